This design comes from an exercise in tuning for small area, a short achievable clock period and few clock cycles on the open sky130 flow, not from production work. Only simulation tests tie the RTL to the original design; equivalence was not proved. Order is by start time. A run may have started before the one above it ended, and the first run may already hold edits. The series may have gaps, and a smaller design here may also do less where the tests do not look. No activity file was given, so power comes from the tool's default toggle rates.

==> design.v <==
module fp_mul (
    input  wire [31:0] a,
    input  wire [31:0] b,
    output reg  [31:0] y
);
    wire        sa = a[31];
    wire        sb = b[31];
    wire [7:0]  ea = a[30:23];
    wire [7:0]  eb = b[30:23];
    wire [22:0] ma = a[22:0];
    wire [22:0] mb = b[22:0];
    wire a_nan  = (ea == 8'hFF) && (ma != 0);
    wire b_nan  = (eb == 8'hFF) && (mb != 0);
    wire a_inf  = (ea == 8'hFF) && (ma == 0);
    wire b_inf  = (eb == 8'hFF) && (mb == 0);
    wire a_zero = (ea == 8'h00) && (ma == 0);
    wire b_zero = (eb == 8'h00) && (mb == 0);
    wire sy = sa ^ sb;
    wire [23:0] siga = {ea != 0, ma};
    wire [23:0] sigb = {eb != 0, mb};
    wire [9:0]  xa   = (ea == 0) ? 10'd1 : {2'b00, ea};
    wire [9:0]  xb   = (eb == 0) ? 10'd1 : {2'b00, eb};
    wire [47:0] prod = siga * sigb;
    reg [5:0] lz;
    integer k;
    always @* begin
        lz = 6'd48;
        for (k = 0; k < 48; k = k + 1)
            if (prod[k]) lz = 6'd47 - k[5:0];
    end
    wire [47:0] pn = prod << lz;
    wire signed [11:0] e = $signed({2'b00, xa}) + $signed({2'b00, xb}) - 12'sd126 - $signed({6'b0, lz});
    reg [47:0] m;
    reg        st;
    reg [7:0]  ef;
    reg [95:0] sh;
    reg [6:0]  shamt;
    reg [30:0] mag;
    reg        rup;
    always @* begin
        m  = pn;
        st = 1'b0;
        ef = 8'd0;
        sh = 96'd0;
        shamt = 7'd0;
        if (e >= 12'sd1) begin
            ef = e[7:0];
        end else begin
            if (e < -12'sd60) shamt = 7'd61;
            else              shamt = 7'd1 - e[6:0];
            sh = {pn, 48'd0} >> shamt;
            m  = sh[95:48];
            st = |sh[47:0];
            ef = 8'd0;
        end
        rup = m[23] & ((|m[22:0]) | st | m[24]);
        mag = {ef, m[46:24]} + {30'd0, rup};
        if (a_nan || b_nan || (a_inf && b_zero) || (a_zero && b_inf))
            y = 32'h7FC00000;
        else if (a_inf || b_inf)
            y = {sy, 8'hFF, 23'd0};
        else if (a_zero || b_zero)
            y = {sy, 31'd0};
        else if (e >= 12'sd255)
            y = {sy, 8'hFF, 23'd0};
        else if (mag[30:23] == 8'hFF)
            y = {sy, 8'hFF, 23'd0};
        else
            y = {sy, mag};
    end
endmodule
module fp_add (
    input  wire [31:0] a,
    input  wire [31:0] b,
    output reg  [31:0] y
);
    wire a_nan = (a[30:23] == 8'hFF) && (a[22:0] != 0);
    wire b_nan = (b[30:23] == 8'hFF) && (b[22:0] != 0);
    wire a_inf = (a[30:23] == 8'hFF) && (a[22:0] == 0);
    wire b_inf = (b[30:23] == 8'hFF) && (b[22:0] == 0);
    wire        swap = b[30:0] > a[30:0];
    wire [31:0] x    = swap ? b : a;
    wire [31:0] z    = swap ? a : b;
    wire [7:0]  ex   = (x[30:23] == 0) ? 8'd1 : x[30:23];
    wire [7:0]  ez   = (z[30:23] == 0) ? 8'd1 : z[30:23];
    wire [26:0] mx   = {x[30:23] != 0, x[22:0], 3'b000};
    wire [26:0] mz   = {z[30:23] != 0, z[22:0], 3'b000};
    wire [7:0]  d    = ex - ez;
    wire [5:0]  dc   = (d > 8'd31) ? 6'd31 : d[5:0];
    wire [53:0] zs   = {mz, 27'd0} >> dc;
    wire [26:0] mza  = {zs[53:28], zs[27] | (|zs[26:0])};
    wire        sub  = x[31] ^ z[31];
    wire [27:0] s    = sub ? ({1'b0, mx} - {1'b0, mza}) : ({1'b0, mx} + {1'b0, mza});
    reg [4:0]  lz;
    integer    k;
    always @* begin
        lz = 5'd27;
        for (k = 0; k < 27; k = k + 1)
            if (s[k]) lz = 5'd26 - k[4:0];
    end
    reg [27:0] n;
    reg [8:0]  en;
    reg [4:0]  shl;
    reg [7:0]  ef;
    reg        rup;
    reg [30:0] mag;
    always @* begin
        n   = s;
        en  = {1'b0, ex};
        shl = 5'd0;
        if (s[27]) begin
            n  = {1'b0, s[27:2], s[1] | s[0]};
            en = {1'b0, ex} + 9'd1;
        end else if (!s[26]) begin
            if ({3'd0, lz} < ex) shl = lz;
            else                 shl = ex[4:0] - 5'd1;
            n  = s << shl;
            en = {1'b0, ex} - {4'd0, shl};
        end
        ef  = n[26] ? en[7:0] : 8'd0;
        rup = n[2] & (n[1] | n[0] | n[3]);
        mag = {ef, n[25:3]} + {30'd0, rup};
        if (a_nan || b_nan || (a_inf && b_inf && (a[31] != b[31])))
            y = 32'h7FC00000;
        else if (a_inf)
            y = a;
        else if (b_inf)
            y = b;
        else if (s == 0)
            y = {a[31] & b[31], 31'd0};
        else if (en >= 9'd255 || mag[30:23] == 8'hFF)
            y = {x[31], 8'hFF, 23'd0};
        else
            y = {x[31], mag};
    end
endmodule
module fp_quant (
    input  wire [31:0] x,
    output reg  [15:0] q,
    output wire        nan
);
    wire [31:0] v;
    fp_mul u_scale (.a(x), .b(32'h46FFFE00), .y(v));
    assign nan = (v[30:23] == 8'hFF) && (v[22:0] != 0);
    reg [38:0] ip;
    reg [16:0] mag;
    always @* begin
        ip  = 39'd0;
        mag = 17'd0;
        if (!v[31] && v[30:0] > 31'h46FFFE00)
            q = 16'h7FFF;                        
        else if (v[31] && v[30:0] > 31'h47000000)
            q = 16'h8000;                        
        else begin
            if (v[30:23] >= 8'd127) begin
                ip  = {15'd0, 1'b1, v[22:0]} << (v[30:23] - 8'd127);
                mag = {1'b0, ip[38:23]};
            end
            q = v[31] ? (16'd0 - mag[15:0]) : mag[15:0];
        end
    end
endmodule
module pdm_fe (
    input  wire         clk,
    input  wire         rst,
    input  wire         cmd_valid,
    output wire         cmd_ready,
    input  wire [39:0]  cmd,
    output reg          rsp_valid,
    output reg  [3:0]   rsp_status,
    output reg  [3:0]   rsp_count,
    output wire [255:0] rsp_data
);
    localparam MAXTAPS = 16;
    localparam OP_CLR    = 8'h01, OP_SETLEN = 8'h02, OP_SETFAC = 8'h03,
               OP_LDC    = 8'h04, OP_INIT   = 8'h05, OP_APPLY  = 8'h10,
               OP_UNPK   = 8'h20, OP_DSYNC  = 8'h30, OP_DEC    = 8'h31,
               OP_QNT    = 8'h32, OP_CONV   = 8'h40, OP_RDS    = 8'h50,
               OP_RDC    = 8'h51, OP_RDD    = 8'h52;
    localparam ST_OK = 4'd0, ST_ILLEGAL = 4'd1, ST_STATE = 4'd2, ST_CONFIG = 4'd3,
               ST_RESOURCE = 4'd4, ST_ARG = 4'd5, ST_RANGE = 4'd6, ST_NAN = 4'd7;
    localparam F_POS1 = 32'h3F800000, F_NEG1 = 32'hBF800000;
    localparam S_IDLE = 2'd0, S_EXEC = 2'd1, S_MAC = 2'd2, S_QNT = 2'd3;
    reg         ready_st;                
    reg  [31:0] len_r;
    reg  [31:0] fac_r;
    reg  [4:0]  cptr_r;
    reg  [31:0] phase_r;
    reg  [31:0] coef [0:MAXTAPS-1];
    reg  [31:0] dly  [0:MAXTAPS-1];
    reg  [1:0]  fsm;
    reg  [7:0]  op_q;
    reg  [31:0] a_q;
    reg  [3:0]  k_q;                     
    reg  [3:0]  i_q;                     
    reg  [31:0] acc_q;
    reg  [31:0] y_q;                     
    reg  [31:0] ph_q;                    
    reg  [3:0]  nout_q;
    reg         kept_q;
    reg  [31:0] obuf [0:7];
    assign cmd_ready = (fsm == S_IDLE);
    genvar g;
    generate
        for (g = 0; g < 8; g = g + 1) begin : g_out
            assign rsp_data[32*g +: 32] = obuf[g];
        end
    endgenerate
    wire [7:0]  op = op_q;
    wire [31:0] a  = a_q;
    wire known = (op == OP_CLR)  || (op == OP_SETLEN) || (op == OP_SETFAC) ||
                 (op == OP_LDC)  || (op == OP_INIT)   || (op == OP_APPLY)  ||
                 (op == OP_UNPK) || (op == OP_DSYNC)  || (op == OP_DEC)    ||
                 (op == OP_QNT)  || (op == OP_CONV)   || (op == OP_RDS)    ||
                 (op == OP_RDC)  || (op == OP_RDD);
    wire kind_none = (op == OP_CLR) || (op == OP_INIT) || (op == OP_DSYNC);
    wire kind_u8   = (op == OP_UNPK) || (op == OP_CONV);
    wire illegal   = !known || (kind_none && a != 0) || (kind_u8 && a[31:8] != 0);
    wire need_uninit = (op == OP_SETLEN) || (op == OP_SETFAC) || (op == OP_LDC) || (op == OP_INIT);
    wire need_ready  = (op == OP_APPLY) || (op == OP_DSYNC) || (op == OP_DEC) ||
                       (op == OP_CONV) || (op == OP_RDD);
    wire bad_state   = (need_uninit && ready_st) || (need_ready && !ready_st);
    wire is_conv = (op == OP_CONV);
    function [31:0] new_sample;
        input [3:0] j;
        begin
            if (is_conv) new_sample = a[{2'b00, j[2:0]}] ? F_POS1 : F_NEG1;
            else         new_sample = a;
        end
    endfunction
    reg [31:0] tap_d;
    always @* begin
        if (i_q <= k_q) tap_d = new_sample(k_q - i_q);
        else            tap_d = dly[i_q - k_q - 4'd1];
    end
    wire [31:0] prod;
    wire [31:0] acc_n;
    fp_mul u_mul (.a(tap_d), .b(coef[i_q]), .y(prod));
    fp_add u_add (.a(acc_q), .b(prod), .y(acc_n));
    wire last_tap  = ({1'b0, i_q} == len_r[4:0] - 5'd1);
    wire keep      = (ph_q == fac_r - 32'd1);
    wire [31:0] qin = (fsm == S_QNT) ? y_q : a;
    wire [15:0] q_val;
    wire        q_nan;
    fp_quant u_qnt (.x(qin), .q(q_val), .nan(q_nan));
    integer j;
    always @(posedge clk) begin
        rsp_valid <= 1'b0;
        if (rst) begin
            fsm      <= S_IDLE;
            ready_st <= 1'b0;
            len_r    <= 32'd0;
            fac_r    <= 32'd0;
            cptr_r   <= 5'd0;
            phase_r  <= 32'd0;
        end else begin
            case (fsm)
            S_IDLE: begin
                if (cmd_valid) begin
                    op_q <= cmd[39:32];
                    a_q  <= cmd[31:0];
                    fsm  <= S_EXEC;
                end
            end
            S_EXEC: begin
                rsp_valid  <= 1'b1;
                rsp_status <= ST_OK;
                rsp_count  <= 4'd0;
                fsm        <= S_IDLE;
                if (illegal) begin
                    rsp_status <= ST_ILLEGAL;
                end else if (bad_state) begin
                    rsp_status <= ST_STATE;
                end else begin
                    case (op)
                    OP_CLR: begin
                        ready_st <= 1'b0;
                        len_r    <= 32'd0;
                        fac_r    <= 32'd0;
                        cptr_r   <= 5'd0;
                        phase_r  <= 32'd0;
                    end
                    OP_SETLEN: begin
                        len_r  <= a;
                        cptr_r <= 5'd0;
                    end
                    OP_SETFAC: begin
                        fac_r <= a;
                    end
                    OP_LDC: begin
                        if (cptr_r >= MAXTAPS) begin
                            rsp_status <= ST_RESOURCE;
                        end else begin
                            coef[cptr_r[3:0]] <= a;
                            cptr_r <= cptr_r + 5'd1;
                        end
                    end
                    OP_INIT: begin
                        if ($signed(len_r) < 1 || $signed(fac_r) < 1)
                            rsp_status <= ST_CONFIG;
                        else if ($signed(len_r) > MAXTAPS)
                            rsp_status <= ST_RESOURCE;
                        else if (len_r != {27'd0, cptr_r})
                            rsp_status <= ST_ARG;
                        else begin
                            for (j = 0; j < MAXTAPS; j = j + 1)
                                dly[j] <= 32'd0;
                            phase_r  <= 32'd0;
                            ready_st <= 1'b1;
                        end
                    end
                    OP_APPLY, OP_CONV: begin
                        rsp_valid <= 1'b0;
                        k_q    <= 4'd0;
                        i_q    <= 4'd0;
                        acc_q  <= 32'd0;
                        ph_q   <= phase_r;
                        nout_q <= 4'd0;
                        fsm    <= S_MAC;
                    end
                    OP_UNPK: begin
                        rsp_count <= 4'd8;
                        for (j = 0; j < 8; j = j + 1)
                            obuf[j] <= a[j] ? F_POS1 : F_NEG1;
                    end
                    OP_DSYNC: begin
                        phase_r <= 32'd0;
                    end
                    OP_DEC: begin
                        if (phase_r == fac_r - 32'd1) begin
                            phase_r   <= 32'd0;
                            rsp_count <= 4'd1;
                            obuf[0]   <= a;
                        end else begin
                            phase_r <= phase_r + 32'd1;
                        end
                    end
                    OP_QNT: begin
                        if (q_nan) begin
                            rsp_status <= ST_NAN;
                        end else begin
                            rsp_count <= 4'd1;
                            obuf[0]   <= {{16{q_val[15]}}, q_val};
                        end
                    end
                    OP_RDS: begin
                        rsp_count <= 4'd1;
                        case (a)
                        32'd0: obuf[0] <= {31'd0, ready_st};
                        32'd1: obuf[0] <= len_r;
                        32'd2: obuf[0] <= fac_r;
                        32'd3: obuf[0] <= {27'd0, cptr_r};
                        32'd4: obuf[0] <= phase_r;
                        32'd5: obuf[0] <= MAXTAPS;
                        default: begin
                            rsp_status <= ST_RANGE;
                            rsp_count  <= 4'd0;
                        end
                        endcase
                    end
                    OP_RDC: begin
                        if (a >= {27'd0, cptr_r}) begin
                            rsp_status <= ST_RANGE;
                        end else begin
                            rsp_count <= 4'd1;
                            obuf[0]   <= coef[a[3:0]];
                        end
                    end
                    OP_RDD: begin
                        if (a >= len_r) begin
                            rsp_status <= ST_RANGE;
                        end else begin
                            rsp_count <= 4'd1;
                            obuf[0]   <= dly[a[3:0]];
                        end
                    end
                    default: ;
                    endcase
                end
            end
            S_MAC: begin
                if (!last_tap) begin
                    acc_q <= acc_n;
                    i_q   <= i_q + 4'd1;
                end else if (!is_conv) begin
                    for (j = MAXTAPS - 1; j > 0; j = j - 1)
                        dly[j] <= dly[j-1];
                    dly[0]     <= a;
                    obuf[0]    <= acc_n;
                    rsp_valid  <= 1'b1;
                    rsp_status <= ST_OK;
                    rsp_count  <= 4'd1;
                    fsm        <= S_IDLE;
                end else begin
                    y_q    <= acc_n;
                    kept_q <= keep;
                    acc_q  <= 32'd0;
                    i_q    <= 4'd0;
                    ph_q   <= keep ? 32'd0 : ph_q + 32'd1;
                    fsm    <= S_QNT;
                end
            end
            S_QNT: begin
                if (kept_q && q_nan) begin
                    rsp_valid  <= 1'b1;
                    rsp_status <= ST_NAN;
                    rsp_count  <= 4'd0;
                    fsm        <= S_IDLE;
                end else begin
                    if (kept_q)
                        obuf[nout_q[2:0]] <= {{16{q_val[15]}}, q_val};
                    if (k_q == 4'd7) begin
                        for (j = 0; j < MAXTAPS; j = j + 1)
                            if (j < 8) dly[j] <= a[7-j] ? F_POS1 : F_NEG1;
                            else       dly[j] <= dly[j-8];
                        phase_r    <= ph_q;
                        rsp_valid  <= 1'b1;
                        rsp_status <= ST_OK;
                        rsp_count  <= nout_q + {3'd0, kept_q};
                        fsm        <= S_IDLE;
                    end else begin
                        nout_q <= nout_q + {3'd0, kept_q};
                        k_q    <= k_q + 4'd1;
                        fsm    <= S_MAC;
                    end
                end
            end
            endcase
        end
    end
endmodule
==> run.sh <==
#!/bin/bash
# synth_recipe.tcl (not shown) runs the flow's synth.tcl, then flattens the netlist and writes it again
# the make line also repeats each setting of config.mk as NAME=value (left out here)
make -C /OpenROAD-flow-scripts/flow DESIGN_CONFIG=/design/flow/config.mk WORK_HOME=/design/flow/orfs CLKGATE_MAP_FILE= SYNTH_SCRIPT=/design/flow/synth_recipe.tcl finish
==> config.mk <==
export PLATFORM = sky130hd
export DESIGN_NAME = pdm_fe
export DESIGN_NICKNAME = pdm_fe
export VERILOG_FILES = /design/flow/design.v
export SDC_FILE = /design/flow/constraint.sdc
export NUM_CORES = 4
export LEC_CHECK = 0
export CAP_MARGIN = 20
export CORE_MARGIN = 2
export CORE_UTILIZATION = 22
export PLACE_DENSITY = 0.3
export SLEW_MARGIN = 20
==> constraint.sdc <==
create_clock -name core_clock -period 45.0 [get_ports {clk}]
set_input_delay 9.0000 -clock core_clock [delete_from_list [all_inputs] [get_ports {clk}]]
set_output_delay 9.0000 -clock core_clock [all_outputs]
set_load 0.01 [all_outputs]
==> results of run 1 <==
registers in the layout, summed over array words and instances, names as in the netlist, named ones only:
register / cells
kept_q: 1
ready_st: 1
len_r: 32
fsm: 2
k_q: 4
cptr_r: 5
obuf: 200
a_q: 32
nout_q: 4
dly: 512
acc_q: 32
fac_r: 32
coef: 512
rsp_count: 4
op_q: 8
rsp_status: 3
i_q: 4
phase_r: 32
rsp_valid: 1
y_q: 32
ph_q: 32
worst reg2reg max path, delay by kind of cell (launching register included):
| family | cells | cell delay [ns] |
|---|---|---|
| fa+ha+maj | 21 | 8.21 |
| simple gates | 70 | 12.95 |
| xor+xnor | 3 | 0.95 |
| flops | 1 | 0.51 |
| mux | 2 | 1.04 |
| buf+inv | 15 | 4.20 |
| compound gates | 50 | 13.94 |
layout by cell type (no fill, tap or decap), types with 367 or more instances in the layout:
cell	n
sky130_fd_sc_hd__inv_1	876
sky130_fd_sc_hd__edfxtp_1	1324
sky130_fd_sc_hd__nor2_1	1074
sky130_fd_sc_hd__a22oi_1	367
sky130_fd_sc_hd__o21ai_0	530
sky130_fd_sc_hd__ha_1	465
sky130_fd_sc_hd__buf_4	531
sky130_fd_sc_hd__fa_1	663
sky130_fd_sc_hd__and2_1	369
sky130_fd_sc_hd__a21oi_1	729
sky130_fd_sc_hd__nand2_1	1402
sky130_fd_sc_hd__nand3_1	463
area by class of cell:
type,instances,area [sq um]
Fill cell,65630,455300
Sequential cell,1493,43170
Clock buffer,239,4927
Multi-Input combinational cell,10730,84650
Tap cell,8092,10120
Antenna cell,34,85.08
Clock inverter,99,955.9
Timing Repair Buffer,848,7231
Inverter,889,3341
worst paths after layout:
kind | start | to | slack [ns] | cells after the start
setup / recovery | i_q[0] | obuf[0][9] | 2.94 | 161
hold / removal | obuf[1][24] | obuf[1][24] | 0.47 | 2
hold reg to reg | obuf[1][24] | obuf[1][24] | 0.47 | 2
setup reg to reg | i_q[0] | obuf[0][9] | 2.94 | 161
repair_timing:
action	in CTS	in global routing
gates resized for setup	0	16
endpoints found under the hold margin	0	0
setup buffers	0	17
endpoints found under the setup margin	0	93
hold buffers	0	0
logic make-up (layout without fill, tap and decap cells):
kind of cell | count (synthesis) | count (layout) | share of synthesized area
simple gates | 4807 | 4807 | 0.1741
compound gates | 3804 | 3804 | 0.2031
buf+inv | 1914 | 2075 | 0.05703
flops | 1493 | 1493 | 0.3211
fa+ha+maj | 1139 | 1139 | 0.1430
mux | 586 | 586 | 0.07597
xor+xnor | 391 | 391 | 0.02565
other cells | 1 | 35 | 0.00002791
layer usage:
metal  up-vias  routed length [um]  part of all wire
li1      52960                   -                 -
met1     63230              336400              0.46
met2      4553              335900              0.46
met3       873               40750             0.056
met4        10               20980             0.029
met5         -                  68          0.000093
through the flow:
stage | cell area (sq um) | setup WS [ns] | util | cells
floorplan | 134400 | 9.316 | - | 14140
global placement | 148200 | 1.462 | 0.2430 | 22030
detailed placement | 148200 | 1.833 | 0.2431 | 22030
CTS | 154100 | 1.663 | 0.2527 | 22370
global route | 154400 | 0.1065 | 0.2533 | 22410
finish | 154500 | 2.940 | 0.2533 | 22420
==> flow_summary.rst, run 1 <==
.. list-table::
   :header-rows: 1

   * - Metric
     - Value
   * - Largest fanout on the critical path
     - 50
   * - Initial core utilization
     - 0.2203
   * - Kind of start point of the critical path
     - register
   * - Buffer and inverter count on the worst path
     - 15
   * - Upper clock frequency limit
     - 23.78 MHz
   * - CP Capture Type
     - register
   * - Setup violation total in the final timing report
     - 0
   * - Cell with the most instances after synthesis
     - sky130_fd_sc_hd__nand2_1
   * - Main area contributors after synthesis
     - sky130_fd_sc_hd__edfxtp_1 (30%), sky130_fd_sc_hd__fa_1 (9.9%), sky130_fd_sc_hd__mux4_2 (5.7%)
   * - Number of pins with negative max-slew slack in the final report
     - 0
   * - Average via count per standard cell
     - 5.425
   * - Path category of the worst min-delay check
     - register to register
   * - Clock latency on the worst-skew pair
     - 0.91 ns
   * - Total die area
     - 617000 sq um
   * - Arrival @ worst endpoint
     - 42.69 ns
   * - Estimated wirelength of the detail-placed design
     - 544600 um
   * - Depth of the CTS H-tree
     - 4
   * - Ys async rst share
     - 0
   * - Maximum clock path buffer count
     - 4
   * - Primary FF master, synth
     - sky130_fd_sc_hd__edfxtp_1
   * - Tightest Pin Transition
     - 1.305 ns
   * - Cell type with the highest occurrence count on the critical path
     - sky130_fd_sc_hd__nor2_1
   * - Required time of the critical path
     - about 46 ns
   * - Final Wtd Congestion
     - 0.8785
   * - Met2 track utilization from global routing
     - 0.3705
   * - Number of vias after detailed routing
     - 121600
   * - Met1 Resource Use GR
     - 0.3245
   * - DRT Pass-1 Iters
     - 8
   * - Total length of routed wires
     - about 730000 um
   * - Detailed-route wire length per cell
     - about 33 um
   * - FF+latch count, synth
     - 1493
   * - Layout Nets
     - 15320
   * - Clock transition at the registers of the reported paths
     - 0.06 ns
   * - TritonCTS clock tree
     - built
   * - Status
     - no timing/DRC/antenna violations
   * - Time the worst path needs with I/O delays and setup
     - 42.06 ns
   * - Chip Width
     - 785.5 um
   * - Synthesized area divided by synthesized cell count
     - between 9 and 10 sq um
   * - Buffers on Ports
     - 307
   * - Layout cell share with drive strength beyond 1
     - 0.1137
   * - Global-route wire length before repair
     - 1018000 um
   * - Iteration-0 DRC Markers
     - 13290
   * - Share of the synthesized area in the top cell type
     - 0.2959
   * - Num CTS Buffers
     - around 190
   * - I/O pin cnt
     - 309
   * - Most Used Layer, Global Route
     - met2
   * - Post-synthesis cell count
     - 14140
   * - EDFF count, synth
     - between 1000 and 1500
   * - Max Clock Skew
     - roughly 0.07 ns
   * - Antenna Nets Post-Route
     - 0
   * - Largest net degree at the start of global routing
     - about 140
   * - Share of the yosys chip area belonging to registers
     - 0.3211
   * - CORE AREA
     - 609700 sq um
   * - Vertical extent of the die
     - 785.5 um
   * - Max-cap violation count
     - 0
   * - Unique cell type count in the Yosys netlist
     - 148
   * - Delay of the slowest critical-path stage
     - 0.90 ns
   * - Slew Limit Headroom
     - 0.1277
   * - Post-synthesis cell type with the largest combined area
     - sky130_fd_sc_hd__edfxtp_1
   * - Number of antenna violations at the first check in global routing
     - 87
   * - Crit path max-delay cell type
     - sky130_fd_sc_hd__o31ai_4
   * - Category of the most critical setup path
     - register to register
   * - Final hold violation count
     - 0
   * - Hold slack final
     - ~0.47 ns
   * - CTS sink cnt
     - 1493
   * - Post-Route Setup TNS
     - 0 ns
   * - Row Count
     - about 290
   * - DRC violation count after routing
     - 0
   * - Clock Root Buffer
     - sky130_fd_sc_hd__clkbuf_16
   * - Remaining global-route overflow
     - 0
   * - Number of global-route vias before repair
     - 121300
   * - Leading cell types by count after synthesis
     - sky130_fd_sc_hd__nand2_1 (1411), sky130_fd_sc_hd__edfxtp_1 (1324), sky130_fd_sc_hd__nor2_1 (1122)
   * - Setup repair after global routing missed its margin
     - no
   * - Layout Area Growth over Synthesis
     - 14.98%
   * - Yosys warnings
     - 6
   * - Final cycle utilization of the critical path
     - 0.9347
   * - Synthesized cell area
     - 134400 sq um
   * - Fraction of met3 tracks used by global routing
     - 0.02825
   * - Largest delay contributor family on the critical path
     - compound AO/OA/AOI/OAI gates
   * - Number of nets produced by synthesis
     - between 15000 and 20000
   * - Global-route usage over all layers
     - 0.2296
Testbench counts, summed over its fixed seeds: cycles 180,296.
Power of run 1 is left out: the tool's default activity adds up to more than one toggle a clock period on the data nets, which glitch-free logic cannot reach.
==> inputs of run 2 (changes only) <==
==> design.v (replaced) <==
module fp_mul_seq (
    input  wire        clk,
    input  wire        rst,
    input  wire        start,
    input  wire [31:0] a,
    input  wire [31:0] b,
    output reg         done,
    output reg  [31:0] y
);
    localparam M_IDLE = 2'd0, M_MUL = 2'd1, M_NORM = 2'd2, M_RND = 2'd3;
    wire [7:0] ea = a[30:23];
    wire [7:0] eb = b[30:23];
    wire a_nan  = (ea == 8'hFF) && (a[22:0] != 0);
    wire b_nan  = (eb == 8'hFF) && (b[22:0] != 0);
    wire a_inf  = (ea == 8'hFF) && (a[22:0] == 0);
    wire b_inf  = (eb == 8'hFF) && (b[22:0] == 0);
    wire a_zero = (ea == 8'h00) && (a[22:0] == 0);
    wire b_zero = (eb == 8'h00) && (b[22:0] == 0);
    wire sy0    = a[31] ^ b[31];
    reg  [1:0]  st;
    reg         sy;
    reg  [25:0] m1, m3;              
    reg  [23:0] mq;                  
    reg  [47:0] p;
    reg  [3:0]  cnt;
    reg  signed [10:0] e;            
    reg         stk;
    wire [25:0] addend = (mq[1:0] == 2'd0) ? 26'd0 :
                         (mq[1:0] == 2'd1) ? m1 :
                         (mq[1:0] == 2'd2) ? {m1[24:0], 1'b0} : m3;
    wire [26:0] psum = {3'd0, p[47:24]} + {1'b0, addend};
    wire        rup = p[23] & ((|p[22:0]) | stk | p[24]);
    wire [30:0] mag = {(p[47] ? e[7:0] : 8'd0), p[46:24]} + {30'd0, rup};
    always @(posedge clk) begin
        done <= 1'b0;
        if (rst) begin
            st <= M_IDLE;
        end else begin
            case (st)
            M_IDLE: if (start) begin
                sy <= sy0;
                if (a_nan || b_nan || (a_inf && b_zero) || (a_zero && b_inf)) begin
                    y <= 32'h7FC00000; done <= 1'b1;
                end else if (a_inf || b_inf) begin
                    y <= {sy0, 8'hFF, 23'd0}; done <= 1'b1;
                end else if (a_zero || b_zero || (ea == 0 && eb == 0)) begin
                    y <= {sy0, 31'd0}; done <= 1'b1;
                end else begin
                    m1  <= {2'b00, ea != 0, a[22:0]};
                    m3  <= {2'b00, ea != 0, a[22:0]} + {1'b0, ea != 0, a[22:0], 1'b0};
                    mq  <= {eb != 0, b[22:0]};
                    p   <= 48'd0;
                    cnt <= 4'd0;
                    e   <= $signed({3'd0, (ea == 0) ? 8'd1 : ea}) + $signed({3'd0, (eb == 0) ? 8'd1 : eb}) - 11'sd126;
                    stk <= 1'b0;
                    st  <= M_MUL;
                end
            end
            M_MUL: begin
                p   <= {psum[25:0], p[23:2]};
                mq  <= {2'b00, mq[23:2]};
                cnt <= cnt + 4'd1;
                if (cnt == 4'd11) st <= M_NORM;
            end
            M_NORM: begin
                if (e < -11'sd26) begin
                    p   <= 48'd0;
                    stk <= 1'b1;
                    e   <= 11'sd1;
                    st  <= M_RND;
                end else if (e < -11'sd2) begin
                    p   <= {4'd0, p[47:4]};
                    stk <= stk | (|p[3:0]);
                    e   <= e + 11'sd4;
                end else if (e < 11'sd1) begin
                    p   <= {1'b0, p[47:1]};
                    stk <= stk | p[0];
                    e   <= e + 11'sd1;
                end else if (!p[47] && p[46:44] == 3'd0 && e > 11'sd4) begin
                    p   <= {p[43:0], 4'd0};
                    e   <= e - 11'sd4;
                end else if (!p[47] && e > 11'sd1) begin
                    p   <= {p[46:0], 1'b0};
                    e   <= e - 11'sd1;
                end else begin
                    st  <= M_RND;
                end
            end
            M_RND: begin
                if (e >= 11'sd255 || mag[30:23] == 8'hFF)
                    y <= {sy, 8'hFF, 23'd0};
                else
                    y <= {sy, mag};
                done <= 1'b1;
                st   <= M_IDLE;
            end
            endcase
        end
    end
endmodule
module fp_add2 (
    input  wire        clk,
    input  wire        v,
    input  wire [31:0] a,
    input  wire [31:0] b,
    output reg  [31:0] y
);
    wire [7:0] ea = a[30:23];
    wire [7:0] eb = b[30:23];
    wire a_nan = (ea == 8'hFF) && (a[22:0] != 0);
    wire b_nan = (eb == 8'hFF) && (b[22:0] != 0);
    wire a_inf = (ea == 8'hFF) && (a[22:0] == 0);
    wire b_inf = (eb == 8'hFF) && (b[22:0] == 0);
    wire        swap = b[30:0] > a[30:0];
    wire [7:0]  xa   = (ea == 0) ? 8'd1 : ea;
    wire [7:0]  xb   = (eb == 0) ? 8'd1 : eb;
    wire [7:0]  dab  = xa - xb;
    wire [7:0]  dba  = xb - xa;
    wire [7:0]  d    = swap ? dba : dab;
    wire [23:0] ma   = {ea != 0, a[22:0]};
    wire [23:0] mb   = {eb != 0, b[22:0]};
    wire [23:0] mx   = swap ? mb : ma;
    wire [23:0] mz   = swap ? ma : mb;
    wire [7:0]  ex   = swap ? xb : xa;
    wire        sx   = swap ? b[31] : a[31];
    wire [4:0]  dc   = (d[7:5] != 0) ? 5'd31 : d[4:0];
    wire [53:0] zs   = {mz, 30'd0} >> dc;
    wire [26:0] mza  = {zs[53:28], zs[27] | (|zs[26:0])};
    reg        r_v, r_sub, r_sx, r_nan, r_inf, r_infs, r_zs;
    reg [7:0]  r_ex;
    reg [23:0] r_mx;
    reg [26:0] r_mza;
    always @(posedge clk) begin
        r_v    <= v;
        r_sub  <= a[31] ^ b[31];
        r_sx   <= sx;
        r_nan  <= a_nan || b_nan || (a_inf && b_inf && (a[31] != b[31]));
        r_inf  <= a_inf || b_inf;
        r_infs <= a_inf ? a[31] : b[31];
        r_zs   <= a[31] & b[31];
        r_ex   <= ex;
        r_mx   <= mx;
        r_mza  <= mza;
    end
    wire [26:0] mx27 = {r_mx, 3'b000};
    wire [27:0] s = r_sub ? ({1'b0, mx27} - {1'b0, r_mza}) : ({1'b0, mx27} + {1'b0, r_mza});
    reg [4:0] lz;
    integer   k;
    always @* begin
        lz = 5'd27;
        for (k = 0; k < 27; k = k + 1)
            if (s[k]) lz = 5'd26 - k[4:0];
    end
    reg [27:0] n;
    reg [8:0]  en;
    reg [4:0]  shl;
    reg [7:0]  ef;
    reg        rup;
    reg [30:0] mag;
    reg [31:0] res;
    always @* begin
        n   = s;
        en  = {1'b0, r_ex};
        shl = 5'd0;
        if (s[27]) begin
            n  = {1'b0, s[27:2], s[1] | s[0]};
            en = {1'b0, r_ex} + 9'd1;
        end else if (!s[26]) begin
            if ({3'd0, lz} < r_ex) shl = lz;
            else                   shl = r_ex[4:0] - 5'd1;
            n  = s << shl;
            en = {1'b0, r_ex} - {4'd0, shl};
        end
        ef  = n[26] ? en[7:0] : 8'd0;
        rup = n[2] & (n[1] | n[0] | n[3]);
        mag = {ef, n[25:3]} + {30'd0, rup};
        if (r_nan)
            res = 32'h7FC00000;
        else if (r_inf)
            res = {r_infs, 8'hFF, 23'd0};
        else if (s == 0)
            res = {r_zs, 31'd0};
        else if (en >= 9'd255 || mag[30:23] == 8'hFF)
            res = {r_sx, 8'hFF, 23'd0};
        else
            res = {r_sx, mag};
    end
    always @(posedge clk)
        if (r_v) y <= res;
endmodule
module fp_quant (
    input  wire [31:0] x,
    output reg  [15:0] q,
    output wire        nan
);
    wire [7:0]  e = x[30:23];
    assign nan = (e == 8'hFF) && (x[22:0] != 0);
    wire [23:0] m  = {1'b1, x[22:0]};
    wire [38:0] r  = {m, 15'd0} - {15'd0, m};           
    wire        hi = r[38];
    wire [23:0] sg = hi ? r[38:15] : r[37:14];
    wire        rb = hi ? r[14] : r[13];
    wire        st = hi ? (|r[13:0]) : (|r[12:0]);
    wire [24:0] sr = {1'b0, sg} + {24'd0, rb & (st | sg[0])};
    wire [7:0]  sh = (hi ? 8'd135 : 8'd136) - e;        
    wire [24:0] ip = sr >> sh[4:0];
    wire        big  = e[7];                             
    wire        tiny = (e < 8'd110);                     
    reg [16:0] mg;
    always @* begin
        if (big)                  mg = 17'h10000;
        else if (tiny)            mg = 17'd0;
        else if (ip[24:16] != 0)  mg = 17'h10000;
        else                      mg = {1'b0, ip[15:0]};
        if (!x[31])
            q = (mg > 17'd32767) ? 16'h7FFF : mg[15:0];
        else
            q = (mg > 17'd32768) ? 16'h8000 : (16'd0 - mg[15:0]);
    end
endmodule
module pdm_fe (
    input  wire         clk,
    input  wire         rst,
    input  wire         cmd_valid,
    output reg          cmd_ready,
    input  wire [39:0]  cmd,
    output reg          rsp_valid,
    output reg  [3:0]   rsp_status,
    output reg  [3:0]   rsp_count,
    output wire [255:0] rsp_data
);
    localparam MAXTAPS = 16;
    localparam NL = 4;                   
    localparam NV = 2 * NL;              
    localparam OP_CLR    = 8'h01, OP_SETLEN = 8'h02, OP_SETFAC = 8'h03,
               OP_LDC    = 8'h04, OP_INIT   = 8'h05, OP_APPLY  = 8'h10,
               OP_UNPK   = 8'h20, OP_DSYNC  = 8'h30, OP_DEC    = 8'h31,
               OP_QNT    = 8'h32, OP_CONV   = 8'h40, OP_RDS    = 8'h50,
               OP_RDC    = 8'h51, OP_RDD    = 8'h52;
    localparam ST_OK = 4'd0, ST_ILLEGAL = 4'd1, ST_STATE = 4'd2, ST_CONFIG = 4'd3,
               ST_RESOURCE = 4'd4, ST_ARG = 4'd5, ST_RANGE = 4'd6, ST_NAN = 4'd7;
    localparam F_POS1 = 32'h3F800000, F_NEG1 = 32'hBF800000;
    localparam SL_IDLE = 3'd0, SL_SAMP = 3'd1, SL_TAP = 3'd2, SL_MUL = 3'd3,
               SL_ISSUE = 3'd4, SL_WAIT = 3'd5, SL_Y = 3'd6, SL_COMMIT = 3'd7;
    integer j, s;
    reg  [39:0] ia, ib;
    reg         iav, ibv;
    wire        hv = iav | ibv;
    wire [39:0] hc = ibv ? ib : ia;
    wire        pop;
    reg iav_n, ibv_n;
    always @* begin
        iav_n = iav;
        ibv_n = ibv;
        if (ibv) begin
            if (pop) begin ibv_n = iav; iav_n = 1'b0; end
        end else if (iav) begin
            if (pop) iav_n = 1'b0;
            else begin ibv_n = 1'b1; iav_n = 1'b0; end
        end
        if (cmd_ready) iav_n = cmd_valid;
    end
    always @(posedge clk) begin
        if (cmd_ready) ia <= cmd;
        if (ibv ? pop : (iav && !pop)) ib <= ia;
        if (rst) begin
            iav       <= 1'b0;
            ibv       <= 1'b0;
            cmd_ready <= 1'b1;
        end else begin
            iav       <= iav_n;
            ibv       <= ibv_n;
            cmd_ready <= !(iav_n && ibv_n);
        end
    end
    reg         ready_st;
    reg  [31:0] len_r;
    reg  [31:0] fac_r;
    reg  [4:0]  cptr_r;
    reg  [31:0] phase_r;
    reg  [31:0] coef [0:MAXTAPS-1];
    reg  [31:0] pay  [0:MAXTAPS-1];
    reg  [15:0] gsg;
    reg  [15:0] sgn;
    reg  [4:0]  cnt_r;
    reg  [3:0]  wp_r;
    reg  [4:0]  len_act;                 
    reg         cfin;                    
    wire [7:0]  op = hc[39:32];
    wire [31:0] a  = hc[31:0];
    wire known = (op == OP_CLR)  || (op == OP_SETLEN) || (op == OP_SETFAC) ||
                 (op == OP_LDC)  || (op == OP_INIT)   || (op == OP_APPLY)  ||
                 (op == OP_UNPK) || (op == OP_DSYNC)  || (op == OP_DEC)    ||
                 (op == OP_QNT)  || (op == OP_CONV)   || (op == OP_RDS)    ||
                 (op == OP_RDC)  || (op == OP_RDD);
    wire kind_none = (op == OP_CLR) || (op == OP_INIT) || (op == OP_DSYNC);
    wire kind_u8   = (op == OP_UNPK) || (op == OP_CONV);
    wire illegal   = !known || (kind_none && a != 0) || (kind_u8 && a[31:8] != 0);
    wire need_uninit = (op == OP_SETLEN) || (op == OP_SETFAC) || (op == OP_LDC) || (op == OP_INIT);
    wire need_ready  = (op == OP_APPLY) || (op == OP_DSYNC) || (op == OP_DEC) ||
                       (op == OP_CONV) || (op == OP_RDD);
    wire bad_state   = (need_uninit && ready_st) || (need_ready && !ready_st);
    wire err_cmd     = illegal || bad_state;
    wire [31:0] kdist = fac_r - 32'd1 - phase_r;      
    reg  [7:0]  kmask;
    reg  [2:0]  jl;
    reg  [5:0]  pp;
    integer     m;
    always @* begin
        kmask = 8'd0;
        jl    = 3'd0;
        pp    = {3'd0, kdist[2:0]};
        if (kdist[31:3] == 0) begin
            if (fac_r[31:3] != 0) begin
                kmask[kdist[2:0]] = 1'b1;
                jl = kdist[2:0];
            end else begin
                for (m = 0; m < 8; m = m + 1) begin
                    if (pp < 6'd8) begin
                        kmask[pp[2:0]] = 1'b1;
                        jl = pp[2:0];
                    end
                    pp = pp + {3'd0, fac_r[2:0]};
                end
            end
        end
    end
    wire [31:0] ph_new = (kdist[31:3] != 0) ? phase_r + 32'd8 : {29'd0, 3'd7 - jl};
    reg  [3:0]  pc;                      
    reg  [15:0] psg [0:NV-1];
    reg  [4:0]  pnz [0:NV-1];
    reg  [1:0]  pte [0:NV-1];
    reg         ptl [0:NV-1];
    reg  [5:0]  pend_r;                  
    reg  [15:0] asg [0:NV-1];
    reg  [4:0]  anz [0:NV-1];
    reg         atv [0:NV-1];
    reg  [1:0]  ate [0:NV-1];
    reg         atl [0:NV-1];
    reg         ftv [0:NV-1];
    reg  [1:0]  fte [0:NV-1];
    reg         ftl [0:NV-1];
    reg         running;
    reg  [3:0]  t;
    reg         ph;
    reg  [31:0] creg;
    reg  [6:0]  debt;                    
    reg  [1:0]  pend_e;                  
    reg         conv_cont;
    reg  [7:0]  conv_rem;
    wire        jobs_if = (pc != 0) || (debt != 0);
    wire        busy    = jobs_if || (pend_e != 0);
    wire [4:0]  lm1        = len_act - 5'd1;
    wire        last_issue = running && ph && (t == lm1[3:0]);
    wire        debt_ok    = (debt == 0) || ({1'b0, debt} + 8'd4 <= {2'b00, len_act, 1'b0});
    wire        start_now  = (pc != 0) && debt_ok && (!running || last_issue);
    reg  [2:0]  sst;
    reg         s_apply;
    reg  [31:0] s_a;
    reg  [7:0]  s_mask;
    reg  [31:0] s_phn;
    reg  [2:0]  s_k;
    reg  [3:0]  s_i;
    reg  [3:0]  s_w;
    reg  [31:0] p_slow;
    reg         s_issue;
    reg         s_wc;
    wire        slow_act = (sst != SL_IDLE);
    reg  [3:0]  cidx;
    always @* begin
        if (slow_act)                   cidx = s_i;
        else if (running || start_now)  cidx = start_now ? 4'd0 : t + 4'd1;
        else                            cidx = a[3:0];
    end
    wire [31:0] cval = coef[cidx];
    reg  [3:0]  dpos;
    wire [3:0]  dphys = wp_r - 4'd1 - dpos;
    wire [31:0] dpay = pay[dphys];
    wire        dgen = gsg[dpos];
    wire        dzero = ({1'b0, dpos} >= cnt_r);
    wire [31:0] dval = dzero ? 32'd0 : dgen ? dpay : (sgn[dpos] ? F_NEG1 : F_POS1);
    wire        fast_ok   = cfin && (gsg == 16'd0);
    wire [7:0]  kuse      = conv_cont ? conv_rem : kmask;
    reg  [2:0]  kk;
    always @* begin
        kk = 3'd0;
        for (m = 7; m >= 0; m = m - 1)
            if (kuse[m]) kk = m[2:0];
    end
    wire [7:0]  krest     = kuse & ~(8'd1 << kk);
    wire [23:0] sseq      = {sgn, ~a[0], ~a[1], ~a[2], ~a[3], ~a[4], ~a[5], ~a[6], ~a[7]};
    wire [23:0] wshift    = sseq >> (3'd7 - kk);
    wire [15:0] job_sg    = wshift[15:0];
    wire [4:0]  job_nz    = cnt_r + {2'b00, kk} + 5'd1;
    wire [31:0] acc [0:NL-1];
    reg  [31:0] lb  [0:NL-1];
    genvar g;
    generate
        for (g = 0; g < NL; g = g + 1) begin : g_lane
            wire        sg0 = ph ? asg[NL + g][0] : asg[g][0];
            wire [4:0]  nz0 = ph ? anz[NL + g] : anz[g];
            wire        z0  = ({1'b0, t} >= nz0);
            wire [31:0] pf  = z0 ? {creg[31], 31'd0} : {creg[31] ^ sg0, creg[30:0]};
            wire [31:0] pb;
            wire        iss;
            wire        fst;
            if (g == 0) begin : g_l0
                assign pb  = slow_act ? p_slow : pf;
                assign iss = running | s_issue;
                assign fst = slow_act ? (s_i == 4'd0) : (t == 4'd0);
            end else begin : g_ln
                assign pb  = pf;
                assign iss = running;
                assign fst = (t == 4'd0);
            end
            fp_add2 u_add (
                .clk(clk), .v(iss),
                .a(fst ? 32'd0 : acc[g]), .b(pb), .y(acc[g])
            );
        end
    endgenerate
    reg         f1, f1ph, f2, f2ph;
    reg         chv [0:NV-1];
    reg  [31:0] chy [0:NV-1];
    reg  [1:0]  che [0:NV-1];
    reg         chl [0:NV-1];
    reg         qv;
    reg  [15:0] qq;
    reg  [1:0]  qe;
    reg         ql;
    reg  [2:0]  w;
    wire        q_act  = qv && (qe == 2'd0);
    wire        q_free = !qv || q_act;
    wire        ch_pop = chv[0] && !f2 && q_free;
    wire        dec_qnt = !slow_act && !busy && (op == OP_QNT);
    wire [31:0] qin = slow_act ? acc[0] : (dec_qnt ? a : chy[0]);
    wire [15:0] q_val;
    wire        q_nan;
    fp_quant u_qnt (.x(qin), .q(q_val), .nan(q_nan));
    reg  [31:0] w0;
    reg  [15:0] qk [1:7];
    reg         unpk;
    assign rsp_data[31:0] = w0;
    generate
        for (g = 1; g < 8; g = g + 1) begin : g_out
            assign rsp_data[32*g +: 32] = unpk ? {qk[g][15], 8'h7F, 23'd0}
                                               : {{16{qk[g][15]}}, qk[g]};
        end
    endgenerate
    reg         mul_start;
    reg  [31:0] mul_a;
    wire        mul_done;
    wire [31:0] mul_y;
    fp_mul_seq u_mul (
        .clk(clk), .rst(rst), .start(mul_start), .a(mul_a), .b(cval),
        .done(mul_done), .y(mul_y)
    );
    reg         sd_gen;
    reg         sd_zero;
    reg         sd_sgn;
    reg  [31:0] sd_val;
    always @* begin
        dpos    = a[3:0];
        sd_gen  = 1'b0;
        sd_zero = 1'b0;
        sd_sgn  = 1'b0;
        sd_val  = 32'd0;
        if (slow_act) begin
            if (s_apply) begin
                dpos = s_i - 4'd1;
                if (s_i == 4'd0) begin
                    sd_gen = 1'b1;
                    sd_val = s_a;
                end
            end else begin
                dpos = s_i - {1'b0, s_k} - 4'd1;
                if (s_i <= {1'b0, s_k})
                    sd_sgn = !s_a[s_k - s_i[2:0]];
            end
            if (!(s_apply ? (s_i == 4'd0) : (s_i <= {1'b0, s_k}))) begin
                sd_zero = dzero;
                sd_gen  = !dzero && dgen;
                sd_sgn  = sgn[dpos];
                sd_val  = dpay;
            end
        end
    end
    wire c_nan = (cval[30:23] == 8'hFF) && (cval[22:0] != 0);
    wire c_inf = (cval[30:23] == 8'hFF) && (cval[22:0] == 0);
    wire [31:0] sprod = sd_zero ? ((c_nan || c_inf) ? 32'h7FC00000 : {cval[31], 31'd0})
                                : (c_nan ? 32'h7FC00000 : {cval[31] ^ sd_sgn, cval[30:0]});
    reg         d_pop;
    reg         d_job;               
    reg         d_pend;              
    reg         d_conv_commit;
    reg         d_direct;            
    reg         d_slow;              
    assign pop = d_pop;
    always @* begin
        d_pop = 1'b0; d_job = 1'b0; d_pend = 1'b0; d_conv_commit = 1'b0;
        d_direct = 1'b0; d_slow = 1'b0;
        if (hv && !slow_act) begin
            if (!err_cmd && op == OP_CONV && fast_ok) begin
                if (kuse == 8'd0) begin
                    if (jobs_if) begin
                        if (pend_e != 2'd3) begin
                            d_pend = 1'b1; d_conv_commit = 1'b1; d_pop = 1'b1;
                        end
                    end else if (pend_e == 2'd0) begin
                        d_direct = 1'b1; d_conv_commit = 1'b1; d_pop = 1'b1;
                    end
                end else if (jobs_if || pend_e == 2'd0) begin
                    if (start_now || pc != NV) begin
                        d_job = 1'b1;
                        if (krest == 8'd0) begin
                            d_conv_commit = 1'b1; d_pop = 1'b1;
                        end
                    end
                end
            end else if (!busy) begin
                d_pop = 1'b1;
                if (!err_cmd && (op == OP_APPLY || op == OP_CONV))
                    d_slow = 1'b1;
                else
                    d_direct = 1'b1;
            end
        end
    end
    reg fin_all;
    always @* begin
        fin_all = 1'b1;
        for (m = 0; m < MAXTAPS; m = m + 1)
            if (m < len_r[4:0] && coef[m][30:23] == 8'hFF) fin_all = 1'b0;
    end
    wire        conv_commit = d_conv_commit || (sst == SL_COMMIT);
    wire [31:0] cc_a  = slow_act ? s_a : a;
    wire [31:0] cc_ph = slow_act ? s_phn : ph_new;
    reg  [3:0]  wslot;
    always @* wslot = start_now ? 4'd0 : pc;
    always @(posedge clk) begin
        rsp_valid <= 1'b0;
        mul_start <= 1'b0;
        s_issue   <= 1'b0;
        if (d_job) begin
            for (s = 0; s < NV; s = s + 1)
                if (wslot == s) begin
                    psg[s] <= job_sg;
                    pnz[s] <= job_nz;
                    pte[s] <= conv_cont ? 2'd0 : pend_e;
                    ptl[s] <= (krest == 8'd0);
                end
        end
        if (start_now) begin
            for (s = 0; s < NV; s = s + 1) begin
                asg[s] <= psg[s];
                anz[s] <= pnz[s];
                atv[s] <= (s < pc);
                ate[s] <= pte[s];
                atl[s] <= ptl[s];
            end
        end else if (running) begin
            for (s = 0; s < NV; s = s + 1)
                if ((s >= NL) == ph) asg[s] <= {1'b0, asg[s][15:1]};
        end
        if (last_issue) begin
            for (s = 0; s < NV; s = s + 1) begin
                ftv[s] <= atv[s];
                fte[s] <= ate[s];
                ftl[s] <= atl[s];
            end
        end
        if (start_now || (running && ph)) creg <= cval;
        if (f2) begin
            for (j = 0; j < NL; j = j + 1) begin
                chy[f2ph ? NL + j : j] <= acc[j];
                che[f2ph ? NL + j : j] <= fte[f2ph ? NL + j : j];
                chl[f2ph ? NL + j : j] <= ftl[f2ph ? NL + j : j];
            end
        end else if (ch_pop) begin
            for (s = 0; s < NV - 1; s = s + 1) begin
                chy[s] <= chy[s + 1];
                che[s] <= che[s + 1];
                chl[s] <= chl[s + 1];
            end
        end
        if (ch_pop) begin
            qq <= q_val;
            qe <= che[0];
            ql <= chl[0];
        end else if (qv && qe != 2'd0) begin
            qe <= qe - 2'd1;
        end
        if (rst) begin
            ready_st  <= 1'b0;
            len_r     <= 32'd0;
            fac_r     <= 32'd0;
            cptr_r    <= 5'd0;
            phase_r   <= 32'd0;
            pc        <= 4'd0;
            pend_r    <= 6'd0;
            running   <= 1'b0;
            debt      <= 7'd0;
            pend_e    <= 2'd0;
            conv_cont <= 1'b0;
            f1        <= 1'b0;
            f2        <= 1'b0;
            qv        <= 1'b0;
            w         <= 3'd0;
            sst       <= SL_IDLE;
            for (s = 0; s < NV; s = s + 1) chv[s] <= 1'b0;
        end else begin
            if (start_now) begin
                running <= 1'b1;
                t       <= 4'd0;
                ph      <= 1'b0;
            end else if (last_issue) begin
                running <= 1'b0;
            end else if (running) begin
                ph <= ~ph;
                if (ph) t <= t + 4'd1;
            end
            f1   <= running && (t == lm1[3:0]);
            f1ph <= ph;
            f2   <= f1;
            f2ph <= f1ph;
            if (start_now) begin
                pc     <= d_job ? 4'd1 : 4'd0;
                pend_r <= d_job ? 6'd1 + {4'd0, (conv_cont ? 2'd0 : pend_e)} : 6'd0;
            end else if (d_job) begin
                pc     <= pc + 4'd1;
                pend_r <= pend_r + 6'd1 + {4'd0, (conv_cont ? 2'd0 : pend_e)};
            end
            if (f2) begin
                for (j = 0; j < NL; j = j + 1)
                    chv[f2ph ? NL + j : j] <= ftv[f2ph ? NL + j : j];
            end else if (ch_pop) begin
                for (s = 0; s < NV - 1; s = s + 1) chv[s] <= chv[s + 1];
                chv[NV - 1] <= 1'b0;
            end
            if (ch_pop)     qv <= 1'b1;
            else if (q_act) qv <= 1'b0;
            debt <= debt + (start_now ? {1'b0, pend_r} : 7'd0) - ((qv || 1'b0) ? 7'd1 : 7'd0);
            if (qv) begin
                if (qe != 2'd0) begin
                    rsp_valid  <= 1'b1;
                    rsp_status <= ST_OK;
                    rsp_count  <= 4'd0;
                end else begin
                    if (w == 3'd0) w0 <= {{16{qq[15]}}, qq};
                    else           qk[w] <= qq;
                    unpk <= 1'b0;
                    if (ql) begin
                        rsp_valid  <= 1'b1;
                        rsp_status <= ST_OK;
                        rsp_count  <= {1'b0, w} + 4'd1;
                        w          <= 3'd0;
                    end else begin
                        w <= w + 3'd1;
                    end
                end
            end else if (!jobs_if && pend_e != 2'd0) begin
                rsp_valid  <= 1'b1;
                rsp_status <= ST_OK;
                rsp_count  <= 4'd0;
            end
            if (d_pend)
                pend_e <= pend_e + 2'd1;
            else if (d_job)
                pend_e <= 2'd0;
            else if (!qv && !jobs_if && pend_e != 2'd0)
                pend_e <= pend_e - 2'd1;
            if (d_job) begin
                conv_cont <= (krest != 8'd0);
                conv_rem  <= krest;
            end
            if (conv_commit) begin
                for (s = 0; s < MAXTAPS; s = s + 1) begin
                    if (s < 8) begin
                        gsg[s] <= 1'b0;
                        sgn[s] <= !cc_a[7 - s];
                    end else begin
                        gsg[s] <= gsg[s - 8];
                        sgn[s] <= sgn[s - 8];
                    end
                end
                cnt_r   <= (cnt_r >= 5'd8) ? 5'd16 : cnt_r + 5'd8;
                wp_r    <= wp_r + 4'd8;
                phase_r <= cc_ph;
            end
            if (d_direct) begin
                rsp_valid  <= 1'b1;
                rsp_status <= ST_OK;
                rsp_count  <= 4'd0;
                if (illegal) begin
                    rsp_status <= ST_ILLEGAL;
                end else if (bad_state) begin
                    rsp_status <= ST_STATE;
                end else begin
                    case (op)
                    OP_CLR: begin
                        ready_st <= 1'b0;
                        len_r    <= 32'd0;
                        fac_r    <= 32'd0;
                        cptr_r   <= 5'd0;
                        phase_r  <= 32'd0;
                    end
                    OP_SETLEN: begin
                        len_r  <= a;
                        cptr_r <= 5'd0;
                    end
                    OP_SETFAC: begin
                        fac_r <= a;
                    end
                    OP_LDC: begin
                        if (cptr_r >= MAXTAPS) begin
                            rsp_status <= ST_RESOURCE;
                        end else begin
                            coef[cptr_r[3:0]] <= a;
                            cptr_r <= cptr_r + 5'd1;
                        end
                    end
                    OP_INIT: begin
                        if ($signed(len_r) < 1 || $signed(fac_r) < 1)
                            rsp_status <= ST_CONFIG;
                        else if ($signed(len_r) > MAXTAPS)
                            rsp_status <= ST_RESOURCE;
                        else if (len_r != {27'd0, cptr_r})
                            rsp_status <= ST_ARG;
                        else begin
                            gsg      <= 16'd0;
                            cnt_r    <= 5'd0;
                            wp_r     <= 4'd0;
                            phase_r  <= 32'd0;
                            ready_st <= 1'b1;
                            len_act  <= len_r[4:0];
                            cfin     <= fin_all;
                        end
                    end
                    OP_UNPK: begin
                        rsp_count <= 4'd8;
                        w0        <= a[0] ? F_POS1 : F_NEG1;
                        for (j = 1; j < 8; j = j + 1)
                            qk[j] <= {!a[j], 15'd0};
                        unpk      <= 1'b1;
                    end
                    OP_DSYNC: begin
                        phase_r <= 32'd0;
                    end
                    OP_DEC: begin
                        if (phase_r == fac_r - 32'd1) begin
                            phase_r   <= 32'd0;
                            rsp_count <= 4'd1;
                            w0        <= a;
                        end else begin
                            phase_r <= phase_r + 32'd1;
                        end
                    end
                    OP_QNT: begin
                        if (q_nan) begin
                            rsp_status <= ST_NAN;
                        end else begin
                            rsp_count <= 4'd1;
                            w0        <= {{16{q_val[15]}}, q_val};
                        end
                    end
                    OP_CONV: begin
                    end
                    OP_RDS: begin
                        rsp_count <= 4'd1;
                        case (a)
                        32'd0: w0 <= {31'd0, ready_st};
                        32'd1: w0 <= len_r;
                        32'd2: w0 <= fac_r;
                        32'd3: w0 <= {27'd0, cptr_r};
                        32'd4: w0 <= phase_r;
                        32'd5: w0 <= MAXTAPS;
                        default: begin
                            rsp_status <= ST_RANGE;
                            rsp_count  <= 4'd0;
                        end
                        endcase
                    end
                    OP_RDC: begin
                        if (a >= {27'd0, cptr_r}) begin
                            rsp_status <= ST_RANGE;
                        end else begin
                            rsp_count <= 4'd1;
                            w0        <= cval;
                        end
                    end
                    OP_RDD: begin
                        if (a >= len_r) begin
                            rsp_status <= ST_RANGE;
                        end else begin
                            rsp_count <= 4'd1;
                            w0        <= dval;
                        end
                    end
                    default: ;
                    endcase
                end
            end
            case (sst)
            SL_IDLE: begin
                if (d_slow) begin
                    s_apply <= (op == OP_APPLY);
                    s_a     <= a;
                    s_mask  <= (op == OP_APPLY) ? 8'd1 : kmask;
                    s_phn   <= ph_new;
                    s_w     <= 4'd0;
                    sst     <= SL_SAMP;
                end
            end
            SL_SAMP: begin
                if (s_mask == 8'd0) begin
                    sst <= SL_COMMIT;
                end else begin
                    for (m = 7; m >= 0; m = m - 1)
                        if (s_mask[m]) s_k <= m[2:0];
                    s_i <= 4'd0;
                    sst <= SL_TAP;
                end
            end
            SL_TAP: begin
                if (sd_gen) begin
                    mul_a     <= sd_val;
                    mul_start <= 1'b1;
                    sst       <= SL_MUL;
                end else begin
                    p_slow <= sprod;
                    sst    <= SL_ISSUE;
                end
            end
            SL_MUL: begin
                if (mul_done) begin
                    p_slow <= mul_y;
                    sst    <= SL_ISSUE;
                end
            end
            SL_ISSUE: begin
                s_issue <= 1'b1;
                s_wc    <= 1'b0;
                sst     <= SL_WAIT;
            end
            SL_WAIT: begin
                s_wc <= 1'b1;
                if (s_wc) begin
                    if ({1'b0, s_i} == lm1) begin
                        sst <= SL_Y;
                    end else begin
                        s_i <= s_i + 4'd1;
                        sst <= SL_TAP;
                    end
                end
            end
            SL_Y: begin
                if (s_apply) begin
                    rsp_valid  <= 1'b1;
                    rsp_status <= ST_OK;
                    rsp_count  <= 4'd1;
                    w0         <= acc[0];
                    pay[wp_r]  <= s_a;
                    wp_r       <= wp_r + 4'd1;
                    gsg        <= {gsg[14:0], 1'b1};
                    sgn        <= {sgn[14:0], 1'b0};
                    cnt_r      <= (cnt_r == 5'd16) ? 5'd16 : cnt_r + 5'd1;
                    sst        <= SL_IDLE;
                end else if (q_nan) begin
                    rsp_valid  <= 1'b1;
                    rsp_status <= ST_NAN;
                    rsp_count  <= 4'd0;
                    sst        <= SL_IDLE;
                end else begin
                    if (s_w == 4'd0) w0 <= {{16{q_val[15]}}, q_val};
                    else             qk[s_w[2:0]] <= q_val;
                    unpk   <= 1'b0;
                    s_w    <= s_w + 4'd1;
                    s_mask <= s_mask & ~(8'd1 << s_k);
                    sst    <= SL_SAMP;
                end
            end
            SL_COMMIT: begin
                rsp_valid  <= 1'b1;
                rsp_status <= ST_OK;
                rsp_count  <= s_w;
                sst        <= SL_IDLE;
            end
            default: sst <= SL_IDLE;
            endcase
        end
    end
endmodule
==> run 2 against run 1 <==
Compared with the run above:
- worst hold slack lost 0.058 ns
- cell area grew 36%
- synthesized cell count grew 26%
- clock skew grew 0.0093 ns
- cell count grew 30%
- flip-flop and latch count grew 1439
- global-route usage shrank 1.8 points
- critical endpoint is now ib[17]
==> flow_summary.rst, run 2 <==
.. list-table::
   :header-rows: 1

   * - Metric
     - Value
   * - Detailed-route wire length per cell
     - 31.21 um (-4.7%)
   * - Yosys warnings
     - 28 (+22)
   * - Power Dens Cells
     - 34.37 nW/um^2
   * - Time the worst path needs with I/O delays and setup
     - 13.05 ns (-29.01 ns)
   * - Row Count
     - 332 (+16%)
   * - Proportion of synthesized area in mux cells
     - 0.07950 (+0.003530)
   * - Crit path max-delay cell type
     - sky130_fd_sc_hd__a211oi_2
   * - Share of the synthesized area in the top cell type
     - 0.4205 (+0.1246)
   * - Count of fill cells added during filler insertion
     - 87040 (+33%)
   * - Final core occ
     - 0.2567 (+0.003374)
   * - Adder and majority cell fraction of the synthesized area
     - 0.05255 (-0.09042)
   * - Final hold violation count
     - 0 (unchanged)
   * - # Post-CTS Setup Buffers
     - 0 (unchanged)
   * - Initial core utilization
     - 0.2209 (+0.0005586)
   * - Sequential cell fraction of total power
     - 0.429
   * - Number of vias after detailed routing
     - 149300 (+23%)
   * - Most frequent standard cell in the layout excluding fill and tap cells
     - sky130_fd_sc_hd__edfxtp_1
   * - Vertical extent of the die
     - 910.0 um (+16%)
   * - Final Wtd Congestion
     - 0.9097 (+3.6%)
   * - Kind of start point of the critical path
     - register
   * - Number of pins with negative max-slew slack in the final report
     - 0 (unchanged)
   * - Total die area
     - 828100 sq um (+34%)
   * - Status
     - no timing/DRC/antenna violations
   * - I/O pin cnt
     - 309 (unchanged)
   * - Setup repair after global routing missed its margin
     - no
   * - CTS sink cnt
     - 2932 (+96%)
   * - Share of the yosys chip area belonging to registers
     - 0.4652 (+0.1441)
   * - Layout Area Growth over Synthesis
     - 16.21%
   * - Synthesized area divided by synthesized cell count
     - 10.13 sq um (+6.5%)
   * - Number of nets produced by synthesis
     - 18620 (+22%)
   * - CORE AREA
     - 817500 sq um (+34%)
   * - Clock share of power
     - 0.418
   * - Post-Route Setup TNS
     - 0 ns (unchanged)
   * - Largest fanout on the critical path
     - 40 (-20%)
   * - Chip Width
     - 910.0 um (+16%)
   * - Maximum clock path buffer count
     - 4 (unchanged)
   * - Largest net degree at the start of global routing
     - 166 (+15%)
   * - Global-route wire length before repair
     - 1248000 um (+23%)
   * - Fraction of power spent switching nets
     - 0.2964
   * - Combinational share of power
     - 0.153
   * - DRC violation count after routing
     - 0 (unchanged)
   * - Path category of the worst min-delay check
     - register to register
   * - Post-synthesis cell count
     - 17840 (+26%)
   * - Setup violation total in the final timing report
     - 0 (unchanged)
   * - Primary FF master, synth
     - sky130_fd_sc_hd__edfxtp_1
   * - R2r worst-path depth
     - 42 (-74%)
   * - Count of instances resized after the clock tree is built
     - 0 (unchanged)
   * - Compound-cell area share of the yosys netlist
     - 0.1683 (-0.03485)
   * - Arrival @ worst endpoint
     - 13.71 ns (-28.98 ns)
   * - Average via count per standard cell
     - 5.120 (-5.6%)
   * - Remaining global-route overflow
     - 0 (unchanged)
   * - Dominant combinational cell family by area after synthesis
     - compound AO/OA/AOI/OAI gates
   * - Ys async rst share
     - 0 (unchanged)
   * - EDFF count, synth
     - 2529 (+91%)
   * - CP Capture Type
     - register
   * - TritonCTS clock tree
     - built
   * - Max-cap violation count
     - 0 (unchanged)
   * - Switching Power
     - 2.138 mW
   * - Final cycle utilization of the critical path
     - 0.2899 (-0.6447)
   * - Number of global-route vias before repair
     - 145800 (+20%)
   * - Estimated wirelength of the detail-placed design
     - 678700 um (+25%)
   * - Max Clock Skew
     - 0.07878 ns (+0.009332 ns)
   * - Leading cell types by count after synthesis
     - sky130_fd_sc_hd__edfxtp_1 (2529), sky130_fd_sc_hd__nand2_1 (2222), sky130_fd_sc_hd__nor2_1 (1297)
   * - Number of antenna violations at the first check in global routing
     - 152 (+75%)
   * - Static leakage power
     - 73.72 nW
   * - Required time of the critical path
     - 45.66 ns (+0.03 ns)
   * - Global-route usage over all layers
     - 0.2113 (-0.01833)
   * - Iteration-0 DRC Markers
     - 15460 (+16%)
   * - Peak supply drop
     - around 0.032 mV
   * - Total length of routed wires
     - 909900 um (+24%)
   * - CTS Hold Bufs
     - 0 (unchanged)
   * - DRT Pass-1 Iters
     - 10 (+2)
   * - Layout Nets
     - 18700 (+22%)
   * - Delay of the slowest critical-path stage
     - 0.84 ns (-0.06 ns)
   * - Cell with the most instances after synthesis
     - sky130_fd_sc_hd__edfxtp_1
   * - Num CTS Buffers
     - 369 (+96%)
   * - Cell type with the highest occurrence count on the critical path
     - sky130_fd_sc_hd__ha_1
   * - Commonest cells after routing, fill and taps aside
     - sky130_fd_sc_hd__edfxtp_1 (2529), sky130_fd_sc_hd__nand2_1 (2218), sky130_fd_sc_hd__nor2_1 (1268), sky130_fd_sc_hd__o21ai_0 (902), sky130_fd_sc_hd__a21oi_1 (853)
   * - Unique cell type count in the Yosys netlist
     - 153 (+3.4%)
   * - Layout cell share with drive strength beyond 1
     - 0.1133 (-0.0003933)
   * - Internal power
     - 5.076 mW
   * - Slew Limit Headroom
     - 0.1387 (+0.01096)
   * - Buffers on Ports
     - 308 (+0.33%)
   * - Xor and xnor area share after synthesis
     - 0.02805 (+0.002399)
   * - Clock Root Buffer
     - sky130_fd_sc_hd__clkbuf_16
   * - Post-synthesis cell type with the largest combined area
     - sky130_fd_sc_hd__edfxtp_1
   * - Antenna Nets Post-Route
     - 0 (unchanged)
   * - Tightest Pin Transition
     - 1.292 ns (-0.01314 ns)
   * - Main area contributors after synthesis
     - sky130_fd_sc_hd__edfxtp_1 (42%), sky130_fd_sc_hd__ha_1 (4.9%), sky130_fd_sc_hd__nand2_1 (4.6%)
   * - Clock transition at the registers of the reported paths
     - 0.06 ns (about the same)
   * - Synthesized cell area
     - 180600 sq um (+34%)
   * - Instance count along the most critical hold path
     - 0 (-2)
   * - Fraction of the mapped netlist area in simple logic gates
     - 0.1631 (-0.01106)
   * - Category of the most critical setup path
     - register to register
   * - Clock latency on the worst-skew pair
     - 1.04 ns (+0.13 ns)
   * - Depth of the CTS H-tree
     - 5 (+1)
   * - Upper clock frequency limit
     - 76.64 MHz (+220%)
   * - FF+latch count, synth
     - 2932 (+96%)
-- run 2: cells by family (layout without fill, tap and decap cells) --
| logic type | count (synthesis) | count (layout) |
|---|---|---|
| adders and majority gates | 739 | 739 |
| and+or+nand+nor | 6188 | 6188 |
| DFF | 2932 | 2932 |
| other | 1 | 75 |
| muxes | 1005 | 1005 |
| buffers and inverters | 1921 | 2316 |
| AOI/OAI and AO/OA | 4474 | 4474 |
| xor gates and xnor gates | 575 | 575 |
-- run 2: path summary, 6_finish.rpt --
check,start,end,slack [ns]
worst min register to register,ate[7][1],fte[7][1],0.41
worst max-delay path,fac_r[1],ib[17],31.95
worst max register to register,fac_r[1],ib[17],31.95
worst min-delay path,ate[7][1],fte[7][1],0.41
-- run 2: through the flow --
step	cells	hold slack, ns	setup WS [ns]	power, mW	instance area, sq um
after CTS	29080	0.4050	31.95	7.317	209600
after global routing	29110	0.4217	30.99	7.460	209800
final	29160	0.4111	31.95	7.213	209900
after detailed placement	28400	0.4045	31.96	4.260	197700
after floorplan	17840	0.3895	30.19	3.689	180600
after global placement	28400	0.4012	31.90	4.265	197600
-- run 2: cell type report --
| cell class | instances | area (sq um) | area share |
|---|---|---|---|
| diodes | 74 | 185.2 | 0.0008823 |
| clock buffers | 469 | 9847 | 0.04692 |
| clock inverters | 210 | 2054 | 0.009789 |
| inverters | 781 | 2963 | 0.01412 |
| multi-input cells | 12980 | 89850 | 0.4281 |
| flip-flops and latches | 2932 | 84030 | 0.4004 |
| well taps | 10860 | 13580 | 0.06471 |
| repair buffers | 856 | 7366 | 0.03510 |
-- run 2: layer usage --
layer	track usage	routed length [um]	up-vias
met5	0	87	-
met4	0.05658	28060	14
met3	0.02908	50550	921
met2	0.3316	404600	4844
met1	0.3039	426600	76210
li1	-	-	67300
-- run 2: power by group through the flow --
stage                     registers [mW]  clock network, mW  logic [mW]
after detailed placement            3.15                  0        1.11
after global placement              3.15                  0        1.11
final                               3.09               3.01        1.11
after global routing                3.10               3.20        1.16
after floorplan                     3.11                  0       0.580
after CTS                           3.09               3.11        1.11
-- run 2: critical path, delay by kind of cell, from the launching register on --
kind | cells | cell delay [ns]
adders and majority gates | 9 | 3.16
xor gates and xnor gates | 8 | 3.07
buffers and inverters | 9 | 2.10
AOI/OAI and AO/OA | 6 | 2.02
and+or+nand+nor | 9 | 1.78
DFF | 1 | 0.30
muxes | 1 | 0.20
Testbench counts for the RTL of run 2, summed over its fixed seeds: cycles 6,704.
==> inputs of run 3 (changes only) <==
--- a/design.v
+++ b/design.v
@@ -5,7 +5,7 @@
     input  wire [31:0] a,
     input  wire [31:0] b,
     output reg         done,
-    output reg  [31:0] y
+    output wire [31:0] y
 );
     localparam M_IDLE = 2'd0, M_MUL = 2'd1, M_NORM = 2'd2, M_RND = 2'd3;
     wire [7:0] ea = a[30:23];
@@ -16,21 +16,24 @@
     wire b_inf  = (eb == 8'hFF) && (b[22:0] == 0);
     wire a_zero = (ea == 8'h00) && (a[22:0] == 0);
     wire b_zero = (eb == 8'h00) && (b[22:0] == 0);
-    wire sy0    = a[31] ^ b[31];
     reg  [1:0]  st;
     reg         sy;
-    reg  [25:0] m1, m3;              
+    reg         nan_r;
+    reg  [23:0] m1;                  
     reg  [23:0] mq;                  
     reg  [47:0] p;
     reg  [3:0]  cnt;
     reg  signed [10:0] e;            
     reg         stk;
+    wire [25:0] m3     = {2'b00, m1} + {1'b0, m1, 1'b0};
     wire [25:0] addend = (mq[1:0] == 2'd0) ? 26'd0 :
-                         (mq[1:0] == 2'd1) ? m1 :
-                         (mq[1:0] == 2'd2) ? {m1[24:0], 1'b0} : m3;
-    wire [26:0] psum = {3'd0, p[47:24]} + {1'b0, addend};
+                         (mq[1:0] == 2'd1) ? {2'b00, m1} :
+                         (mq[1:0] == 2'd2) ? {1'b0, m1, 1'b0} : m3;
+    wire [26:0] psum   = {3'd0, p[47:24]} + {1'b0, addend};
     wire        rup = p[23] & ((|p[22:0]) | stk | p[24]);
     wire [30:0] mag = {(p[47] ? e[7:0] : 8'd0), p[46:24]} + {30'd0, rup};
+    assign y = nan_r ? 32'h7FC00000 :
+               (e >= 11'sd255 || mag[30:23] == 8'hFF) ? {sy, 8'hFF, 23'd0} : {sy, mag};
     always @(posedge clk) begin
         done <= 1'b0;
         if (rst) begin
@@ -38,21 +41,22 @@
         end else begin
             case (st)
             M_IDLE: if (start) begin
-                sy <= sy0;
-                if (a_nan || b_nan || (a_inf && b_zero) || (a_zero && b_inf)) begin
-                    y <= 32'h7FC00000; done <= 1'b1;
-                end else if (a_inf || b_inf) begin
-                    y <= {sy0, 8'hFF, 23'd0}; done <= 1'b1;
+                sy    <= a[31] ^ b[31];
+                nan_r <= a_nan || b_nan || (a_inf && b_zero) || (a_zero && b_inf);
+                stk   <= 1'b0;
+                if (a_nan || b_nan || a_inf || b_inf) begin
+                    e    <= 11'sd255;
+                    st   <= M_RND;
                 end else if (a_zero || b_zero || (ea == 0 && eb == 0)) begin
-                    y <= {sy0, 31'd0}; done <= 1'b1;
+                    p    <= 48'd0;
+                    e    <= 11'sd1;
+                    st   <= M_RND;
                 end else begin
-                    m1  <= {2'b00, ea != 0, a[22:0]};
-                    m3  <= {2'b00, ea != 0, a[22:0]} + {1'b0, ea != 0, a[22:0], 1'b0};
+                    m1  <= {ea != 0, a[22:0]};
                     mq  <= {eb != 0, b[22:0]};
                     p   <= 48'd0;
                     cnt <= 4'd0;
                     e   <= $signed({3'd0, (ea == 0) ? 8'd1 : ea}) + $signed({3'd0, (eb == 0) ? 8'd1 : eb}) - 11'sd126;
-                    stk <= 1'b0;
                     st  <= M_MUL;
                 end
             end
@@ -87,10 +91,6 @@
                 end
             end
             M_RND: begin
-                if (e >= 11'sd255 || mag[30:23] == 8'hFF)
-                    y <= {sy, 8'hFF, 23'd0};
-                else
-                    y <= {sy, mag};
                 done <= 1'b1;
                 st   <= M_IDLE;
             end
@@ -124,8 +124,10 @@
     wire [7:0]  ex   = swap ? xb : xa;
     wire        sx   = swap ? b[31] : a[31];
     wire [4:0]  dc   = (d[7:5] != 0) ? 5'd31 : d[4:0];
-    wire [53:0] zs   = {mz, 30'd0} >> dc;
-    wire [26:0] mza  = {zs[53:28], zs[27] | (|zs[26:0])};
+    wire [26:0] fz   = {mz, 3'b000};
+    wire [26:0] fs   = fz >> dc;
+    wire [26:0] tmsk = ~(27'h7FFFFFF << dc);            
+    wire [26:0] mza  = {fs[26:1], fs[0] | (|(fz & tmsk))};
     reg        r_v, r_sub, r_sx, r_nan, r_inf, r_infs, r_zs;
     reg [7:0]  r_ex;
     reg [23:0] r_mx;
@@ -240,37 +242,34 @@
     localparam ST_OK = 4'd0, ST_ILLEGAL = 4'd1, ST_STATE = 4'd2, ST_CONFIG = 4'd3,
                ST_RESOURCE = 4'd4, ST_ARG = 4'd5, ST_RANGE = 4'd6, ST_NAN = 4'd7;
     localparam F_POS1 = 32'h3F800000, F_NEG1 = 32'hBF800000;
-    localparam SL_IDLE = 3'd0, SL_SAMP = 3'd1, SL_TAP = 3'd2, SL_MUL = 3'd3,
-               SL_ISSUE = 3'd4, SL_WAIT = 3'd5, SL_Y = 3'd6, SL_COMMIT = 3'd7;
+    localparam SL_IDLE = 4'd0, SL_SAMP = 4'd1, SL_TAP = 4'd2, SL_MUL = 4'd3,
+               SL_ISSUE = 4'd4, SL_WAIT = 4'd5, SL_Y = 4'd6, SL_COMMIT = 4'd7,
+               SL_QNT = 4'd8;
     integer j, s;
-    reg  [39:0] ia, ib;
-    reg         iav, ibv;
-    wire        hv = iav | ibv;
-    wire [39:0] hc = ibv ? ib : ia;
+    reg         rst_q;
+    always @(posedge clk) rst_q <= rst;
+    reg  [39:0] ie0, ie1;
+    reg         iwr, ird;
+    reg  [1:0]  icnt;
+    wire        hv = (icnt != 2'd0);
+    wire [39:0] hc = ird ? ie1 : ie0;
     wire        pop;
-    reg iav_n, ibv_n;
-    always @* begin
-        iav_n = iav;
-        ibv_n = ibv;
-        if (ibv) begin
-            if (pop) begin ibv_n = iav; iav_n = 1'b0; end
-        end else if (iav) begin
-            if (pop) iav_n = 1'b0;
-            else begin ibv_n = 1'b1; iav_n = 1'b0; end
-        end
-        if (cmd_ready) iav_n = cmd_valid;
-    end
+    wire        push = cmd_valid && cmd_ready;
+    wire        popq = pop && hv;
+    wire [1:0]  icnt_n = icnt + {1'b0, push} - {1'b0, popq};
     always @(posedge clk) begin
-        if (cmd_ready) ia <= cmd;
-        if (ibv ? pop : (iav && !pop)) ib <= ia;
+        if (cmd_ready && !iwr) ie0 <= cmd;
+        if (cmd_ready &&  iwr) ie1 <= cmd;
         if (rst) begin
-            iav       <= 1'b0;
-            ibv       <= 1'b0;
+            icnt      <= 2'd0;
+            iwr       <= 1'b0;
+            ird       <= 1'b0;
             cmd_ready <= 1'b1;
         end else begin
-            iav       <= iav_n;
-            ibv       <= ibv_n;
-            cmd_ready <= !(iav_n && ibv_n);
+            if (push) iwr <= !iwr;
+            if (popq) ird <= !ird;
+            icnt      <= icnt_n;
+            cmd_ready <= (icnt_n != 2'd2);
         end
     end
     reg         ready_st;
@@ -278,6 +277,7 @@
     reg  [31:0] fac_r;
     reg  [4:0]  cptr_r;
     reg  [31:0] phase_r;
+    reg  [31:0] dist_r;                  
     reg  [31:0] coef [0:MAXTAPS-1];
     reg  [31:0] pay  [0:MAXTAPS-1];
     reg  [15:0] gsg;
@@ -301,37 +301,104 @@
                        (op == OP_CONV) || (op == OP_RDD);
     wire bad_state   = (need_uninit && ready_st) || (need_ready && !ready_st);
     wire err_cmd     = illegal || bad_state;
-    wire [31:0] kdist = fac_r - 32'd1 - phase_r;      
+    wire [31:0] kdist = dist_r;
+    wire [31:0] facm1 = fac_r - 32'd1;
+    reg  [7:0]  ktab;
+    reg  [2:0]  jtab;
+    always @* begin
+        case ({fac_r[2:0], kdist[2:0]})
+            6'd0: begin ktab = 8'h01; jtab = 3'd0; end
+            6'd1: begin ktab = 8'h02; jtab = 3'd1; end
+            6'd2: begin ktab = 8'h04; jtab = 3'd2; end
+            6'd3: begin ktab = 8'h08; jtab = 3'd3; end
+            6'd4: begin ktab = 8'h10; jtab = 3'd4; end
+            6'd5: begin ktab = 8'h20; jtab = 3'd5; end
+            6'd6: begin ktab = 8'h40; jtab = 3'd6; end
+            6'd7: begin ktab = 8'h80; jtab = 3'd7; end
+            6'd8: begin ktab = 8'hFF; jtab = 3'd7; end
+            6'd9: begin ktab = 8'hFE; jtab = 3'd7; end
+            6'd10: begin ktab = 8'hFC; jtab = 3'd7; end
+            6'd11: begin ktab = 8'hF8; jtab = 3'd7; end
+            6'd12: begin ktab = 8'hF0; jtab = 3'd7; end
+            6'd13: begin ktab = 8'hE0; jtab = 3'd7; end
+            6'd14: begin ktab = 8'hC0; jtab = 3'd7; end
+            6'd15: begin ktab = 8'h80; jtab = 3'd7; end
+            6'd16: begin ktab = 8'h55; jtab = 3'd6; end
+            6'd17: begin ktab = 8'hAA; jtab = 3'd7; end
+            6'd18: begin ktab = 8'h54; jtab = 3'd6; end
+            6'd19: begin ktab = 8'hA8; jtab = 3'd7; end
+            6'd20: begin ktab = 8'h50; jtab = 3'd6; end
+            6'd21: begin ktab = 8'hA0; jtab = 3'd7; end
+            6'd22: begin ktab = 8'h40; jtab = 3'd6; end
+            6'd23: begin ktab = 8'h80; jtab = 3'd7; end
+            6'd24: begin ktab = 8'h49; jtab = 3'd6; end
+            6'd25: begin ktab = 8'h92; jtab = 3'd7; end
+            6'd26: begin ktab = 8'h24; jtab = 3'd5; end
+            6'd27: begin ktab = 8'h48; jtab = 3'd6; end
+            6'd28: begin ktab = 8'h90; jtab = 3'd7; end
+            6'd29: begin ktab = 8'h20; jtab = 3'd5; end
+            6'd30: begin ktab = 8'h40; jtab = 3'd6; end
+            6'd31: begin ktab = 8'h80; jtab = 3'd7; end
+            6'd32: begin ktab = 8'h11; jtab = 3'd4; end
+            6'd33: begin ktab = 8'h22; jtab = 3'd5; end
+            6'd34: begin ktab = 8'h44; jtab = 3'd6; end
+            6'd35: begin ktab = 8'h88; jtab = 3'd7; end
+            6'd36: begin ktab = 8'h10; jtab = 3'd4; end
+            6'd37: begin ktab = 8'h20; jtab = 3'd5; end
+            6'd38: begin ktab = 8'h40; jtab = 3'd6; end
+            6'd39: begin ktab = 8'h80; jtab = 3'd7; end
+            6'd40: begin ktab = 8'h21; jtab = 3'd5; end
+            6'd41: begin ktab = 8'h42; jtab = 3'd6; end
+            6'd42: begin ktab = 8'h84; jtab = 3'd7; end
+            6'd43: begin ktab = 8'h08; jtab = 3'd3; end
+            6'd44: begin ktab = 8'h10; jtab = 3'd4; end
+            6'd45: begin ktab = 8'h20; jtab = 3'd5; end
+            6'd46: begin ktab = 8'h40; jtab = 3'd6; end
+            6'd47: begin ktab = 8'h80; jtab = 3'd7; end
+            6'd48: begin ktab = 8'h41; jtab = 3'd6; end
+            6'd49: begin ktab = 8'h82; jtab = 3'd7; end
+            6'd50: begin ktab = 8'h04; jtab = 3'd2; end
+            6'd51: begin ktab = 8'h08; jtab = 3'd3; end
+            6'd52: begin ktab = 8'h10; jtab = 3'd4; end
+            6'd53: begin ktab = 8'h20; jtab = 3'd5; end
+            6'd54: begin ktab = 8'h40; jtab = 3'd6; end
+            6'd55: begin ktab = 8'h80; jtab = 3'd7; end
+            6'd56: begin ktab = 8'h81; jtab = 3'd7; end
+            6'd57: begin ktab = 8'h02; jtab = 3'd1; end
+            6'd58: begin ktab = 8'h04; jtab = 3'd2; end
+            6'd59: begin ktab = 8'h08; jtab = 3'd3; end
+            6'd60: begin ktab = 8'h10; jtab = 3'd4; end
+            6'd61: begin ktab = 8'h20; jtab = 3'd5; end
+            6'd62: begin ktab = 8'h40; jtab = 3'd6; end
+            6'd63: begin ktab = 8'h80; jtab = 3'd7; end
+        default: begin ktab = 8'h00; jtab = 3'd0; end
+        endcase
+    end
     reg  [7:0]  kmask;
     reg  [2:0]  jl;
-    reg  [5:0]  pp;
     integer     m;
     always @* begin
         kmask = 8'd0;
         jl    = 3'd0;
-        pp    = {3'd0, kdist[2:0]};
         if (kdist[31:3] == 0) begin
             if (fac_r[31:3] != 0) begin
                 kmask[kdist[2:0]] = 1'b1;
                 jl = kdist[2:0];
             end else begin
-                for (m = 0; m < 8; m = m + 1) begin
-                    if (pp < 6'd8) begin
-                        kmask[pp[2:0]] = 1'b1;
-                        jl = pp[2:0];
-                    end
-                    pp = pp + {3'd0, fac_r[2:0]};
-                end
+                kmask = ktab;
+                jl    = jtab;
             end
         end
     end
     wire [31:0] ph_new = (kdist[31:3] != 0) ? phase_r + 32'd8 : {29'd0, 3'd7 - jl};
-    reg  [3:0]  pc;                      
+    wire [31:0] di_new = (kdist[31:3] != 0) ? {kdist[31:3] - 29'd1, kdist[2:0]}
+                                            : fac_r + {29'h1FFFFFFF, jl};
+    reg  [4:0]  pc;                      
     reg  [15:0] psg [0:NV-1];
     reg  [4:0]  pnz [0:NV-1];
     reg  [1:0]  pte [0:NV-1];
     reg         ptl [0:NV-1];
-    reg  [5:0]  pend_r;                  
+    reg  [7:0]  pend_r;                  
     reg  [15:0] asg [0:NV-1];
     reg  [4:0]  anz [0:NV-1];
     reg         atv [0:NV-1];
@@ -344,7 +411,7 @@
     reg  [3:0]  t;
     reg         ph;
     reg  [31:0] creg;
-    reg  [6:0]  debt;                    
+    reg  [8:0]  debt;                    
     reg  [1:0]  pend_e;                  
     reg         conv_cont;
     reg  [7:0]  conv_rem;
@@ -352,13 +419,13 @@
     wire        busy    = jobs_if || (pend_e != 0);
     wire [4:0]  lm1        = len_act - 5'd1;
     wire        last_issue = running && ph && (t == lm1[3:0]);
-    wire        debt_ok    = (debt == 0) || ({1'b0, debt} + 8'd4 <= {2'b00, len_act, 1'b0});
-    wire        start_now  = (pc != 0) && debt_ok && (!running || last_issue);
-    reg  [2:0]  sst;
-    reg         s_apply;
-    reg  [31:0] s_a;
+    wire        debt_ok    = (debt == 0) || (debt + 9'd4 <= {3'b000, lm1, 1'b0});
+    reg  [3:0]  pwait;
+    wire        start_now  = (pc != 0) && debt_ok &&
+                             (running ? last_issue :
+                              (pc == NV || pwait == 4'd15 || !(hv && op == OP_CONV)));
+    reg  [3:0]  sst;
     reg  [7:0]  s_mask;
-    reg  [31:0] s_phn;
     reg  [2:0]  s_k;
     reg  [3:0]  s_i;
     reg  [3:0]  s_w;
@@ -366,10 +433,11 @@
     reg         s_issue;
     reg         s_wc;
     wire        slow_act = (sst != SL_IDLE);
+    wire        s_apply  = (op == OP_APPLY);
     reg  [3:0]  cidx;
     always @* begin
         if (slow_act)                   cidx = s_i;
-        else if (running || start_now)  cidx = start_now ? 4'd0 : t + 4'd1;
+        else if (running || start_now)  cidx = start_now ? 4'd1 : t + 4'd1;
         else                            cidx = a[3:0];
     end
     wire [31:0] cval = coef[cidx];
@@ -379,7 +447,7 @@
     wire        dgen = gsg[dpos];
     wire        dzero = ({1'b0, dpos} >= cnt_r);
     wire [31:0] dval = dzero ? 32'd0 : dgen ? dpay : (sgn[dpos] ? F_NEG1 : F_POS1);
-    wire        fast_ok   = cfin && (gsg == 16'd0);
+    wire        fast_ok   = cfin && (gsg == 16'd0) && (len_act[4:1] != 0);
     wire [7:0]  kuse      = conv_cont ? conv_rem : kmask;
     reg  [2:0]  kk;
     always @* begin
@@ -398,24 +466,26 @@
     generate
         for (g = 0; g < NL; g = g + 1) begin : g_lane
             wire        sg0 = ph ? asg[NL + g][0] : asg[g][0];
+            wire        sg1 = ph ? asg[NL + g][1] : asg[g][1];
             wire [4:0]  nz0 = ph ? anz[NL + g] : anz[g];
-            wire        z0  = ({1'b0, t} >= nz0);
-            wire [31:0] pf  = z0 ? {creg[31], 31'd0} : {creg[31] ^ sg0, creg[30:0]};
+            wire        z1  = ({1'b0, t} >= nz0);
+            wire [31:0] pf  = z1 ? {creg[31], 31'd0} : {creg[31] ^ sg1, creg[30:0]};
+            wire [31:0] p0  = (coef[0][30:0] == 0) ? 32'd0 : {coef[0][31] ^ sg0, coef[0][30:0]};
+            wire [31:0] pa;
             wire [31:0] pb;
             wire        iss;
-            wire        fst;
             if (g == 0) begin : g_l0
                 assign pb  = slow_act ? p_slow : pf;
                 assign iss = running | s_issue;
-                assign fst = slow_act ? (s_i == 4'd0) : (t == 4'd0);
+                assign pa  = slow_act ? ((s_i == 4'd0) ? 32'd0 : acc[g])
+                                      : ((t == 4'd1) ? p0 : acc[g]);
             end else begin : g_ln
                 assign pb  = pf;
                 assign iss = running;
-                assign fst = (t == 4'd0);
+                assign pa  = (t == 4'd1) ? p0 : acc[g];
             end
             fp_add2 u_add (
-                .clk(clk), .v(iss),
-                .a(fst ? 32'd0 : acc[g]), .b(pb), .y(acc[g])
+                .clk(clk), .v(iss), .a(pa), .b(pb), .y(acc[g])
             );
         end
     endgenerate
@@ -432,11 +502,12 @@
     wire        q_act  = qv && (qe == 2'd0);
     wire        q_free = !qv || q_act;
     wire        ch_pop = chv[0] && !f2 && q_free;
-    wire        dec_qnt = !slow_act && !busy && (op == OP_QNT);
-    wire [31:0] qin = slow_act ? acc[0] : (dec_qnt ? a : chy[0]);
+    wire [31:0] qin = (sst == SL_QNT) ? a : slow_act ? acc[0] : chy[0];
     wire [15:0] q_val;
     wire        q_nan;
     fp_quant u_qnt (.x(qin), .q(q_val), .nan(q_nan));
+    wire        s_done   = (sst == SL_COMMIT) || (sst == SL_QNT) ||
+                           ((sst == SL_Y) && (s_apply || q_nan));
     reg  [31:0] w0;
     reg  [15:0] qk [1:7];
     reg         unpk;
@@ -447,14 +518,6 @@
                                                : {{16{qk[g][15]}}, qk[g]};
         end
     endgenerate
-    reg         mul_start;
-    reg  [31:0] mul_a;
-    wire        mul_done;
-    wire [31:0] mul_y;
-    fp_mul_seq u_mul (
-        .clk(clk), .rst(rst), .start(mul_start), .a(mul_a), .b(cval),
-        .done(mul_done), .y(mul_y)
-    );
     reg         sd_gen;
     reg         sd_zero;
     reg         sd_sgn;
@@ -470,12 +533,12 @@
                 dpos = s_i - 4'd1;
                 if (s_i == 4'd0) begin
                     sd_gen = 1'b1;
-                    sd_val = s_a;
+                    sd_val = a;
                 end
             end else begin
                 dpos = s_i - {1'b0, s_k} - 4'd1;
                 if (s_i <= {1'b0, s_k})
-                    sd_sgn = !s_a[s_k - s_i[2:0]];
+                    sd_sgn = !a[s_k - s_i[2:0]];
             end
             if (!(s_apply ? (s_i == 4'd0) : (s_i <= {1'b0, s_k}))) begin
                 sd_zero = dzero;
@@ -485,6 +548,14 @@
             end
         end
     end
+    wire        mul_start;
+    wire        mul_done;
+    wire [31:0] mul_y;
+    fp_mul_seq u_mul (
+        .clk(clk), .rst(rst_q), .start(mul_start), .a(sd_val), .b(cval),
+        .done(mul_done), .y(mul_y)
+    );
+    assign mul_start = (sst == SL_TAP) && sd_gen;
     wire c_nan = (cval[30:23] == 8'hFF) && (cval[22:0] != 0);
     wire c_inf = (cval[30:23] == 8'hFF) && (cval[22:0] == 0);
     wire [31:0] sprod = sd_zero ? ((c_nan || c_inf) ? 32'h7FC00000 : {cval[31], 31'd0})
@@ -494,8 +565,10 @@
     reg         d_pend;              
     reg         d_conv_commit;
     reg         d_direct;            
+    wire        d_other = hv && !slow_act && !busy && !(!err_cmd && op == OP_CONV) &&
+                          !(!err_cmd && (op == OP_APPLY || op == OP_QNT));
     reg         d_slow;              
-    assign pop = d_pop;
+    assign pop = d_pop || s_done;
     always @* begin
         d_pop = 1'b0; d_job = 1'b0; d_pend = 1'b0; d_conv_commit = 1'b0;
         d_direct = 1'b0; d_slow = 1'b0;
@@ -518,11 +591,12 @@
                     end
                 end
             end else if (!busy) begin
-                d_pop = 1'b1;
-                if (!err_cmd && (op == OP_APPLY || op == OP_CONV))
+                if (!err_cmd && (op == OP_APPLY || op == OP_CONV || op == OP_QNT)) begin
                     d_slow = 1'b1;
-                else
+                end else begin
+                    d_pop = 1'b1;
                     d_direct = 1'b1;
+                end
             end
         end
     end
@@ -533,13 +607,12 @@
             if (m < len_r[4:0] && coef[m][30:23] == 8'hFF) fin_all = 1'b0;
     end
     wire        conv_commit = d_conv_commit || (sst == SL_COMMIT);
-    wire [31:0] cc_a  = slow_act ? s_a : a;
-    wire [31:0] cc_ph = slow_act ? s_phn : ph_new;
-    reg  [3:0]  wslot;
-    always @* wslot = start_now ? 4'd0 : pc;
+    wire [31:0] cc_a  = a;
+    wire [31:0] cc_ph = ph_new;
+    reg  [4:0]  wslot;
+    always @* wslot = start_now ? 5'd0 : pc;
     always @(posedge clk) begin
         rsp_valid <= 1'b0;
-        mul_start <= 1'b0;
         s_issue   <= 1'b0;
         if (d_job) begin
             for (s = 0; s < NV; s = s + 1)
@@ -590,16 +663,17 @@
         end else if (qv && qe != 2'd0) begin
             qe <= qe - 2'd1;
         end
-        if (rst) begin
+        if (rst_q) begin
             ready_st  <= 1'b0;
             len_r     <= 32'd0;
             fac_r     <= 32'd0;
             cptr_r    <= 5'd0;
             phase_r   <= 32'd0;
-            pc        <= 4'd0;
-            pend_r    <= 6'd0;
+            dist_r    <= 32'hFFFFFFFF;
+            pc        <= 5'd0;
+            pend_r    <= 8'd0;
             running   <= 1'b0;
-            debt      <= 7'd0;
+            debt      <= 9'd0;
             pend_e    <= 2'd0;
             conv_cont <= 1'b0;
             f1        <= 1'b0;
@@ -607,11 +681,12 @@
             qv        <= 1'b0;
             w         <= 3'd0;
             sst       <= SL_IDLE;
+            pwait     <= 4'd0;
             for (s = 0; s < NV; s = s + 1) chv[s] <= 1'b0;
         end else begin
             if (start_now) begin
                 running <= 1'b1;
-                t       <= 4'd0;
+                t       <= 4'd1;
                 ph      <= 1'b0;
             end else if (last_issue) begin
                 running <= 1'b0;
@@ -623,12 +698,14 @@
             f1ph <= ph;
             f2   <= f1;
             f2ph <= f1ph;
+            if (start_now || pc == 5'd0) pwait <= 4'd0;
+            else if (!running && pwait != 4'd15) pwait <= pwait + 4'd1;
             if (start_now) begin
-                pc     <= d_job ? 4'd1 : 4'd0;
-                pend_r <= d_job ? 6'd1 + {4'd0, (conv_cont ? 2'd0 : pend_e)} : 6'd0;
+                pc     <= d_job ? 5'd1 : 5'd0;
+                pend_r <= d_job ? 8'd1 + {6'd0, (conv_cont ? 2'd0 : pend_e)} : 8'd0;
             end else if (d_job) begin
-                pc     <= pc + 4'd1;
-                pend_r <= pend_r + 6'd1 + {4'd0, (conv_cont ? 2'd0 : pend_e)};
+                pc     <= pc + 5'd1;
+                pend_r <= pend_r + 8'd1 + {6'd0, (conv_cont ? 2'd0 : pend_e)};
             end
             if (f2) begin
                 for (j = 0; j < NL; j = j + 1)
@@ -639,7 +716,7 @@
             end
             if (ch_pop)     qv <= 1'b1;
             else if (q_act) qv <= 1'b0;
-            debt <= debt + (start_now ? {1'b0, pend_r} : 7'd0) - ((qv || 1'b0) ? 7'd1 : 7'd0);
+            debt <= debt + (start_now ? {1'b0, pend_r} : 9'd0) - (qv ? 9'd1 : 9'd0);
             if (qv) begin
                 if (qe != 2'd0) begin
                     rsp_valid  <= 1'b1;
@@ -686,11 +763,14 @@
                 cnt_r   <= (cnt_r >= 5'd8) ? 5'd16 : cnt_r + 5'd8;
                 wp_r    <= wp_r + 4'd8;
                 phase_r <= cc_ph;
+                dist_r  <= di_new;
             end
             if (d_direct) begin
                 rsp_valid  <= 1'b1;
                 rsp_status <= ST_OK;
                 rsp_count  <= 4'd0;
+            end
+            if (d_other) begin
                 if (illegal) begin
                     rsp_status <= ST_ILLEGAL;
                 end else if (bad_state) begin
@@ -703,6 +783,7 @@
                         fac_r    <= 32'd0;
                         cptr_r   <= 5'd0;
                         phase_r  <= 32'd0;
+                        dist_r   <= 32'hFFFFFFFF;
                     end
                     OP_SETLEN: begin
                         len_r  <= a;
@@ -731,6 +812,7 @@
                             cnt_r    <= 5'd0;
                             wp_r     <= 4'd0;
                             phase_r  <= 32'd0;
+                            dist_r   <= facm1;
                             ready_st <= 1'b1;
                             len_act  <= len_r[4:0];
                             cfin     <= fin_all;
@@ -745,22 +827,17 @@
                     end
                     OP_DSYNC: begin
                         phase_r <= 32'd0;
+                        dist_r  <= facm1;
                     end
                     OP_DEC: begin
-                        if (phase_r == fac_r - 32'd1) begin
+                        if (dist_r == 32'd0) begin
                             phase_r   <= 32'd0;
+                            dist_r    <= facm1;
                             rsp_count <= 4'd1;
                             w0        <= a;
                         end else begin
                             phase_r <= phase_r + 32'd1;
-                        end
-                    end
-                    OP_QNT: begin
-                        if (q_nan) begin
-                            rsp_status <= ST_NAN;
-                        end else begin
-                            rsp_count <= 4'd1;
-                            w0        <= {{16{q_val[15]}}, q_val};
+                            dist_r  <= dist_r - 32'd1;
                         end
                     end
                     OP_CONV: begin
@@ -803,12 +880,9 @@
             case (sst)
             SL_IDLE: begin
                 if (d_slow) begin
-                    s_apply <= (op == OP_APPLY);
-                    s_a     <= a;
                     s_mask  <= (op == OP_APPLY) ? 8'd1 : kmask;
-                    s_phn   <= ph_new;
                     s_w     <= 4'd0;
-                    sst     <= SL_SAMP;
+                    sst     <= (op == OP_QNT) ? SL_QNT : SL_SAMP;
                 end
             end
             SL_SAMP: begin
@@ -823,8 +897,6 @@
             end
             SL_TAP: begin
                 if (sd_gen) begin
-                    mul_a     <= sd_val;
-                    mul_start <= 1'b1;
                     sst       <= SL_MUL;
                 end else begin
                     p_slow <= sprod;
@@ -859,7 +931,7 @@
                     rsp_status <= ST_OK;
                     rsp_count  <= 4'd1;
                     w0         <= acc[0];
-                    pay[wp_r]  <= s_a;
+                    pay[wp_r]  <= a;
                     wp_r       <= wp_r + 4'd1;
                     gsg        <= {gsg[14:0], 1'b1};
                     sgn        <= {sgn[14:0], 1'b0};
@@ -885,8 +957,21 @@
                 rsp_count  <= s_w;
                 sst        <= SL_IDLE;
             end
+            SL_QNT: begin
+                rsp_valid <= 1'b1;
+                if (q_nan) begin
+                    rsp_status <= ST_NAN;
+                    rsp_count  <= 4'd0;
+                end else begin
+                    rsp_status <= ST_OK;
+                    rsp_count  <= 4'd1;
+                    w0         <= {{16{q_val[15]}}, q_val};
+                end
+                sst <= SL_IDLE;
+            end
             default: sst <= SL_IDLE;
             endcase
         end
+        if (rst) rsp_valid <= 1'b0;
     end
 endmodule
--- a/config.mk
+++ b/config.mk
@@ -5,8 +5,9 @@
 export SDC_FILE = /design/flow/constraint.sdc
 export NUM_CORES = 4
 export LEC_CHECK = 0
+export ABC_CLOCK_PERIOD_IN_PS = 9000
 export CAP_MARGIN = 20
 export CORE_MARGIN = 2
-export CORE_UTILIZATION = 22
-export PLACE_DENSITY = 0.3
+export CORE_UTILIZATION = 35
+export PLACE_DENSITY = 0.55
 export SLEW_MARGIN = 20
==> run 3 against run 2 <==
Compared with the run above:
- synthesized cell count up 3.8%
- cell count down 13%
- die area down 39%
- routed wire length down 14%
- largest cell class unchanged
- flip-flop and latch count down 109
- count of clock-buffer cells in the layout down 58
- sequential share of layout area up 0.43 points
- power up 0.21%
- register-to-register slack worse by 0.22 ns
- clock skew up 0.045 ns
- critical path depth down 10
- fmax down 1.7%
==> flow_summary.rst, run 3 <==
.. list-table::
   :header-rows: 1

   * - Metric
     - Value
   * - Layout Area Growth over Synthesis
     - 12.71%
   * - Worst flop-to-flop path startpoint
     - sst[3]
   * - Compound-cell area share of the yosys netlist
     - 0.1836 (+0.01527)
   * - Share of the yosys chip area belonging to registers
     - 0.4561 (-0.009096)
   * - Buffer and inverter count on the worst path
     - 4 (-5)
   * - Final standard cell count with taps included and fillers excluded
     - 25460 (-13%)
   * - Time the worst path needs with I/O delays and setup
     - 13.27 ns (+0.2230 ns)
   * - Peak supply drop
     - 0.03642 mV (+14%)
   * - Static leakage power
     - 71.90 nW (-2.5%)
   * - Final Wtd Congestion
     - 1.061 (+17%)
   * - Number of vias after detailed routing
     - 156900 (+5.1%)
   * - Capture endpoint of the worst hold path
     - atl[4]
   * - EDFF count, synth
     - 2376 (-6.0%)
   * - Largest delay contributor family on the critical path
     - compound AO/OA/AOI/OAI gates
   * - Adder and majority cell fraction of the synthesized area
     - 0.04931 (-0.003243)
   * - CTS Hold Bufs
     - 0 (unchanged)
   * - DRT Pass-1 Iters
     - 13 (+3)
   * - Post-synthesis cell type with the largest combined area
     - sky130_fd_sc_hd__edfxtp_1
   * - Final cycle utilization of the critical path
     - 0.2949 (+0.004956)
   * - Clock share of power
     - 0.371 (-0.047)
   * - Path category of the worst min-delay check
     - register to register
   * - Share of the synthesized area in the top cell type
     - 0.4053 (-0.01525)
   * - Detailed-route wire length per cell
     - 30.90 um (-0.98%)
   * - Number of pins with negative max-slew slack in the final report
     - 0 (unchanged)
   * - Proportion of synthesized area in mux cells
     - 0.05511 (-0.02439)
   * - Flop-to-flop setup slack
     - 31.73 ns (-0.22 ns)
   * - Power Dens Cells
     - 36.43 nW/um^2 (+6.0%)
   * - Num CTS Buffers
     - 318 (-14%)
   * - Chip Width
     - 713.2 um (-22%)
   * - Crit path max-delay cell type
     - sky130_fd_sc_hd__dfxtp_2
   * - Layout Nets
     - 19120 (+2.2%)
   * - Setup violation total in the final timing report
     - 0 (unchanged)
   * - Multi-input combinational cell area
     - 89000 sq um (-0.95%)
   * - Maximum clock path buffer count
     - 4 (unchanged)
   * - Dpl cells
     - 24760 (-13%)
   * - Largest fanout on the critical path
     - 53 (+33%)
   * - Delay of the slowest critical-path stage
     - 0.93 ns (+0.09 ns)
   * - TritonCTS clock tree
     - built
   * - Cell with the most instances after synthesis
     - sky130_fd_sc_hd__nand2_1
   * - Combinational share of power
     - 0.209 (+0.056)
   * - Estimated wirelength of the detail-placed design
     - 569300 um (-16%)
   * - Required time of the critical path
     - 45.84 ns (+0.18 ns)
   * - Post-Route Setup TNS
     - 0 ns (unchanged)
   * - Commonest cells after routing, fill and taps aside
     - sky130_fd_sc_hd__nand2_1 (2509), sky130_fd_sc_hd__edfxtp_1 (2376), sky130_fd_sc_hd__nor2_1 (1491), sky130_fd_sc_hd__a21oi_1 (1217), sky130_fd_sc_hd__o21ai_0 (983)
   * - FF/Latch Area
     - 80310 sq um (-4.4%)
   * - R2r worst-path depth
     - 32 (-24%)
   * - Average via count per standard cell
     - 6.163 (+20%)
   * - Count of fill cells added during filler insertion
     - 49250 (-43%)
   * - Total die area
     - 508700 sq um (-39%)
   * - Max-cap violation count
     - 0 (unchanged)
   * - Synthesized cell area
     - 176100 sq um (-2.5%)
   * - Slew Limit Headroom
     - 0.06170 (-0.07699)
   * - Worst hold start
     - ptl[4]
   * - I/O pin cnt
     - 309 (unchanged)
   * - Fraction of the mapped netlist area in simple logic gates
     - 0.1810 (+0.01791)
   * - Internal power
     - 4.932 mW (-2.8%)
   * - Number of antenna violations at the first check in global routing
     - 120 (-21%)
   * - Tightest Pin Transition
     - 1.393 ns (+0.1008 ns)
   * - Clock latency on the worst-skew pair
     - 1.04 ns (about the same)
   * - Yosys warnings
     - 28 (unchanged)
   * - Unique cell type count in the Yosys netlist
     - 127 (-17%)
   * - Layout cell share with drive strength beyond 1
     - 0.09455 (-0.01873)
   * - Setup repair after global routing missed its margin
     - no
   * - Largest net degree at the start of global routing
     - 121 (-27%)
   * - CP Capture Type
     - register
   * - # Post-CTS Setup Buffers
     - 0 (unchanged)
   * - Clock transition at the registers of the reported paths
     - 0.06 ns (about the same)
   * - Ys async rst share
     - 0 (unchanged)
   * - Main area contributors after synthesis
     - sky130_fd_sc_hd__edfxtp_1 (41%), sky130_fd_sc_hd__nand2_1 (5.4%), sky130_fd_sc_hd__dfxtp_1 (5.1%)
   * - Post-synthesis cell count
     - 18510 (+3.8%)
   * - Global-route usage over all layers
     - 0.2957 (+0.08439)
   * - Category of the most critical setup path
     - register to register
   * - Status
     - no timing/DRC/antenna violations
   * - Fraction of power spent switching nets
     - 0.3177 (+0.02137)
   * - Switching Power
     - 2.297 mW (+7.4%)
   * - Primary FF master, synth
     - sky130_fd_sc_hd__edfxtp_1
   * - Number of global-route vias before repair
     - 142900 (-2.0%)
   * - Vertical extent of the die
     - 713.2 um (-22%)
   * - Global-route wire length before repair
     - 1096000 um (-12%)
   * - Instance count along the most critical hold path
     - 0 (unchanged)
   * - Dominant combinational cell family by area after synthesis
     - compound AO/OA/AOI/OAI gates
   * - Buffers on Ports
     - 308 (unchanged)
   * - Sequential cell fraction of total power
     - 0.420 (-0.009)
   * - Max Clock Skew
     - 0.1242 ns (+0.04540 ns)
   * - Row Count
     - 260 (-22%)
   * - Leading cell types by count after synthesis
     - sky130_fd_sc_hd__nand2_1 (2521), sky130_fd_sc_hd__edfxtp_1 (2376), sky130_fd_sc_hd__nor2_1 (1540)
   * - DRC violation count after routing
     - 0 (unchanged)
   * - Depth of the CTS H-tree
     - 5 (unchanged)
   * - Remaining global-route overflow
     - 0 (unchanged)
   * - Final hold violation count
     - 0 (unchanged)
   * - Antenna Nets Post-Route
     - 0 (unchanged)
   * - Total length of routed wires
     - 786800 um (-14%)
   * - Iteration-0 DRC Markers
     - 22470 (+45%)
   * - Reg2reg end
     - w0[18]
   * - Most frequent standard cell in the layout excluding fill and tap cells
     - sky130_fd_sc_hd__nand2_1
   * - Start point of the critical path
     - sst[3]
   * - Kind of start point of the critical path
     - register
   * - Count of instances resized after the clock tree is built
     - 0 (unchanged)
   * - FF+latch count, synth
     - 2823 (-3.7%)
   * - CTS sink cnt
     - 2823 (-3.7%)
   * - Xor and xnor area share after synthesis
     - 0.02934 (+0.001292)
   * - Synthesized area divided by synthesized cell count
     - 9.512 sq um (-6.1%)
   * - Arrival @ worst endpoint
     - 14.11 ns (+0.40 ns)
   * - CORE AREA
     - 501300 sq um (-39%)
   * - Upper clock frequency limit
     - 75.35 MHz (-1.7%)
   * - Number of nets produced by synthesis
     - 19230 (+3.3%)
   * - Initial core utilization
     - 0.3512 (+0.1303)
   * - Cell type with the highest occurrence count on the critical path
     - sky130_fd_sc_hd__ha_1
   * - Clock Root Buffer
     - sky130_fd_sc_hd__clkbuf_16
## run 3: cell count changes after synthesis, moves of 85 or more
cell                       before   now
sky130_fd_sc_hd__nor2_1      1297  1540
sky130_fd_sc_hd__edfxtp_1    2529  2376
sky130_fd_sc_hd__and3_1       133   242
sky130_fd_sc_hd__clkbuf_1     809   944
sky130_fd_sc_hd__a21oi_1      860  1222
sky130_fd_sc_hd__nand2_1     2222  2521
sky130_fd_sc_hd__mux2i_1      508   377
sky130_fd_sc_hd__o21ai_1      116    23
sky130_fd_sc_hd__mux4_2       326   178
sky130_fd_sc_hd__o21ai_0      915  1000
sky130_fd_sc_hd__a311oi_1      31   116
## run 3: kinds of logic (layout without fill, tap and decap cells)
family | after synthesis | in the layout
AO/OA/AOI/OAI | 4875 | 4875
XOR/XNOR | 585 | 585
multiplexers | 724 | 724
flip-flops | 2823 | 2823
buffers and inverters | 1973 | 2132
adder cells (fa/ha/maj) | 679 | 679
AND/OR/NAND/NOR | 6849 | 6849
other | 1 | 113
## run 3: worst max path at each step
stage	endpoint	slack, ns	depth (start not counted)
after CTS	w0[16]	32.21	32
after detailed placement	w0[15]	32.26	33
final	w0[18]	31.73	32
after global routing	w0[18]	31.18	32
after floorplan	u_mul.m1[0]	34.04	24
after global placement	w0[19]	31.88	33
## run 3: power by group through the flow
stage	clock [mW]	combinational, mW	sequential [mW]
6_report	2.68	1.51	3.04
5_1_grt	2.81	1.57	3.04
4_1_cts	2.72	1.46	3.03
3_5_place_dp	0	1.46	3.09
3_3_place_gp	0	1.46	3.09
2_1_floorplan	0	0.768	3.06
## run 3: per-stage QoR
step / cell area [sq um] / worst slack [ns] / hold slack [ns] / util / power, mW
after global placement: 187400 / 31.88 / 0.3972 / 0.3739 / 4.545
after detailed placement: 187500 / 32.26 / 0.4039 / 0.3739 / 4.548
final: 198400 / 31.73 / 0.3757 / 0.3958 / 7.229
after global routing: 198300 / 31.18 / 0.3939 / 0.3956 / 7.412
after CTS: 198000 / 32.21 / 0.3617 / 0.3950 / 7.215
after floorplan: 176100 / 34.04 / 0.3895 / - / 3.823
## run 3: layer usage
metal,global-route usage,part of all wire
met1,0.4096,0.42
met2,0.4195,0.41
met3,0.07469,0.11
met4,0.1635,0.064
met5,0,0.00045
## run 3: final cells by class
cell class              instances  area share
diodes                        112    0.001412
clock buffers                 411     0.04338
clock inverters               173    0.009963
inverters                     701     0.01339
multi-input cells           13710      0.4485
flip-flops and latches       2823      0.4047
well taps                    6681     0.04213
repair buffers                847     0.03651
Testbench counts for the RTL of run 3, summed over its fixed seeds: cycles 5,808.
==> inputs of run 4 (changes only) <==
--- a/design.v
+++ b/design.v
@@ -24,6 +24,7 @@
     reg  [47:0] p;
     reg  [3:0]  cnt;
     reg  signed [10:0] e;            
+    reg  [7:0]  xb;                  
     reg         stk;
     wire [25:0] m3     = {2'b00, m1} + {1'b0, m1, 1'b0};
     wire [25:0] addend = (mq[1:0] == 2'd0) ? 26'd0 :
@@ -56,7 +57,8 @@
                     mq  <= {eb != 0, b[22:0]};
                     p   <= 48'd0;
                     cnt <= 4'd0;
-                    e   <= $signed({3'd0, (ea == 0) ? 8'd1 : ea}) + $signed({3'd0, (eb == 0) ? 8'd1 : eb}) - 11'sd126;
+                    e   <= $signed({3'd0, (ea == 0) ? 8'd1 : ea});
+                    xb  <= (eb == 0) ? 8'd1 : eb;
                     st  <= M_MUL;
                 end
             end
@@ -64,6 +66,7 @@
                 p   <= {psum[25:0], p[23:2]};
                 mq  <= {2'b00, mq[23:2]};
                 cnt <= cnt + 4'd1;
+                if (cnt == 4'd0) e <= e + $signed({3'd0, xb}) - 11'sd126;
                 if (cnt == 4'd11) st <= M_NORM;
             end
             M_NORM: begin
@@ -146,6 +149,14 @@
     end
     wire [26:0] mx27 = {r_mx, 3'b000};
     wire [27:0] s = r_sub ? ({1'b0, mx27} - {1'b0, r_mza}) : ({1'b0, mx27} + {1'b0, r_mza});
+    wire        ra  = s[3] & (s[2] | s[1] | s[0] | s[4]);
+    wire [8:0]  eap = {1'b0, r_ex} + 9'd1;
+    wire [30:0] mga = {eap[7:0], s[26:4]} + {30'd0, ra};
+    wire        rb  = s[2] & (s[1] | s[0] | s[3]);
+    wire [30:0] mgb = {(s[26] ? r_ex : 8'd0), s[25:3]} + {30'd0, rb};
+    wire        rc  = s[1] & (s[0] | s[2]);
+    wire [7:0]  ecm = r_ex - 8'd1;
+    wire [30:0] mgc = {ecm, s[24:2]} + {30'd0, rc};
     reg [4:0] lz;
     integer   k;
     always @* begin
@@ -153,39 +164,26 @@
         for (k = 0; k < 27; k = k + 1)
             if (s[k]) lz = 5'd26 - k[4:0];
     end
-    reg [27:0] n;
-    reg [8:0]  en;
-    reg [4:0]  shl;
-    reg [7:0]  ef;
-    reg        rup;
-    reg [30:0] mag;
+    wire [4:0]  shl = ({3'd0, lz} < r_ex) ? lz : (r_ex[4:0] - 5'd1);
+    wire [27:0] n   = s << shl;
+    wire [7:0]  en  = r_ex - {3'd0, shl};
+    wire [30:0] mgn = {(n[26] ? en : 8'd0), n[25:3]};
     reg [31:0] res;
     always @* begin
-        n   = s;
-        en  = {1'b0, r_ex};
-        shl = 5'd0;
-        if (s[27]) begin
-            n  = {1'b0, s[27:2], s[1] | s[0]};
-            en = {1'b0, r_ex} + 9'd1;
-        end else if (!s[26]) begin
-            if ({3'd0, lz} < r_ex) shl = lz;
-            else                   shl = r_ex[4:0] - 5'd1;
-            n  = s << shl;
-            en = {1'b0, r_ex} - {4'd0, shl};
-        end
-        ef  = n[26] ? en[7:0] : 8'd0;
-        rup = n[2] & (n[1] | n[0] | n[3]);
-        mag = {ef, n[25:3]} + {30'd0, rup};
         if (r_nan)
             res = 32'h7FC00000;
         else if (r_inf)
             res = {r_infs, 8'hFF, 23'd0};
         else if (s == 0)
             res = {r_zs, 31'd0};
-        else if (en >= 9'd255 || mag[30:23] == 8'hFF)
-            res = {r_sx, 8'hFF, 23'd0};
+        else if (s[27])
+            res = (eap[7:0] == 8'hFF || mga[30:23] == 8'hFF) ? {r_sx, 8'hFF, 23'd0} : {r_sx, mga};
+        else if (s[26] || (s[25] && r_ex == 8'd1))
+            res = (mgb[30:23] == 8'hFF) ? {r_sx, 8'hFF, 23'd0} : {r_sx, mgb};
+        else if (s[25])
+            res = {r_sx, mgc};
         else
-            res = {r_sx, mag};
+            res = {r_sx, mgn};
     end
     always @(posedge clk)
         if (r_v) y <= res;
@@ -244,7 +242,7 @@
     localparam F_POS1 = 32'h3F800000, F_NEG1 = 32'hBF800000;
     localparam SL_IDLE = 4'd0, SL_SAMP = 4'd1, SL_TAP = 4'd2, SL_MUL = 4'd3,
                SL_ISSUE = 4'd4, SL_WAIT = 4'd5, SL_Y = 4'd6, SL_COMMIT = 4'd7,
-               SL_QNT = 4'd8;
+               SL_QNT = 4'd8, SL_YQ = 4'd9, SL_QNT0 = 4'd10;
     integer j, s;
     reg         rst_q;
     always @(posedge clk) rst_q <= rst;
@@ -285,6 +283,9 @@
     reg  [4:0]  cnt_r;
     reg  [3:0]  wp_r;
     reg  [4:0]  len_act;                 
+    reg  [4:0]  lm1;                     
+    reg  [8:0]  dlim;                    
+    reg         dlim_ok;                 
     reg         cfin;                    
     wire [7:0]  op = hc[39:32];
     wire [31:0] a  = hc[31:0];
@@ -412,14 +413,13 @@
     reg         ph;
     reg  [31:0] creg;
     reg  [8:0]  debt;                    
-    reg  [1:0]  pend_e;                  
+    reg  [4:0]  pend_e;                  
     reg         conv_cont;
     reg  [7:0]  conv_rem;
     wire        jobs_if = (pc != 0) || (debt != 0);
     wire        busy    = jobs_if || (pend_e != 0);
-    wire [4:0]  lm1        = len_act - 5'd1;
     wire        last_issue = running && ph && (t == lm1[3:0]);
-    wire        debt_ok    = (debt == 0) || (debt + 9'd4 <= {3'b000, lm1, 1'b0});
+    wire        debt_ok    = (debt == 0) || (dlim_ok && debt <= dlim);
     reg  [3:0]  pwait;
     wire        start_now  = (pc != 0) && debt_ok &&
                              (running ? last_issue :
@@ -433,10 +433,13 @@
     reg         s_issue;
     reg         s_wc;
     wire        slow_act = (sst != SL_IDLE);
+    reg         slow_r, slow_l;      
+    reg         qnt_r;               
+    reg         qn_r;                
     wire        s_apply  = (op == OP_APPLY);
     reg  [3:0]  cidx;
     always @* begin
-        if (slow_act)                   cidx = s_i;
+        if (slow_r)                     cidx = s_i;
         else if (running || start_now)  cidx = start_now ? 4'd1 : t + 4'd1;
         else                            cidx = a[3:0];
     end
@@ -475,9 +478,9 @@
             wire [31:0] pb;
             wire        iss;
             if (g == 0) begin : g_l0
-                assign pb  = slow_act ? p_slow : pf;
+                assign pb  = slow_l ? p_slow : pf;
                 assign iss = running | s_issue;
-                assign pa  = slow_act ? ((s_i == 4'd0) ? 32'd0 : acc[g])
+                assign pa  = slow_l ? ((s_i == 4'd0) ? 32'd0 : acc[g])
                                       : ((t == 4'd1) ? p0 : acc[g]);
             end else begin : g_ln
                 assign pb  = pf;
@@ -502,20 +505,18 @@
     wire        q_act  = qv && (qe == 2'd0);
     wire        q_free = !qv || q_act;
     wire        ch_pop = chv[0] && !f2 && q_free;
-    wire [31:0] qin = (sst == SL_QNT) ? a : slow_act ? acc[0] : chy[0];
+    wire [31:0] qin = slow_r ? (qnt_r ? a : acc[0]) : chy[0];
     wire [15:0] q_val;
     wire        q_nan;
     fp_quant u_qnt (.x(qin), .q(q_val), .nan(q_nan));
     wire        s_done   = (sst == SL_COMMIT) || (sst == SL_QNT) ||
-                           ((sst == SL_Y) && (s_apply || q_nan));
+                           ((sst == SL_Y) && (s_apply || qn_r));
     reg  [31:0] w0;
-    reg  [15:0] qk [1:7];
-    reg         unpk;
+    reg  [31:0] wk [1:7];
     assign rsp_data[31:0] = w0;
     generate
         for (g = 1; g < 8; g = g + 1) begin : g_out
-            assign rsp_data[32*g +: 32] = unpk ? {qk[g][15], 8'h7F, 23'd0}
-                                               : {{16{qk[g][15]}}, qk[g]};
+            assign rsp_data[32*g +: 32] = wk[g];
         end
     endgenerate
     reg         sd_gen;
@@ -565,24 +566,31 @@
     reg         d_pend;              
     reg         d_conv_commit;
     reg         d_direct;            
-    wire        d_other = hv && !slow_act && !busy && !(!err_cmd && op == OP_CONV) &&
-                          !(!err_cmd && (op == OP_APPLY || op == OP_QNT));
+    reg         d_other;             
     reg         d_slow;              
+    wire        init_ok  = !($signed(len_r) < 1 || $signed(fac_r) < 1) &&
+                           !($signed(len_r) > MAXTAPS) && (len_r == {27'd0, cptr_r});
+    wire        lanes_idle = !running && (pc == 0);
+    wire        pendable = !err_cmd &&
+                           ((op == OP_CLR) || (op == OP_SETLEN) || (op == OP_SETFAC) || (op == OP_DSYNC) ||
+                            (lanes_idle && ((op == OP_LDC && !cptr_r[4]) || (op == OP_INIT && init_ok))));
+    wire        flush    = !qv && !jobs_if && (pend_e != 5'd0);
+    wire [4:0]  pe_after = pend_e - {4'd0, flush};
     assign pop = d_pop || s_done;
     always @* begin
         d_pop = 1'b0; d_job = 1'b0; d_pend = 1'b0; d_conv_commit = 1'b0;
-        d_direct = 1'b0; d_slow = 1'b0;
+        d_direct = 1'b0; d_slow = 1'b0; d_other = 1'b0;
         if (hv && !slow_act) begin
             if (!err_cmd && op == OP_CONV && fast_ok) begin
                 if (kuse == 8'd0) begin
-                    if (jobs_if) begin
-                        if (pend_e != 2'd3) begin
+                    if (busy) begin
+                        if (pend_e != 5'd31) begin
                             d_pend = 1'b1; d_conv_commit = 1'b1; d_pop = 1'b1;
                         end
-                    end else if (pend_e == 2'd0) begin
+                    end else begin
                         d_direct = 1'b1; d_conv_commit = 1'b1; d_pop = 1'b1;
                     end
-                end else if (jobs_if || pend_e == 2'd0) begin
+                end else if (conv_cont || pe_after[4:2] == 3'd0) begin
                     if (start_now || pc != NV) begin
                         d_job = 1'b1;
                         if (krest == 8'd0) begin
@@ -596,7 +604,10 @@
                 end else begin
                     d_pop = 1'b1;
                     d_direct = 1'b1;
+                    d_other = 1'b1;
                 end
+            end else if (pendable && pend_e != 5'd31) begin
+                d_pend = 1'b1; d_pop = 1'b1; d_other = 1'b1;
             end
         end
     end
@@ -619,7 +630,7 @@
                 if (wslot == s) begin
                     psg[s] <= job_sg;
                     pnz[s] <= job_nz;
-                    pte[s] <= conv_cont ? 2'd0 : pend_e;
+                    pte[s] <= conv_cont ? 2'd0 : pe_after[1:0];
                     ptl[s] <= (krest == 8'd0);
                 end
         end
@@ -663,6 +674,10 @@
         end else if (qv && qe != 2'd0) begin
             qe <= qe - 2'd1;
         end
+        if (sst == SL_YQ || sst == SL_QNT0) begin
+            qq   <= q_val;
+            qn_r <= q_nan;
+        end
         if (rst_q) begin
             ready_st  <= 1'b0;
             len_r     <= 32'd0;
@@ -674,13 +689,15 @@
             pend_r    <= 8'd0;
             running   <= 1'b0;
             debt      <= 9'd0;
-            pend_e    <= 2'd0;
+            pend_e    <= 5'd0;
             conv_cont <= 1'b0;
             f1        <= 1'b0;
             f2        <= 1'b0;
             qv        <= 1'b0;
             w         <= 3'd0;
             sst       <= SL_IDLE;
+            slow_r    <= 1'b0;
+            slow_l    <= 1'b0;
             pwait     <= 4'd0;
             for (s = 0; s < NV; s = s + 1) chv[s] <= 1'b0;
         end else begin
@@ -702,10 +719,10 @@
             else if (!running && pwait != 4'd15) pwait <= pwait + 4'd1;
             if (start_now) begin
                 pc     <= d_job ? 5'd1 : 5'd0;
-                pend_r <= d_job ? 8'd1 + {6'd0, (conv_cont ? 2'd0 : pend_e)} : 8'd0;
+                pend_r <= d_job ? 8'd1 + {6'd0, (conv_cont ? 2'd0 : pe_after[1:0])} : 8'd0;
             end else if (d_job) begin
                 pc     <= pc + 5'd1;
-                pend_r <= pend_r + 8'd1 + {6'd0, (conv_cont ? 2'd0 : pend_e)};
+                pend_r <= pend_r + 8'd1 + {6'd0, (conv_cont ? 2'd0 : pe_after[1:0])};
             end
             if (f2) begin
                 for (j = 0; j < NL; j = j + 1)
@@ -724,8 +741,7 @@
                     rsp_count  <= 4'd0;
                 end else begin
                     if (w == 3'd0) w0 <= {{16{qq[15]}}, qq};
-                    else           qk[w] <= qq;
-                    unpk <= 1'b0;
+                    else           wk[w] <= {{16{qq[15]}}, qq};
                     if (ql) begin
                         rsp_valid  <= 1'b1;
                         rsp_status <= ST_OK;
@@ -735,17 +751,15 @@
                         w <= w + 3'd1;
                     end
                 end
-            end else if (!jobs_if && pend_e != 2'd0) begin
+            end else if (flush) begin
                 rsp_valid  <= 1'b1;
                 rsp_status <= ST_OK;
                 rsp_count  <= 4'd0;
             end
-            if (d_pend)
-                pend_e <= pend_e + 2'd1;
-            else if (d_job)
-                pend_e <= 2'd0;
-            else if (!qv && !jobs_if && pend_e != 2'd0)
-                pend_e <= pend_e - 2'd1;
+            if (d_job)
+                pend_e <= 5'd0;
+            else
+                pend_e <= pe_after + {4'd0, d_pend};
             if (d_job) begin
                 conv_cont <= (krest != 8'd0);
                 conv_rem  <= krest;
@@ -815,6 +829,9 @@
                             dist_r   <= facm1;
                             ready_st <= 1'b1;
                             len_act  <= len_r[4:0];
+                            lm1      <= len_r[4:0] - 5'd1;
+                            dlim     <= {3'b000, len_r[4:0], 1'b0} - 9'd6;
+                            dlim_ok  <= (len_r[4:0] >= 5'd3);
                             cfin     <= fin_all;
                         end
                     end
@@ -822,8 +839,7 @@
                         rsp_count <= 4'd8;
                         w0        <= a[0] ? F_POS1 : F_NEG1;
                         for (j = 1; j < 8; j = j + 1)
-                            qk[j] <= {!a[j], 15'd0};
-                        unpk      <= 1'b1;
+                            wk[j] <= {!a[j], 8'h7F, 23'd0};
                     end
                     OP_DSYNC: begin
                         phase_r <= 32'd0;
@@ -877,12 +893,20 @@
                     endcase
                 end
             end
+            if (d_slow) begin
+                slow_r <= 1'b1;
+                slow_l <= 1'b1;
+                qnt_r  <= (op == OP_QNT);
+            end else if (s_done) begin
+                slow_r <= 1'b0;
+                slow_l <= 1'b0;
+            end
             case (sst)
             SL_IDLE: begin
                 if (d_slow) begin
                     s_mask  <= (op == OP_APPLY) ? 8'd1 : kmask;
                     s_w     <= 4'd0;
-                    sst     <= (op == OP_QNT) ? SL_QNT : SL_SAMP;
+                    sst     <= (op == OP_QNT) ? SL_QNT0 : SL_SAMP;
                 end
             end
             SL_SAMP: begin
@@ -918,7 +942,7 @@
                 s_wc <= 1'b1;
                 if (s_wc) begin
                     if ({1'b0, s_i} == lm1) begin
-                        sst <= SL_Y;
+                        sst <= SL_YQ;
                     end else begin
                         s_i <= s_i + 4'd1;
                         sst <= SL_TAP;
@@ -937,15 +961,14 @@
                     sgn        <= {sgn[14:0], 1'b0};
                     cnt_r      <= (cnt_r == 5'd16) ? 5'd16 : cnt_r + 5'd1;
                     sst        <= SL_IDLE;
-                end else if (q_nan) begin
+                end else if (qn_r) begin
                     rsp_valid  <= 1'b1;
                     rsp_status <= ST_NAN;
                     rsp_count  <= 4'd0;
                     sst        <= SL_IDLE;
                 end else begin
-                    if (s_w == 4'd0) w0 <= {{16{q_val[15]}}, q_val};
-                    else             qk[s_w[2:0]] <= q_val;
-                    unpk   <= 1'b0;
+                    if (s_w == 4'd0) w0 <= {{16{qq[15]}}, qq};
+                    else             wk[s_w[2:0]] <= {{16{qq[15]}}, qq};
                     s_w    <= s_w + 4'd1;
                     s_mask <= s_mask & ~(8'd1 << s_k);
                     sst    <= SL_SAMP;
@@ -957,15 +980,17 @@
                 rsp_count  <= s_w;
                 sst        <= SL_IDLE;
             end
+            SL_YQ:   sst <= SL_Y;
+            SL_QNT0: sst <= SL_QNT;
             SL_QNT: begin
                 rsp_valid <= 1'b1;
-                if (q_nan) begin
+                if (qn_r) begin
                     rsp_status <= ST_NAN;
                     rsp_count  <= 4'd0;
                 end else begin
                     rsp_status <= ST_OK;
                     rsp_count  <= 4'd1;
-                    w0         <= {{16{q_val[15]}}, q_val};
+                    w0         <= {{16{qq[15]}}, qq};
                 end
                 sst <= SL_IDLE;
             end
==> config.mk (replaced) <==
export PLATFORM = sky130hd
export DESIGN_NAME = pdm_fe
export DESIGN_NICKNAME = pdm_fe
export VERILOG_FILES = /design/flow/design.v
export SDC_FILE = /design/flow/constraint.sdc
export NUM_CORES = 4
export LEC_CHECK = 0
export CAP_MARGIN = 40
export CORE_MARGIN = 2
export CORE_UTILIZATION = 22
export PLACE_DENSITY = 0.3
export SLEW_MARGIN = 30
==> run 4 against run 3 <==
Compared with the run above:
- utilization down 14 points
- power is 1.3% higher
- clock power grew 11%
- cell count is 19% higher
- worst setup slack gained 1.6 ns
- highest routed layer unchanged
==> flow_summary.rst, run 4 <==
.. list-table::
   :header-rows: 1

   * - Metric
     - Value
   * - Status
     - no timing/DRC/antenna violations
   * - Layout Nets
     - 19940 (+4.3%)
   * - Slew Limit Headroom
     - 0.3341 (+0.2724)
   * - Antenna Nets Post-Route
     - 0 (unchanged)
   * - Final core occ
     - 0.2592 (-0.1366)
   * - Depth of the CTS H-tree
     - 5 (unchanged)
   * - Tightest Pin Transition
     - 0.9988 ns (-0.3939 ns)
   * - Detailed-route wire length on metal 1
     - 422700 um (+29%)
   * - I/O pin cnt
     - 309 (unchanged)
   * - Detailed-route wire length per cell
     - 30.77 um (-0.42%)
   * - Ys async rst share
     - 0 (unchanged)
   * - Global-route usage over all layers
     - 0.2171 (-0.07854)
   * - Iteration-0 DRC Markers
     - 15900 (-29%)
   * - Num CTS Buffers
     - 372 (+17%)
   * - Count of fill cells added during filler insertion
     - 87150 (+77%)
   * - Xor and xnor area share after synthesis
     - 0.04067 (+0.01134)
   * - # Post-CTS Setup Buffers
     - 0 (unchanged)
   * - Power Dens Cells
     - 34.61 nW/um^2 (-5.0%)
   * - Max-cap violation count
     - 0 (unchanged)
   * - CP Capture Type
     - primary output
   * - Most frequent standard cell in the layout excluding fill and tap cells
     - sky130_fd_sc_hd__nand2_1
   * - Compound-cell area share of the yosys netlist
     - 0.1779 (-0.005695)
   * - Remaining global-route overflow
     - 0 (unchanged)
   * - Unique cell type count in the Yosys netlist
     - 123 (-3.1%)
   * - Adder and majority cell fraction of the synthesized area
     - 0.05126 (+0.001957)
   * - Met2 wire length
     - 431500 um (+34%)
   * - Total die area
     - 825500 sq um (+62%)
   * - TritonCTS clock tree
     - built
   * - Main area contributors after synthesis
     - sky130_fd_sc_hd__edfxtp_1 (40%), sky130_fd_sc_hd__nand2_1 (5.4%), sky130_fd_sc_hd__dfxtp_1 (5.0%)
   * - Final hold violation count
     - 0 (unchanged)
   * - Buffer and inverter count on the worst path
     - 1 (-3)
   * - Final Wtd Congestion
     - 0.9062 (-15%)
   * - Post-Route Setup TNS
     - 0 ns (unchanged)
   * - Clock Root Buffer
     - sky130_fd_sc_hd__clkbuf_16
   * - Number of vias after detailed routing
     - 155800 (-0.69%)
   * - Buffers on Ports
     - 308 (unchanged)
   * - Maximum clock path buffer count
     - 4 (unchanged)
   * - Synthesized cell area
     - 180000 sq um (+2.3%)
   * - Post-synthesis cell count
     - 18920 (+2.2%)
   * - Proportion of synthesized area in mux cells
     - 0.05543 (+0.0003207)
   * - EDFF count, synth
     - 2409 (+1.4%)
   * - Vertical extent of the die
     - 908.6 um (+27%)
   * - Fraction of the mapped netlist area in simple logic gates
     - 0.1787 (-0.002281)
   * - Total met3 wirelength after detailed routing
     - 49210 um (-43%)
   * - Arrival @ worst endpoint
     - 2.70 ns (-11.41 ns)
   * - Dominant combinational cell family by area after synthesis
     - simple AND/OR/NAND/NOR gates
   * - Number of pins with negative max-slew slack in the final report
     - 0 (unchanged)
   * - DRT Pass-1 Iters
     - 8 (-5)
   * - Delay of the slowest critical-path stage
     - 0.92 ns (about the same)
   * - Number of global-route vias before repair
     - 151200 (+5.8%)
   * - Yosys warnings
     - 28 (unchanged)
   * - Largest delay contributor family on the critical path
     - flip-flops
   * - Largest fanout on the critical path
     - 2 (-96%)
   * - Total length of routed wires
     - 934500 um (+19%)
   * - Path category of the worst min-delay check
     - register to register
   * - Average via count per standard cell
     - 5.131 (-17%)
   * - Estimated wirelength of the detail-placed design
     - 693100 um (+22%)
   * - Largest net degree at the start of global routing
     - 117 (-3.3%)
   * - DRC violation count after routing
     - 0 (unchanged)
   * - Final cycle utilization of the critical path
     - 0.2600 (-0.03490)
   * - Synthesized area divided by synthesized cell count
     - 9.514 sq um (about the same)
   * - Number of nets produced by synthesis
     - 19680 (+2.4%)
   * - CORE AREA
     - 816300 sq um (+63%)
   * - Layout cell share with drive strength beyond 1
     - 0.1096 (+0.01509)
   * - Category of the most critical setup path
     - register to primary output
   * - CTS Hold Bufs
     - 0 (unchanged)
   * - Share of the synthesized area in the top cell type
     - 0.4018 (-0.003433)
   * - Cell with the most instances after synthesis
     - sky130_fd_sc_hd__nand2_1
   * - FF+latch count, synth
     - 2860 (+1.3%)
   * - Required time of the critical path
     - 36.00 ns (-9.84 ns)
   * - Setup violation total in the final timing report
     - 0 (unchanged)
   * - Top routing layer used
     - met5
   * - Static leakage power
     - 74.36 nW (+3.4%)
   * - Upper clock frequency limit
     - 85.47 MHz (+13%)
   * - Share of the yosys chip area belonging to registers
     - 0.4520 (-0.004109)
   * - List of cells traversed by the critical path
     - clkdlybuf4s50_1
   * - Global-route wire length before repair
     - 1284000 um (+17%)
   * - Setup repair after global routing missed its margin
     - no
   * - Post-synthesis cell type with the largest combined area
     - sky130_fd_sc_hd__edfxtp_1
   * - Chip Width
     - 908.6 um (+27%)
   * - Crit path max-delay cell type
     - sky130_fd_sc_hd__edfxtp_1
   * - Primary FF master, synth
     - sky130_fd_sc_hd__edfxtp_1
   * - Count of instances resized after the clock tree is built
     - 0 (unchanged)
   * - Clock transition at the registers of the reported paths
     - 0.07 ns (about the same)
   * - Kind of start point of the critical path
     - register
   * - Initial core utilization
     - 0.2205 (-0.1306)
   * - CTS sink cnt
     - 2860 (+1.3%)
   * - Clock latency on the worst-skew pair
     - 1.09 ns (+0.05 ns)
   * - Time the worst path needs with I/O delays and setup
     - 11.70 ns (-1.570 ns)
   * - Row Count
     - 332 (+28%)
   * - Peak supply drop
     - 0.03151 mV (-13%)
   * - Leading cell types by count after synthesis
     - sky130_fd_sc_hd__nand2_1 (2611), sky130_fd_sc_hd__edfxtp_1 (2409), sky130_fd_sc_hd__nor2_1 (1646)
   * - Commonest cells after routing, fill and taps aside
     - sky130_fd_sc_hd__nand2_1 (2597), sky130_fd_sc_hd__edfxtp_1 (2409), sky130_fd_sc_hd__nor2_1 (1605), sky130_fd_sc_hd__a21oi_1 (1236), sky130_fd_sc_hd__o21ai_0 (918)
   * - Number of antenna violations at the first check in global routing
     - 134 (+12%)
   * - Layout Area Growth over Synthesis
     - 17.52%
   * - Max Clock Skew
     - 0.1461 ns (+0.02197 ns)
[run 4: power by group]
part | switching (mW) | internal [mW]
registers | 0.0492 | 2.98
logic | 0.940 | 0.373
clock network | 1.29 | 1.69
total | 2.28 | 5.04
[run 4: path summary, 6_finish.rpt]
kind	startpoint	end	slack (ns)	cells after the start
setup / recovery	w0[9]	rsp_data[9]	33.30	1
hold / removal	pnz[4][4]	anz[4][4]	0.37	0
setup reg to reg	ird	qq[0]	33.99	32
hold reg to reg	pnz[4][4]	anz[4][4]	0.37	0
[run 4: routing by layer]
| layer | vias up | track usage |
|---|---|---|
| met2 | 4780 | 0.3557 |
| li1 | 70740 | - |
| met4 | 30 | 0.06109 |
| met3 | 973 | 0.02785 |
| met5 | - | 0 |
| met1 | 79310 | 0.3000 |
[run 4: area by class of cell]
type,count,area [sq um],share of cell area
antenna,33,82.58,0.0003903
inverter,723,2744,0.01297
multi-input combinational,14070,92090,0.4353
sequential,2860,81390,0.3847
clock buffer,484,10060,0.04756
clock inverter,195,1748,0.008262
tap,10860,13580,0.06420
timing repair buffer,1148,9867,0.04664
[run 4: through the flow]
step | setup slack, ns | instances | hold slack [ns] | cell area (sq um) | total power, mW
2_1_floorplan | 34.77 | 18920 | 0.3722 | 180000 | 3.678
3_3_place_gp | 34.08 | 29520 | 0.4005 | 198100 | 4.397
3_5_place_dp | 34.18 | 29630 | 0.4045 | 199400 | 4.401
4_1_cts | 33.22 | 30310 | 0.3449 | 211200 | 7.420
5_1_grt | 33.19 | 30340 | 0.3727 | 211500 | 7.567
6_report | 33.30 | 30370 | 0.3717 | 211600 | 7.323
[run 4: cell families (layout without fill, tap and decap cells)]
family | count (synthesis) | count (layout)
other cells | 1 | 34
buf+inv | 1989 | 2550
mux | 760 | 760
flops | 2860 | 2860
compound gates | 4830 | 4830
simple gates | 6922 | 6922
xor+xnor | 836 | 836
fa+ha+maj | 723 | 723
Testbench counts for the RTL of run 4, summed over its fixed seeds: cycles 5,752.

## port drivers added, routing unchanged
In the flow no input, the clock included, has a driving cell. The finished layouts below were timed again as built, in two steps.
Step 1: set_driving_cell puts a clkbuf_16 on clk and a buf_2 on each other input, an assumption about the parent block.
Step 2, shift: input delay + t, output delay - t, t = (earliest + latest rising clock arrival at the registers) / 2. This alone moves slack from input paths to output paths.
Slacks: ideal ports / drivers / drivers and shift; pairs: ideal ports / drivers.
run	t (ns)	setup slack, ns	latest minus earliest clock arrival (ns)	worst data-port slew with drivers (ns)
run 1	0.986	2.940 / 2.940 / 2.940	0.071 / 0.072	0.16
run 2	1.159	31.952 / 31.952 / 31.952	0.088 / 0.088	0.28
run 3	1.103	31.729 / 31.729 / 31.729	0.128 / 0.128	0.26
run 4	1.161	33.300 / 33.163 / 33.991	0.158 / 0.158	0.19
After both steps setup and hold are still met in every run listed.
